From an optimization exercise on the open Yosys and OpenROAD flow, aimed at a short achievable clock period and few clock cycles; shortcuts taken in it are not production practice. Function was checked by simulation only, so behaviour that the tests miss may differ from the original. The runs stand in the order in which they began. Some may have run side by side, so a run need not build on the results above it, and the first need not be the original design. Not every run is shown, and edits may drop behaviour that the tests do not exercise. No activity file was given, so power comes from the tool's default toggle rates.

==> flow/design.v <==
module anc_decoder (
    input  wire        clk,
    input  wire        rst,
    input  wire        in_valid,
    output wire        in_ready,
    input  wire [31:0] in_data,
    input  wire        in_last,
    output reg         out_valid,
    output reg  [2:0]  out_kind,
    output reg  [31:0] out_data,
    output reg  [2:0]  out_nbytes,
    output reg  [3:0]  out_bad
);
    localparam [2:0] K_PHDR = 3'd1,
                     K_MHDR = 3'd2,
                     K_MID  = 3'd3,
                     K_UDW  = 3'd4,
                     K_MEND = 3'd5,
                     K_PEND = 3'd6;
    localparam [3:0] S_PHDR  = 4'd0,
                     S_C     = 4'd1,
                     S_LINE  = 4'd2,
                     S_HOFF  = 4'd3,
                     S_DSF   = 4'd4,
                     S_SNUM  = 4'd5,
                     S_DID   = 4'd6,
                     S_SDID  = 4'd7,
                     S_DCP   = 4'd8,
                     S_DC    = 4'd9,
                     S_UDW   = 4'd10,
                     S_CS    = 4'd11,
                     S_PAD   = 4'd12,
                     S_DRAIN = 4'd13;
    reg  [3:0]  state;
    reg  [63:0] bitbuf;
    reg  [6:0]  bitcnt;
    reg         last_seen;      
    reg  [19:0] bitpos;         
    reg  [7:0]  msg_left;
    reg         f_c;
    reg  [10:0] f_line;
    reg  [11:0] f_hoff;
    reg         f_dsf;
    reg  [9:0]  f_did;
    reg  [9:0]  f_sdid;
    reg  [1:0]  f_dcp;
    reg  [7:0]  f_dc;
    reg  [7:0]  udw_left;
    reg  [7:0]  bad_cnt;
    reg  [8:0]  sum;
    reg  [9:0]  f_cs;
    reg         adv_cs;
    reg         trunc;
    reg         trailing;
    function [1:0] parity_pair;
        input [7:0] x;
        begin
            parity_pair = {^x, ~^x};
        end
    endfunction
    function [5:0] align_width;
        input [7:0] d;
        reg   [4:0] r;
        begin
            r = d * 10 + 8;             
            align_width = 6'd32 - {1'b0, r};
        end
    endfunction
    reg [5:0] width;
    always @(*) begin
        case (state)
            S_PHDR:  width = 6'd32;
            S_C:     width = 6'd1;
            S_LINE:  width = 6'd11;
            S_HOFF:  width = 6'd12;
            S_DSF:   width = 6'd1;
            S_SNUM:  width = 6'd7;
            S_DID:   width = 6'd10;
            S_SDID:  width = 6'd10;
            S_DCP:   width = 6'd2;
            S_DC:    width = 6'd8;
            S_UDW:   width = 6'd10;
            S_CS:    width = 6'd10;
            S_PAD:   width = align_width(f_dc);
            default: width = 6'd0;
        endcase
    end
    wire        reading  = (state != S_DRAIN);
    wire        have     = ({1'b0, bitcnt} >= {2'b0, width});
    wire        take     = reading && have;
    wire        starved  = reading && !have && last_seen;
    wire [31:0] field    = bitbuf[63:32] >> (6'd32 - width);
    assign in_ready = !last_seen && (bitcnt <= 7'd32);
    wire        accept   = in_valid && in_ready;
    wire [5:0]  used     = take ? width : 6'd0;
    wire [63:0] buf_rd   = bitbuf << used;
    wire [6:0]  cnt_rd   = bitcnt - {1'b0, used};
    wire [63:0] buf_in   = {in_data, 32'b0} >> cnt_rd;
    wire [1:0]  pp_dc    = parity_pair(field[7:0]);
    wire [1:0]  pp_udw   = parity_pair(field[7:0]);
    wire        udw_bad  = (field[9:8] != pp_udw);
    wire [8:0]  sum_cs   = sum;
    wire [9:0]  cs_word  = {~sum_cs[8], sum_cs};
    always @(posedge clk) begin
        if (rst) begin
            state     <= S_PHDR;
            bitbuf    <= 64'd0;
            bitcnt    <= 7'd0;
            last_seen <= 1'b0;
            bitpos    <= 20'd0;
            trunc     <= 1'b0;
            trailing  <= 1'b0;
            out_valid <= 1'b0;
        end else begin
            out_valid <= 1'b0;
            if (accept) begin
                bitbuf <= buf_rd | buf_in;
                bitcnt <= cnt_rd + 7'd32;
                if (in_last)
                    last_seen <= 1'b1;
            end else begin
                bitbuf <= buf_rd;
                bitcnt <= cnt_rd;
            end
            if (take)
                bitpos <= bitpos + {14'd0, width};
            if (starved) begin
                trunc <= 1'b1;
                state <= S_DRAIN;
            end else if (take) begin
                case (state)
                    S_PHDR: begin
                        msg_left  <= field[31:24];
                        out_valid <= 1'b1;
                        out_kind  <= K_PHDR;
                        out_data  <= field;
                        state     <= (field[31:24] == 8'd0) ? S_DRAIN : S_C;
                    end
                    S_C: begin
                        f_c   <= field[0];
                        state <= S_LINE;
                    end
                    S_LINE: begin
                        f_line <= field[10:0];
                        state  <= S_HOFF;
                    end
                    S_HOFF: begin
                        f_hoff <= field[11:0];
                        state  <= S_DSF;
                    end
                    S_DSF: begin
                        f_dsf <= field[0];
                        state <= S_SNUM;
                    end
                    S_SNUM: begin
                        out_valid <= 1'b1;
                        out_kind  <= K_MHDR;
                        out_data  <= {f_c, f_line, f_hoff, f_dsf, field[6:0]};
                        state     <= S_DID;
                    end
                    S_DID: begin
                        f_did <= field[9:0];
                        state <= S_SDID;
                    end
                    S_SDID: begin
                        f_sdid <= field[9:0];
                        sum    <= f_did[8:0] + field[8:0];
                        state  <= S_DCP;
                    end
                    S_DCP: begin
                        f_dcp <= field[1:0];
                        state <= S_DC;
                    end
                    S_DC: begin
                        f_dc      <= field[7:0];
                        udw_left  <= field[7:0];
                        bad_cnt   <= 8'd0;
                        sum       <= sum + {pp_dc[0], field[7:0]};
                        out_valid <= 1'b1;
                        out_kind  <= K_MID;
                        out_data  <= {1'b0, (f_dcp != pp_dc), f_did, f_sdid,
                                      f_dcp, field[7:0]};
                        state     <= (field[7:0] == 8'd0) ? S_CS : S_UDW;
                    end
                    S_UDW: begin
                        sum        <= sum + {pp_udw[0], field[7:0]};
                        if (udw_bad)
                            bad_cnt <= bad_cnt + 8'd1;
                        udw_left   <= udw_left - 8'd1;
                        out_valid  <= 1'b1;
                        out_kind   <= K_UDW;
                        out_data   <= {field[7:0], 24'd0};
                        out_nbytes <= 3'd1;
                        out_bad    <= {udw_bad, 3'b000};
                        state      <= (udw_left == 8'd1) ? S_CS : S_UDW;
                    end
                    S_CS: begin
                        f_cs   <= field[9:0];
                        adv_cs <= (field[9:0] != cs_word);
                        state  <= S_PAD;
                    end
                    S_PAD: begin
                        out_valid <= 1'b1;
                        out_kind  <= K_MEND;
                        out_data  <= {13'd0, bad_cnt, adv_cs, f_cs};
                        msg_left  <= msg_left - 8'd1;
                        state     <= (msg_left == 8'd1) ? S_DRAIN : S_C;
                    end
                    default: ;
                endcase
            end else if (state == S_DRAIN) begin
                if (!trunc && (bitcnt != 7'd0 || accept))
                    trailing <= 1'b1;
                bitbuf <= 64'd0;
                bitcnt <= 7'd0;
                if (last_seen) begin
                    out_valid <= 1'b1;
                    out_kind  <= K_PEND;
                    out_data  <= {trunc ? 24'd0 : {7'd0, bitpos[19:3]},
                                  6'd0, trailing | (!trunc && bitcnt != 7'd0),
                                  trunc};
                    state     <= S_PHDR;
                    last_seen <= 1'b0;
                    bitpos    <= 20'd0;
                    trunc     <= 1'b0;
                    trailing  <= 1'b0;
                end
            end
        end
    end
endmodule
==> flow/run.sh <==
#!/bin/bash
# synth_recipe.tcl (not shown) runs the flow's synth.tcl, then flattens the netlist and writes it again
# the make line also repeats each setting of config.mk as NAME=value (left out here)
make -C /OpenROAD-flow-scripts/flow DESIGN_CONFIG=/design/flow/config.mk WORK_HOME=/design/flow/orfs CLKGATE_MAP_FILE= SYNTH_SCRIPT=/design/flow/synth_recipe.tcl finish
==> flow/config.mk <==
export PLATFORM = sky130hd
export DESIGN_NAME = anc_decoder
export DESIGN_NICKNAME = anc_decoder
export VERILOG_FILES = /design/flow/design.v
export SDC_FILE = /design/flow/constraint.sdc
export NUM_CORES = 4
export LEC_CHECK = 0
export CAP_MARGIN = 20
export CORE_MARGIN = 2
export CORE_UTILIZATION = 40
export SLEW_MARGIN = 20
==> flow/constraint.sdc <==
create_clock -name core_clock -period 8.0 [get_ports {clk}]
set_input_delay 1.6000 -clock core_clock [delete_from_list [all_inputs] [get_ports {clk}]]
set_output_delay 1.6000 -clock core_clock [all_outputs]
set_load 0.01 [all_outputs]
==> results of run 1 <==
-- cell usage in the layout, fill, tap and decap left out, drive strengths merged, types with 71 or more instances in the layout --
cell type      instances
a211oi                82
a21oi                142
buf                   71
clkdlybuf4s50         73
dfxtp                 99
edfxtp               131
mux2i                168
nand2                286
nand3                133
nor2                 167
o21ai                136
-- cells by family (layout without fill, tap and decap cells) --
family	after synthesis	count (layout)
simple gates	827	827
compound gates	809	809
buf+inv	272	254
mux	245	245
flops	230	230
xor+xnor	54	54
fa+ha+maj	50	50
other cells	2	6
-- Yosys cell counts (24+ instances only) --
master,n
sky130_fd_sc_hd__nand4_1,25
sky130_fd_sc_hd__o211a_1,24
sky130_fd_sc_hd__clkbuf_1,108
sky130_fd_sc_hd__and3_1,27
sky130_fd_sc_hd__mux2_2,30
sky130_fd_sc_hd__a22oi_1,38
sky130_fd_sc_hd__nor3_1,56
sky130_fd_sc_hd__a31oi_1,49
sky130_fd_sc_hd__o21ai_0,125
sky130_fd_sc_hd__buf_2,71
sky130_fd_sc_hd__o211ai_1,44
sky130_fd_sc_hd__a211oi_1,80
sky130_fd_sc_hd__mux2i_1,168
sky130_fd_sc_hd__nor2_1,165
sky130_fd_sc_hd__o2111ai_1,40
sky130_fd_sc_hd__inv_1,51
sky130_fd_sc_hd__xnor2_1,37
sky130_fd_sc_hd__nand3_1,133
sky130_fd_sc_hd__ha_1,46
sky130_fd_sc_hd__edfxtp_1,131
sky130_fd_sc_hd__dfxtp_1,99
sky130_fd_sc_hd__mux4_2,46
sky130_fd_sc_hd__nand2_1,285
sky130_fd_sc_hd__o22ai_1,30
sky130_fd_sc_hd__a21oi_1,139
sky130_fd_sc_hd__and2_1,32
-- layer usage --
metal / track usage (%) / up-vias / share of wire, %
met5: 0 / - / 0.030
met4: 20.2 / 4 / 7.3
met3: 6.58 / 369 / 9.9
met2: 53.1 / 1517 / 44
met1: 42.8 / 10700 / 38
li1: - / 9613 / -
-- state kept, by name, summed over array words and instances, names as in the netlist, 8 cells and up --
name and flops:
f_line 11, sum 9, bad_cnt 8, f_sdid 10
f_did 10, bitpos 20, bitbuf 64, udw_left 8
f_hoff 12, out_data 32, f_cs 10, msg_left 8
-- through the flow --
| step | util, % | instances | hold WS [ns] | area (um2) | worst slack, ns |
|---|---|---|---|---|---|
| after floorplan | - | 2493 | 0.430 | 21100 | 1.26 |
| after global routing | 44.6 | 3163 | 0.498 | 23400 | 0.407 |
| final | 44.6 | 3163 | 0.474 | 23400 | 0.747 |
| after detailed placement | 42.7 | 3111 | 0.462 | 22300 | 0.985 |
| after global placement | 42.7 | 3111 | 0.442 | 22300 | 1.06 |
| after CTS | 44.6 | 3163 | 0.474 | 23300 | 0.945 |
-- worst max-delay path by stage --
stage                          start  slack, ns               endpoint
2_1_floorplan  state[2]$_SDFFE_PP0P_       1.26  out_data[0]$_DFFE_PP_
3_3_place_gp   state[2]$_SDFFE_PP0P_       1.06  bitbuf[57]$_SDFF_PP0_
3_5_place_dp   state[2]$_SDFFE_PP0P_       0.98  bitbuf[57]$_SDFF_PP0_
4_1_cts        state[2]$_SDFFE_PP0P_       0.95  bitbuf[57]$_SDFF_PP0_
5_1_grt        state[2]$_SDFFE_PP0P_       0.41  bitbuf[57]$_SDFF_PP0_
6_report       state[2]$_SDFFE_PP0P_       0.75  bitbuf[57]$_SDFF_PP0_
-- area by class of cell --
| class | instances | area, um2 |
|---|---|---|
| Multi-Input combinational cell | 1991 | 14100 |
| Sequential cell | 230 | 5920 |
| Timing Repair Buffer | 144 | 1260 |
| Fill cell | 5174 | 29000 |
| Clock inverter | 11 | 190 |
| Clock buffer | 41 | 810 |
| Inverter | 58 | 220 |
| Tap cell | 688 | 861 |
-- worst min-delay path: stages (launching register included) --
cell,delay (ns)
sky130_fd_sc_hd__dfxtp_1,0.31
sky130_fd_sc_hd__nand3_1,0.06
sky130_fd_sc_hd__a21oi_1,0.05
==> flow_summary.toml, run 1 <==
[global_routing]
vias_in_the_first_global_route = 21000
largest_net_degree_at_the_start_of_global_routing = 72
globalRouteOverflowTotal = 0
grt_first_pass_wirelength_um = 138000
antenna_found_initial = 6
grt.total_usage_pct = 33.7

[synth]
synth_comb_area_leader = "compound AO/OA/AOI/OAI gates"
yosys_warning_count = 1
synth-seq-area-share_pct = 28.1
ffs_latches_synth = 230
yosys-top-cells-area = "sky130_fd_sc_hd__edfxtp_1 19%, sky130_fd_sc_hd__dfxtp_1 9.4%, sky130_fd_sc_hd__mux2i_1 8.0%, sky130_fd_sc_hd__nand2_1 5.1%, sky130_fd_sc_hd__mux4_2 4.9%"
yosys_top_cell_by_area = "sky130_fd_sc_hd__edfxtp_1"
synth.cell_area_mm2 = 0.0211
async_sr_flop_fraction_pct = 0
synth_area_per_cell_um2 = 8.46
syn-instance-count = 2489
synth-edff-count = 131
synth-xor-area-share_pct = 2.34
synth_mux_area_share_pct = 14.6
yosys.cell_types.count = 106
synth_fa_ha_area_share_pct = 3.11
synth_largest_type_area_fraction_pct = 18.7
compound_gate_fraction_of_synth_area_pct = 27.5
post_synth_and_or_nand_nor_area_fraction_pct = 18.6
synth_ff_type = "sky130_fd_sc_hd__edfxtp_1"

[routing]
routed_wl_um = 94100
route.detailed.vias_per_inst = 7.01
avgRoutedWirePerCell_um = 29.8
dr.first_iter.drc_count = 3289
antenna_violating_nets_post_route = 0
vias = 22200
post-route-drc-count = 0
detailed_routing_iterations_pass_1 = 9

[critical_path]
timing.reg2reg.worst_path_depth = 16
timing.critical_path.fanout_max = 28
endpoint_kind = "flip-flop"
crit_buf_inv = 2
crit_path_cell_trace = "nor4bb_4, buf_4, nand2_1, ha_1, a21o_1, a21o_1, a21oi_4, nor2_4, fa_2, xor2_4, buf_4, o211ai_1, a31oi_2, nor2_1, o41ai_1, a21oi_1"
r2r_setup_slack_ns = 0.75
critPathMaxStageDelay_ns = 0.94
worstReg2RegStart = "state[2]$_SDFFE_PP0P_"
worstSetupPathDepth = 16
cpMaxStageDelayCell = "sky130_fd_sc_hd__dfxtp_1"
cp_data_arrival_time_ns = 7.68
worstSetupPathType = "flip-flop to flip-flop"
dominant_delay_contributor_by_cell_family_on_the_critical_path = "compound AO/OA/AOI/OAI gates"
critical_path_required_ns = 8.43
worst_setup_path_start_kind = "flip-flop"
worstReg2RegEnd = "bitbuf[57]$_SDFF_PP0_"

[run]
max-cap-violations = 0

[clock_network]
cts_tree = "built"
clock_sink_total = 230
clockRootBuffer = "sky130_fd_sc_hd__clkbuf_16"
htreeDepth = 1
cts-resized-gates = 0
clk_transition_reported_paths_ns = 0.06
clk_lat_worst_skew_ns = 0.60
cts.path.max_buffers = 3
cts_hold_buffers = 0
postCtsSetupBuffers = 0
cts-buffers-inserted = 28

[die]
placeableCoreArea_mm2 = 0.0523
initial_core_util_pct = 40.2
fp.dieW_um = 233
design.portCount = 80
die_area_mm2 = 0.0545
die_height_um = 233
fp-row-count = 84

[final_layout]
diode_insertion_count_for_antenna_repair = 0
syn_to_final_growth_pct = 10.9
post_route_cells_drive_above_1_share_pct = 10.5
design.final.nets = 2539

[timing]
setup_tns_ns = 0
timing.final.hold_violations = 0
drv_slew = 0
clock-skew-final_ns = 0.0273
period_needed_ns = 7.25
finalSetupViolCount = 0
worst-slew-pin-transition_ns = 1.10
fin_crit_sh_pct = 90.7
rsz0062_at_grt = "no"
slew-limit-headroom_pct = 26.6
fmax_ghz = 0.138

[worst_hold_path]
worstHoldStart = "bitpos[2]$_SDFF_PP0_"
hold_path_end = "bitpos[2]$_SDFF_PP0_"
whs_path_depth = 2
hp-class = "flip-flop to flip-flop"

[place]
port-buffer-count = 73
gp_congestion = 1.03
dp_hpwl_um = 69900

[status]
status = "complete, no violations"
Testbench counts, summed over its fixed seeds: cycles 65,060.
Power of run 1 is not shown: default switching activity piles up to over one toggle a cycle in this logic, so the estimate is an artifact.
==> inputs of run 2 (changes only) <==
==> flow/design.v (replaced) <==
module anc_decoder (
    input  wire        clk,
    input  wire        rst,
    input  wire        in_valid,
    output wire        in_ready,
    input  wire [31:0] in_data,
    input  wire        in_last,
    output reg         out_valid,
    output reg  [2:0]  out_kind,
    output reg  [31:0] out_data,
    output reg  [2:0]  out_nbytes,
    output reg  [3:0]  out_bad
);
    localparam [2:0] K_PHDR = 3'd1,
                     K_MHDR = 3'd2,
                     K_MID  = 3'd3,
                     K_UDW  = 3'd4,
                     K_MEND = 3'd5,
                     K_PEND = 3'd6;
    localparam integer ROWS  = 8;
    localparam integer DEPTH = 4 * ROWS;
    localparam integer THR   = DEPTH - 6 * 4;
    localparam integer EW = 42;
    integer i, j, m;
    reg         rst_r;
    always @(posedge clk)
        rst_r <= rst;
    reg         in_ready_r;
    reg  [31:0] a_d;
    reg         a_l;
    reg         a_v;
    assign in_ready = in_ready_r;
    always @(posedge clk) begin
        a_d <= in_data;
        a_l <= in_last;
        a_v <= in_valid && in_ready_r;
    end
    reg  [4:0]  st;
    wire        st_ph = st[0];
    wire        st_m0 = st[1];
    wire        st_m1 = st[2];
    wire        st_mw = st[3];
    wire        st_dn = st[4];
    reg  [4:0]  ph;           
    reg  [5:0]  rem_hi;
    reg  [1:0]  rem_lo;
    reg         csd;          
    reg  [7:0]  msg_left;
    reg  [31:0] b_prev;
    wire        n4       = ph[0];                       
    wire        hi0      = (rem_hi == 6'd0);
    wire        hi1      = (rem_hi == 6'd1);
    wire        rem_lt_n = hi0 && (n4 || rem_lo != 2'd3);
    wire        rem_le_n = rem_lt_n || (n4 ? (hi1 && rem_lo == 2'd0)
                                           : (hi0 && rem_lo == 2'd3));
    wire        cs_here  = st_mw && !csd && rem_lt_n;
    wire        pad_nxt  = cs_here && n4 && (rem_lo == 2'd3);
    wire        last_w   = st_mw && (csd || (cs_here && !pad_nxt));
    wire        msg_one  = (msg_left == 8'd1);
    wire        cnt0     = (a_d[31:24] == 8'd0);
    wire        pay_end  = (st_ph && cnt0) || (last_w && msg_one);
    wire        in_udw   = st_mw && !csd;
    wire [3:0]  b_mask;
    assign b_mask[0] = in_udw && !(hi0 && rem_lo == 2'd0);
    assign b_mask[1] = in_udw && !(hi0 && rem_lo[1] == 1'b0);
    assign b_mask[2] = in_udw && !(hi0 && rem_lo != 2'd3);
    assign b_mask[3] = in_udw && !hi0 && n4;
    wire [3:0]  b_csoh;
    assign b_csoh[0] = cs_here && (rem_lo == 2'd0);
    assign b_csoh[1] = cs_here && (rem_lo == 2'd1);
    assign b_csoh[2] = cs_here && (rem_lo == 2'd2);
    assign b_csoh[3] = cs_here && (rem_lo == 2'd3);
    wire        hi_dec  = n4 || (rem_lo != 2'd3);
    reg  [5:0]  hi_m1;
    always @(*)
        for (i = 0; i < 6; i = i + 1)
            hi_m1[i] = rem_hi[i] ^ ~|(rem_hi & ((6'd1 << i) - 6'd1));
    reg  [7:0]  ml_m1;
    always @(*)
        for (i = 0; i < 8; i = i + 1)
            ml_m1[i] = msg_left[i] ^ ~|(msg_left & ((8'd1 << i) - 8'd1));
    reg         c_v;
    reg  [4:0]  c_k;          
    reg  [31:0] c_cur, c_prev;
    reg  [4:0]  c_ph;
    reg  [3:0]  c_mask, c_csoh;
    reg         c_mend, c_pend, c_trunc, c_trail, c_flush;
    always @(posedge clk) begin
        if (rst_r) begin
            st  <= 5'b00001;
            csd <= 1'b0;
            c_v <= 1'b0;
        end else begin
            c_v <= a_v;
            if (a_v) begin
                b_prev <= a_d;
                if (st_ph)
                    msg_left <= a_d[31:24];
                if (last_w)
                    msg_left <= ml_m1;
                if (st_m1) begin
                    rem_hi <= a_d[9:4];
                    rem_lo <= a_d[3:2];
                    csd    <= 1'b0;
                    ph     <= 5'b00100;
                end
                if (st_mw) begin
                    if (hi_dec)
                        rem_hi <= hi_m1;
                    if (!n4)
                        rem_lo <= rem_lo + 2'd1;
                    ph <= {ph[3:0], ph[4]};
                    if (pad_nxt)
                        csd <= 1'b1;
                end
                if (a_l)
                    st <= 5'b00001;
                else if (st_ph)
                    st <= cnt0 ? 5'b10000 : 5'b00010;
                else if (st_m0)
                    st <= 5'b00100;
                else if (st_m1)
                    st <= 5'b01000;
                else if (st_mw && last_w)
                    st <= msg_one ? 5'b10000 : 5'b00010;
            end
        end
        c_k     <= st;
        c_cur   <= a_d;
        c_prev  <= b_prev;
        c_ph    <= ph;
        c_mask  <= b_mask;
        c_csoh  <= b_csoh;
        c_mend  <= last_w;
        c_pend  <= a_l;
        c_trunc <= !pay_end && !st_dn;
        c_trail <= st_dn;
        c_flush <= (in_udw && rem_le_n) || a_l;
    end
    function [1:0] parity_pair;
        input [7:0] x;
        begin
            parity_pair = {^x, ~^x};
        end
    endfunction
    wire [63:0] win = {c_prev, c_cur};
    reg  [9:0]  c_f [0:3];
    always @(*) begin
        for (j = 0; j < 4; j = j + 1) begin
            c_f[j] = ({10{c_ph[0]}} & win[63 - 24 - 10 * j -: 10])
                   | ({10{c_ph[1]}} & win[63 - 32 - 10 * (j % 3) -: 10])
                   | ({10{c_ph[2]}} & win[63 - 30 - 10 * (j % 3) -: 10])
                   | ({10{c_ph[3]}} & win[63 - 28 - 10 * (j % 3) -: 10])
                   | ({10{c_ph[4]}} & win[63 - 26 - 10 * (j % 3) -: 10]);
        end
    end
    reg  [14:0] wc;           
    wire        c_payw  = c_k[1] | c_k[2] | c_k[3];
    reg  [14:0] wc_p1;
    always @(*)
        for (i = 0; i < 15; i = i + 1)
            wc_p1[i] = wc[i] ^ &(wc | ~((15'd1 << i) - 15'd1));
    wire [14:0] wc_new  = c_k[0] ? 15'd1 : (c_payw ? wc_p1 : wc);
    wire [1:0]  c_ppdc  = parity_pair(c_cur[9:2]);
    reg         d_v;
    reg  [4:0]  d_k;
    reg  [7:0]  d_b   [0:3];
    reg  [3:0]  d_bad;
    reg  [8:0]  d_term [0:3];
    reg  [3:0]  d_mask;
    reg  [9:0]  d_cs;
    reg         d_cshere;
    reg         d_mend, d_pend, d_flush;
    reg  [31:0] d_pdata;
    reg  [2:0]  d_akind;
    reg  [31:0] d_adata;
    reg  [8:0]  d_did, d_sdid, d_dcw;
    always @(posedge clk) begin
        if (rst_r)
            d_v <= 1'b0;
        else
            d_v <= c_v;
        if (c_v)
            wc <= wc_new;
        d_k <= c_k;
        for (j = 0; j < 4; j = j + 1) begin
            d_b[j]    <= c_f[j][7:0];
            d_bad[j]  <= c_mask[j] && (c_f[j][9:8] != parity_pair(c_f[j][7:0]));
            d_term[j] <= c_mask[j] ? {~^c_f[j][7:0], c_f[j][7:0]} : 9'd0;
        end
        d_mask   <= c_mask;
        d_cs     <= ({10{c_csoh[0]}} & c_f[0]) | ({10{c_csoh[1]}} & c_f[1])
                  | ({10{c_csoh[2]}} & c_f[2]) | ({10{c_csoh[3]}} & c_f[3]);
        d_cshere <= |c_csoh;
        d_mend   <= c_mend;
        d_pend   <= c_pend;
        d_flush  <= c_flush;
        d_pdata  <= c_trunc ? 32'd1
                            : {7'd0, wc_new, 2'b00, 6'd0, c_trail, 1'b0};
        d_akind  <= c_k[0] ? K_PHDR : (c_k[1] ? K_MHDR : K_MID);
        d_adata  <= c_k[2] ? {1'b0, (c_cur[11:10] != c_ppdc), c_cur[31:2]}
                           : c_cur;
        d_did    <= c_cur[30:22];
        d_sdid   <= c_cur[20:12];
        d_dcw    <= {c_ppdc[0], c_cur[9:2]};
    end
    reg  [3:0]  lo_oh;
    reg  [8:0]  lb [0:2];     
    wire [8:0]  nb [0:3];
    assign nb[0] = {d_bad[0], d_b[0]};
    assign nb[1] = {d_bad[1], d_b[1]};
    assign nb[2] = {d_bad[2], d_b[2]};
    assign nb[3] = {d_bad[3], d_b[3]};
    wire [4:0]  nc_oh = {d_mask[3], d_mask[2] & ~d_mask[3], d_mask[1] & ~d_mask[2],
                         d_mask[0] & ~d_mask[1], ~d_mask[0]};
    reg  [8:0]  q [0:6];
    always @(*) begin
        for (m = 0; m < 7; m = m + 1) begin
            q[m] = 9'd0;
            if (lo_oh[0] && m < 4) q[m] = q[m] | nb[m];
            if (lo_oh[1]) q[m] = q[m] | ((m < 1) ? lb[m] : ((m < 5) ? nb[m - 1] : 9'd0));
            if (lo_oh[2]) q[m] = q[m] | ((m < 2) ? lb[m] : ((m < 6) ? nb[m - 2] : 9'd0));
            if (lo_oh[3]) q[m] = q[m] | ((m < 3) ? lb[m] : nb[m - 3]);
        end
    end
    reg  [7:0]  tot_oh;
    always @(*) begin
        tot_oh = 8'd0;
        for (i = 0; i < 4; i = i + 1)
            for (j = 0; j < 5; j = j + 1)
                if (lo_oh[i] && nc_oh[j])
                    tot_oh[i + j] = 1'b1;
    end
    wire        ge4   = |tot_oh[7:4];
    wire        u1    = ge4 || (d_flush && !tot_oh[0]);
    wire        u2    = d_flush && |tot_oh[7:5];
    wire [2:0]  u1n   = ge4 ? 3'd4 : {1'b0, tot_oh[3] | tot_oh[2], tot_oh[3] | tot_oh[1]};
    wire [2:0]  u2n   = {1'b0, tot_oh[7] | tot_oh[6], tot_oh[7] | tot_oh[5]};
    wire [3:0]  lo_nx = d_flush ? 4'b0001 : (tot_oh[3:0] | tot_oh[7:4]);
    wire        isA   = d_k[0] | d_k[1] | d_k[2];
    wire [EW-1:0] ev_u1 = {K_UDW, q[0][7:0], q[1][7:0], q[2][7:0], q[3][7:0],
                           u1n, q[0][8], q[1][8], q[2][8], q[3][8]};
    wire [EW-1:0] ev_u2 = {K_UDW, q[4][7:0], q[5][7:0], q[6][7:0], 8'd0,
                           u2n, q[4][8], q[5][8], q[6][8], 1'b0};
    wire [EW-1:0] ev_a  = {d_akind, d_adata, 3'd0, 4'd0};
    wire [8:0]  p01  = d_term[0] + d_term[1];
    wire [8:0]  p23  = d_term[2] + d_term[3];
    wire [2:0]  badc = {2'b0, d_bad[0]} + {2'b0, d_bad[1]}
                     + {2'b0, d_bad[2]} + {2'b0, d_bad[3]};
    wire [8:0]  init = d_did + d_sdid + d_dcw;
    wire [3:0]  d_ev = {d_pend, d_mend, u2, isA || u1};
    reg         e_v;
    reg         e_m1;
    reg  [8:0]  e_init, e_p01, e_p23;
    reg  [2:0]  e_badc;
    reg  [9:0]  e_cs;
    reg         e_cshere;
    reg  [3:0]  e_ev;
    reg  [EW-1:0] e_e0, e_e1;
    reg  [31:0] e_pdata;
    always @(posedge clk) begin
        if (rst_r) begin
            lo_oh <= 4'b0001;
            e_v   <= 1'b0;
        end else begin
            e_v <= d_v;
            if (d_v)
                lo_oh <= lo_nx;
        end
        if (d_v) begin
            if (ge4) begin
                lb[0] <= q[4];
                lb[1] <= q[5];
                lb[2] <= q[6];
            end else begin
                lb[0] <= q[0];
                lb[1] <= q[1];
                lb[2] <= q[2];
            end
        end
        e_m1     <= d_k[2];
        e_init   <= init;
        e_p01    <= p01;
        e_p23    <= p23;
        e_badc   <= badc;
        e_cs     <= d_cs;
        e_cshere <= d_cshere;
        e_ev     <= d_ev;
        e_e0     <= isA ? ev_a : ev_u1;
        e_e1     <= ev_u2;
        e_pdata  <= d_pdata;
    end
    reg  [8:0]  sum_a, sum_b;
    reg  [7:0]  bad_cnt;
    reg  [9:0]  cs;
    reg  [3:0]  f_ev;
    reg  [EW-1:0] f_e0, f_e1;
    reg  [31:0] f_pdata;
    always @(posedge clk) begin
        if (e_v) begin
            if (e_m1) begin
                sum_a   <= e_init;
                sum_b   <= 9'd0;
                bad_cnt <= 8'd0;
            end else begin
                sum_a   <= sum_a + e_p01;
                sum_b   <= sum_b + e_p23;
                bad_cnt <= bad_cnt + {5'd0, e_badc};
            end
            if (e_cshere)
                cs <= e_cs;
        end
        f_ev    <= (rst_r || !e_v) ? 4'd0 : e_ev;
        f_e0    <= e_e0;
        f_e1    <= e_e1;
        f_pdata <= e_pdata;
    end
    wire [8:0]  sum    = sum_a + sum_b;
    wire [9:0]  cs_exp = {~sum[8], sum};
    reg  [3:0]  h_ev;
    reg  [EW-1:0] h_e0, h_e1, h_mend, h_pend;
    always @(posedge clk) begin
        h_ev   <= rst_r ? 4'd0 : f_ev;
        h_e0   <= f_e0;
        h_e1   <= f_e1;
        h_mend <= {K_MEND, 13'd0, bad_cnt, (cs != cs_exp), cs, 7'd0};
        h_pend <= {K_PEND, f_pdata, 7'd0};
    end
    wire [EW-1:0] fe [0:3];
    assign fe[0] = h_e0;
    assign fe[1] = h_e1;
    assign fe[2] = h_mend;
    assign fe[3] = h_pend;
    reg  [3:0]      wbank;         
    reg  [ROWS-1:0] wrow;          
    reg  [3:0]      rbank;
    reg  [ROWS-1:0] rrow;
    reg  [EW-1:0]   fifo [0:3][0:ROWS-1];
    reg  [DEPTH-1:0] cnt_t;        
    reg  [DEPTH-1:0] res_t;        
    wire            pop = cnt_t[0];
    wire [3:0] pos_oh [0:3];
    assign pos_oh[0] = 4'b0001;
    assign pos_oh[1] = h_ev[0] ? 4'b0010 : 4'b0001;
    assign pos_oh[2] = (h_ev[0] & h_ev[1]) ? 4'b0100 :
                       (h_ev[0] | h_ev[1]) ? 4'b0010 : 4'b0001;
    assign pos_oh[3] = (h_ev[0] & h_ev[1] & h_ev[2]) ? 4'b1000 :
                       ((h_ev[0] & h_ev[1]) | (h_ev[0] & h_ev[2]) | (h_ev[1] & h_ev[2])) ? 4'b0100 :
                       (h_ev[0] | h_ev[1] | h_ev[2]) ? 4'b0010 : 4'b0001;
    function [3:0] rot4;
        input [3:0] b;
        input [3:0] by_oh;
        begin
            rot4 = ({4{by_oh[0]}} & b)
                 | ({4{by_oh[1]}} & {b[2:0], b[3]})
                 | ({4{by_oh[2]}} & {b[1:0], b[3:2]})
                 | ({4{by_oh[3]}} & {b[0], b[3:1]});
        end
    endfunction
    wire [3:0]    tb [0:3];        
    assign tb[0] = rot4(wbank, pos_oh[0]);
    assign tb[1] = rot4(wbank, pos_oh[1]);
    assign tb[2] = rot4(wbank, pos_oh[2]);
    assign tb[3] = rot4(wbank, pos_oh[3]);
    reg  [3:0]    sel [0:3];       
    reg  [EW-1:0] bd [0:3];        
    reg  [3:0]    bw;              
    always @(*) begin
        for (m = 0; m < 4; m = m + 1) begin
            sel[m] = 4'd0;
            bd[m]  = {EW{1'b0}};
        end
        for (i = 0; i < 4; i = i + 1)
            for (m = 0; m < 4; m = m + 1)
                sel[m][i] = h_ev[i] & tb[i][m];
        for (m = 0; m < 4; m = m + 1) begin
            for (i = 0; i < 4; i = i + 1)
                bd[m] = bd[m] | ({EW{sel[m][i]}} & fe[i]);
            bw[m] = |sel[m];
        end
    end
    wire [3:0]      wrap_b = {1'b0, wbank[3], wbank[3] | wbank[2], wbank[3] | wbank[2] | wbank[1]};
    wire [ROWS-1:0] wrow_n = {wrow[ROWS-2:0], wrow[ROWS-1]};
    always @(posedge clk) begin
        for (m = 0; m < 4; m = m + 1)
            for (i = 0; i < ROWS; i = i + 1)
                if (bw[m] && (wrap_b[m] ? wrow_n[i] : wrow[i]))
                    fifo[m][i] <= bd[m];
    end
    wire [4:0] h_noh;
    assign h_noh[0] = (h_ev == 4'd0);
    assign h_noh[4] = &h_ev;
    assign h_noh[1] = (h_ev == 4'b0001 || h_ev == 4'b0010 ||
                       h_ev == 4'b0100 || h_ev == 4'b1000);
    assign h_noh[3] = (h_ev == 4'b1110 || h_ev == 4'b1101 ||
                       h_ev == 4'b1011 || h_ev == 4'b0111);
    assign h_noh[2] = !(h_noh[0] | h_noh[1] | h_noh[3] | h_noh[4]);
    wire [3:0] wbank_nx = rot4(wbank, h_noh[3:0]) | ({4{h_noh[4]}} & wbank);
    wire       wrow_adv = h_noh[4]
                        | (h_noh[3] & (wbank[1] | wbank[2] | wbank[3]))
                        | (h_noh[2] & (wbank[2] | wbank[3]))
                        | (h_noh[1] & wbank[3]);
    wire [4:0] e_noh;
    assign e_noh[0] = !e_v || (e_ev == 4'd0);
    assign e_noh[4] = e_v && (&e_ev);
    assign e_noh[1] = e_v && (e_ev == 4'b0001 || e_ev == 4'b0010 ||
                              e_ev == 4'b0100 || e_ev == 4'b1000);
    assign e_noh[3] = e_v && (e_ev == 4'b1110 || e_ev == 4'b1101 ||
                              e_ev == 4'b1011 || e_ev == 4'b0111);
    assign e_noh[2] = !(e_noh[0] | e_noh[1] | e_noh[3] | e_noh[4]);
    function [DEPTH-1:0] therm_shift;
        input [DEPTH-1:0] t;
        input [4:0]       add_oh;
        input             dec;
        reg   [DEPTH+4:0] w;
        integer           k;
        begin
            w = {5'b0, t};
            therm_shift = {DEPTH{1'b0}};
            for (k = 0; k < 5; k = k + 1)
                if (add_oh[k])
                    therm_shift = therm_shift
                        | (dec ? (((w << k) | ((1 << k) - 1)) >> 1)
                               : ((w << k) | ((1 << k) - 1)));
        end
    endfunction
    always @(posedge clk) begin
        if (rst_r) begin
            wbank <= 4'b0001;
            wrow  <= {{(ROWS-1){1'b0}}, 1'b1};
            rbank <= 4'b0001;
            rrow  <= {{(ROWS-1){1'b0}}, 1'b1};
            cnt_t <= {DEPTH{1'b0}};
            res_t <= {DEPTH{1'b0}};
        end else begin
            wbank <= wbank_nx;
            if (wrow_adv)
                wrow <= wrow_n;
            if (pop) begin
                rbank <= {rbank[2:0], rbank[3]};
                if (rbank[3])
                    rrow <= {rrow[ROWS-2:0], rrow[ROWS-1]};
            end
            cnt_t <= therm_shift(cnt_t, h_noh, pop);
            res_t <= therm_shift(res_t, e_noh, pop);
        end
        in_ready_r <= !rst && (rst_r || !res_t[THR]);
    end
    reg [EW-1:0] bank_out [0:3];
    reg [EW-1:0] head;
    always @(*) begin
        head = {EW{1'b0}};
        for (m = 0; m < 4; m = m + 1) begin
            bank_out[m] = {EW{1'b0}};
            for (i = 0; i < ROWS; i = i + 1)
                bank_out[m] = bank_out[m] | ({EW{rrow[i]}} & fifo[m][i]);
            head = head | ({EW{rbank[m]}} & bank_out[m]);
        end
    end
    always @(posedge clk) begin
        out_valid  <= !rst && !rst_r && pop;
        out_kind   <= head[41:39];
        out_data   <= head[38:7];
        out_nbytes <= head[6:4];
        out_bad    <= head[3:0];
    end
endmodule
--- a/flow/config.mk
+++ b/flow/config.mk
@@ -6,6 +6,9 @@
 export NUM_CORES = 4
 export LEC_CHECK = 0
+export ABC_CLOCK_PERIOD_IN_PS = 2500
 export CAP_MARGIN = 20
 export CORE_MARGIN = 2
 export CORE_UTILIZATION = 40
+export SETUP_SLACK_MARGIN = 5
 export SLEW_MARGIN = 20
+export TNS_END_PERCENT = 100
==> run 2 against run 1 <==
Against the previous run:
- sequential share of layout area grew 39 points
- worst hold slack lost 0.15 ns
- cell area grew to 3.9 times the previous value
- critical path depth shrank 6
- die area grew to 3.7 times the previous value
- critical endpoint is now fifo[11][29]$_DFFE_PP_
- largest cell class is now registers
==> flow_summary.toml, run 2 <==
[timing]
timing.final.hold_violations = 0
setup_tns_ns = 0
slew-limit-headroom_pct = 21.6
final.hold.worst_slack_ns = 0.320
fmax_ghz = 0.337
worst-slew-pin-transition_ns = 1.18
period_needed_ns = 2.97
drv_slew = 0
rsz0062_at_grt = "yes"
fin_crit_sh_pct = 37.1
setup_ws_ns = 5.03
finalSetupViolCount = 0
clock-skew-final_ns = 0.0670

[critical_path]
setup.worst_path.start = "h_ev[0]$_SDFF_PP0_"
critPathMaxStageDelay_ns = 0.73
dominant_delay_contributor_by_cell_family_on_the_critical_path = "compound AO/OA/AOI/OAI gates"
cpMostUsedCell = "sky130_fd_sc_hd__buf_4"
endpoint_kind = "flip-flop"
critical_path_required_ns = 8.61
cpMaxStageDelayCell = "sky130_fd_sc_hd__a222oi_1"
worst_setup_path_start_kind = "flip-flop"
cp_data_arrival_time_ns = 3.58
worstReg2RegStart = "h_ev[0]$_SDFF_PP0_"
crit_buf_inv = 4
timing.critical_path.fanout_max = 8
crit_path_cell_trace = "buf_4, nor2_2, nor2_1, mux2_4, a221oi_4, nor2b_4, buf_4, a222oi_1, inv_1, buf_4"
worstSetupPathType = "flip-flop to flip-flop"

[routing]
avgRoutedWirePerCell_um = 29.0
antenna_violating_nets_post_route = 0
dr.first_iter.drc_count = 7913
post-route-drc-count = 0
routed_wl_um = 241000
detailed_routing_iterations_pass_1 = 15
route.detailed.vias_per_inst = 5.97
vias = 49600

[die]
die_height_um = 451
design.portCount = 80
die_area_mm2 = 0.203
fp.dieW_um = 451
fp-row-count = 164
initial_core_util_pct = 40.1
placeableCoreArea_mm2 = 0.199

[clock_network]
htreeDepth = 4
cts_tree = "built"
clock_sink_total = 2201
cts_hold_buffers = 0
cts.path.max_buffers = 3
clk_transition_reported_paths_ns = 0.06
clk_lat_worst_skew_ns = 0.88
clockRootBuffer = "sky130_fd_sc_hd__clkbuf_16"
cts-buffers-inserted = 209

[synth]
ffs_latches_synth = 2201
yosys_warning_count = 10
async_sr_flop_fraction_pct = 0
yosys-top-cells-area = "sky130_fd_sc_hd__edfxtp_1 55%, sky130_fd_sc_hd__dfxtp_1 19%, sky130_fd_sc_hd__a22oi_1 8.0%, sky130_fd_sc_hd__a222oi_1 2.1%, sky130_fd_sc_hd__nand2_1 1.9%"
synth_fa_ha_area_share_pct = 1.53
synth_area_per_cell_um2 = 14.7
compound_gate_fraction_of_synth_area_pct = 13.8
leading_cell_type_by_number_of_instances_after_synthesis = "sky130_fd_sc_hd__edfxtp_1"
synth_ff_type = "sky130_fd_sc_hd__edfxtp_1"
synth-edff-count = 1451
synth_mux_area_share_pct = 1.93
post_synth_and_or_nand_nor_area_fraction_pct = 5.81
ys_top_cells_by_count = "1451 x sky130_fd_sc_hd__edfxtp_1, 854 x sky130_fd_sc_hd__a22oi_1, 750 x sky130_fd_sc_hd__dfxtp_1"
synth.cell_area_mm2 = 0.0799
synth_largest_type_area_fraction_pct = 54.5
yosys_top_cell_by_area = "sky130_fd_sc_hd__edfxtp_1"
synth-seq-area-share_pct = 73.3
yosys.cell_types.count = 72
synth_comb_area_leader = "compound AO/OA/AOI/OAI gates"
syn-instance-count = 5449
synth-xor-area-share_pct = 1.22

[worst_hold_path]
worstHoldStart = "f_e0[39]$_DFF_P_"
hp-class = "flip-flop to flip-flop"

[power_and_ir_drop]
powerDensity_mw_per_mm2 = 247
leakagePower_nw = 33.2
finalPower_mw = 22.6
max-vdd-ir-drop_uv = 220

[run]
max-cap-violations = 0

[final_layout]
fillers = 17400
syn_to_final_growth_pct = 14.4
final-seq-area_mm2 = 0.0587
final_util_pct = 45.9
final_cell_mix = "1451 x sky130_fd_sc_hd__edfxtp_1, 853 x sky130_fd_sc_hd__a22oi_1, 714 x sky130_fd_sc_hd__dfxtp_1, 407 x sky130_fd_sc_hd__nand2_1, 219 x sky130_fd_sc_hd__clkbuf_16"
design.final.nets = 5599
post_route_cells_drive_above_1_share_pct = 12.5
multiInputGateArea_mm2 = 0.0200
regMostFlops = "fifo"
layout_commonest_cell = "sky130_fd_sc_hd__edfxtp_1"
number_of_flip_flops_in_the_largest_register = 1344

[place]
port-buffer-count = 79
dp_hpwl_um = 147000
gp_congestion = 1.00
dp_worst_setup_slack_ns = 4.20

[global_routing]
globalRouteOverflowTotal = 0
grt_first_pass_wirelength_um = 340000
grt.total_usage_pct = 23.0
vias_in_the_first_global_route = 46700
largest_net_degree_at_the_start_of_global_routing = 127
antenna_found_initial = 16

[status]
status = "complete, no violations"
-- run 2: cell types whose count changed after synthesis, sizes merged, moves of 54 or more --
cell / change
nand4: +148
inv: +54
a22o: +90
mux2: +65
o21ai: -63
clkbuf: +207
mux2i: -121
a222oi: +144
edfxtp: +1320
a22oi: +815
nand2: +124
a211oi: -78
nand3: -98
dfxtp: +651
-- run 2: power breakdown --
group	switching, mW	leakage, nW	internal [mW]
Sequential	0.147	21.7	12.1
Combinational	0.141	8.02	0.114
Clock	4.34	3.48	5.74
-- run 2: kinds of logic after synthesis --
| family | Yosys count |
|---|---|
| AOI/OAI and AO/OA | 1468 |
| xor gates and xnor gates | 108 |
| adders and majority gates | 88 |
| buffers and inverters | 485 |
| DFF | 2201 |
| muxes | 142 |
| and+or+nand+nor | 957 |
-- run 2: layer usage --
| layer | share of wire [%] | vias up | track usage, % |
|---|---|---|---|
| met5 | 0.054 | - | 0.166 |
| met4 | 4.1 | 18 | 8.51 |
| met3 | 10 | 521 | 6.31 |
| met2 | 44 | 2836 | 34.3 |
| met1 | 41 | 24800 | 32.0 |
| li1 | - | 21400 | - |
-- run 2: path summary, 6_finish.rpt --
| kind | to | slack (ns) | cells after the start |
|---|---|---|---|
| worst max-delay path | fifo[11][29]$_DFFE_PP_ | 5.03 | 10 |
| worst min-delay path | h_e0[39]$_DFF_P_ | 0.32 | 0 |
| worst max register to register | fifo[11][29]$_DFFE_PP_ | 5.03 | 10 |
| worst min register to register | h_e0[39]$_DFF_P_ | 0.32 | 0 |
-- run 2: per-stage QoR --
stage	instances	instance area, um2
2_1_floorplan	5449	80000
3_3_place_gp	7887	83600
3_5_place_dp	7888	83700
4_1_cts	8306	91200
5_1_grt	8311	91300
6_report	8315	91300
-- run 2: cell type report --
type / count / share of cell area, %
Sequential cell: 2201 / 64.2
Multi-Input combinational cell: 2768 / 21.9
Clock buffer: 285 / 6.47
Tap cell: 2656 / 3.64
Timing Repair Buffer: 184 / 2.00
Clock inverter: 106 / 1.31
Inverter: 111 / 0.459
Antenna cell: 4 / 0.0110
-- run 2: timing repair --
action	4_1_cts	5_1_grt
pin swaps	13	7
endpoints found under the setup margin	1698	1580
gates resized for setup	289	26
gates cloned	2	3
setup buffers	25	1
Testbench counts for the RTL of run 2, summed over its fixed seeds: cycles 19,926.
==> inputs of run 3 (changes only) <==
==> flow/design.v (replaced) <==
module anc_decoder (
    input  wire        clk,
    input  wire        rst,
    input  wire        in_valid,
    output wire        in_ready,
    input  wire [31:0] in_data,
    input  wire        in_last,
    output reg         out_valid,
    output reg  [2:0]  out_kind,
    output reg  [31:0] out_data,
    output reg  [2:0]  out_nbytes,
    output reg  [3:0]  out_bad
);
    localparam [2:0] K_PHDR = 3'd1,
                     K_MHDR = 3'd2,
                     K_MID  = 3'd3,
                     K_UDW  = 3'd4,
                     K_MEND = 3'd5,
                     K_PEND = 3'd6;
    localparam integer ROWS  = 5;
    localparam integer DEPTH = 4 * ROWS;
    localparam integer THR   = DEPTH - 3 * 4;
    localparam integer EW = 42;
    integer i, j, m;
    reg         rst_r;
    always @(posedge clk)
        rst_r <= rst;
    function [1:0] parity_pair;
        input [7:0] x;
        begin
            parity_pair = {^x, ~^x};
        end
    endfunction
    reg         in_ready_r;
    reg  [31:0] a_d;
    reg         a_l;
    reg         a_v;
    assign in_ready = in_ready_r;
    always @(posedge clk) begin
        a_d <= in_data;
        a_l <= in_last;
        a_v <= in_valid && in_ready_r;
    end
    reg  [4:0]  st;
    wire        st_ph = st[0];
    wire        st_m0 = st[1];
    wire        st_m1 = st[2];
    wire        st_mw = st[3];
    wire        st_dn = st[4];
    reg  [4:0]  ph;           
    reg  [5:0]  rem_hi;
    reg  [1:0]  rem_lo;
    reg         csd;          
    reg  [7:0]  msg_left;
    reg  [31:0] b_prev;
    wire        n4       = ph[0];                       
    wire        hi0      = (rem_hi == 6'd0);
    wire        hi1      = (rem_hi == 6'd1);
    wire        rem_lt_n = hi0 && (n4 || rem_lo != 2'd3);
    wire        rem_le_n = rem_lt_n || (n4 ? (hi1 && rem_lo == 2'd0)
                                           : (hi0 && rem_lo == 2'd3));
    wire        cs_here  = st_mw && !csd && rem_lt_n;
    wire        pad_nxt  = cs_here && n4 && (rem_lo == 2'd3);
    wire        last_w   = st_mw && (csd || (cs_here && !pad_nxt));
    wire        msg_one  = (msg_left == 8'd1);
    wire        cnt0     = (a_d[31:24] == 8'd0);
    wire        pay_end  = (st_ph && cnt0) || (last_w && msg_one);
    wire        in_udw   = st_mw && !csd;
    wire [3:0]  b_mask;
    assign b_mask[0] = in_udw && !(hi0 && rem_lo == 2'd0);
    assign b_mask[1] = in_udw && !(hi0 && rem_lo[1] == 1'b0);
    assign b_mask[2] = in_udw && !(hi0 && rem_lo != 2'd3);
    assign b_mask[3] = in_udw && !hi0 && n4;
    wire [3:0]  b_csoh;
    assign b_csoh[0] = cs_here && (rem_lo == 2'd0);
    assign b_csoh[1] = cs_here && (rem_lo == 2'd1);
    assign b_csoh[2] = cs_here && (rem_lo == 2'd2);
    assign b_csoh[3] = cs_here && (rem_lo == 2'd3);
    wire        hi_dec  = n4 || (rem_lo != 2'd3);
    reg  [5:0]  hi_m1;
    always @(*)
        for (i = 0; i < 6; i = i + 1)
            hi_m1[i] = rem_hi[i] ^ ~|(rem_hi & ((6'd1 << i) - 6'd1));
    reg  [7:0]  ml_m1;
    always @(*)
        for (i = 0; i < 8; i = i + 1)
            ml_m1[i] = msg_left[i] ^ ~|(msg_left & ((8'd1 << i) - 8'd1));
    wire [63:0] win = {b_prev, a_d};
    reg  [9:0]  b_f [0:3];
    always @(*) begin
        for (j = 0; j < 4; j = j + 1) begin
            b_f[j] = ({10{ph[0]}} & win[63 - 24 - 10 * j -: 10])
                   | ({10{ph[1]}} & win[63 - 32 - 10 * (j % 3) -: 10])
                   | ({10{ph[2]}} & win[63 - 30 - 10 * (j % 3) -: 10])
                   | ({10{ph[3]}} & win[63 - 28 - 10 * (j % 3) -: 10])
                   | ({10{ph[4]}} & win[63 - 26 - 10 * (j % 3) -: 10]);
        end
    end
    reg         c_v;
    reg  [4:0]  c_k;          
    reg  [31:0] c_cur;
    reg  [9:0]  c_f [0:3];
    reg  [3:0]  c_mask, c_csoh;
    reg         c_mend, c_pend, c_trunc, c_trail, c_flush;
    always @(posedge clk) begin
        if (rst_r) begin
            st  <= 5'b00001;
            csd <= 1'b0;
            c_v <= 1'b0;
        end else begin
            c_v <= a_v;
            if (a_v) begin
                b_prev <= a_d;
                if (st_ph)
                    msg_left <= a_d[31:24];
                if (last_w)
                    msg_left <= ml_m1;
                if (st_m1) begin
                    rem_hi <= a_d[9:4];
                    rem_lo <= a_d[3:2];
                    csd    <= 1'b0;
                    ph     <= 5'b00100;
                end
                if (st_mw) begin
                    if (hi_dec)
                        rem_hi <= hi_m1;
                    if (!n4)
                        rem_lo <= rem_lo + 2'd1;
                    ph <= {ph[3:0], ph[4]};
                    if (pad_nxt)
                        csd <= 1'b1;
                end
                if (a_l)
                    st <= 5'b00001;
                else if (st_ph)
                    st <= cnt0 ? 5'b10000 : 5'b00010;
                else if (st_m0)
                    st <= 5'b00100;
                else if (st_m1)
                    st <= 5'b01000;
                else if (st_mw && last_w)
                    st <= msg_one ? 5'b10000 : 5'b00010;
            end
        end
        c_k     <= st;
        c_cur   <= a_d;
        for (j = 0; j < 4; j = j + 1)
            c_f[j] <= b_f[j];
        c_mask  <= b_mask;
        c_csoh  <= b_csoh;
        c_mend  <= last_w;
        c_pend  <= a_l;
        c_trunc <= !pay_end && !st_dn;
        c_trail <= st_dn;
        c_flush <= (in_udw && rem_le_n) || a_l;
    end
    reg  [14:0] wc;           
    wire        c_payw  = c_k[1] | c_k[2] | c_k[3];
    reg  [14:0] wc_p1;
    always @(*)
        for (i = 0; i < 15; i = i + 1)
            wc_p1[i] = wc[i] ^ &(wc | ~((15'd1 << i) - 15'd1));
    wire [14:0] wc_new  = c_k[0] ? 15'd1 : (c_payw ? wc_p1 : wc);
    wire [1:0]  c_ppdc  = parity_pair(c_cur[9:2]);
    reg  [3:0]  lo_oh;
    wire [4:0]  nc_oh = {c_mask[3], c_mask[2] & ~c_mask[3], c_mask[1] & ~c_mask[2],
                         c_mask[0] & ~c_mask[1], ~c_mask[0]};
    reg  [7:0]  tot_oh;
    always @(*) begin
        tot_oh = 8'd0;
        for (i = 0; i < 4; i = i + 1)
            for (j = 0; j < 5; j = j + 1)
                if (lo_oh[i] && nc_oh[j])
                    tot_oh[i + j] = 1'b1;
    end
    wire        ge4   = |tot_oh[7:4];
    wire        u1    = ge4 || (c_flush && !tot_oh[0]);
    wire        u2    = c_flush && |tot_oh[7:5];
    wire [2:0]  u1n   = ge4 ? 3'd4 : {1'b0, tot_oh[3] | tot_oh[2], tot_oh[3] | tot_oh[1]};
    wire [1:0]  u2n   = {tot_oh[7] | tot_oh[6], tot_oh[7] | tot_oh[5]};
    wire [3:0]  lo_nx = c_flush ? 4'b0001 : (tot_oh[3:0] | tot_oh[7:4]);
    wire        isA   = c_k[0] | c_k[1] | c_k[2];
    wire [3:0]  c_ev  = {c_pend, c_mend, u2, isA || u1};
    wire [4:0] c_noh;
    assign c_noh[0] = !c_v || (c_ev == 4'd0);
    assign c_noh[4] = c_v && (&c_ev);
    assign c_noh[1] = c_v && (c_ev == 4'b0001 || c_ev == 4'b0010 ||
                              c_ev == 4'b0100 || c_ev == 4'b1000);
    assign c_noh[3] = c_v && (c_ev == 4'b1110 || c_ev == 4'b1101 ||
                              c_ev == 4'b1011 || c_ev == 4'b0111);
    assign c_noh[2] = !(c_noh[0] | c_noh[1] | c_noh[3] | c_noh[4]);
    reg         d_v;
    reg  [3:0]  d_ev;
    reg         d_isA, d_m1;
    reg  [3:0]  d_lo_oh;
    reg         d_ge4;
    reg  [2:0]  d_u1n;
    reg  [1:0]  d_u2n;
    reg  [7:0]  d_b   [0:3];
    reg  [3:0]  d_bad;
    reg  [8:0]  d_term [0:3];
    reg  [9:0]  d_cs;
    reg         d_cshere;
    reg  [16:0] d_pdata;      
    reg  [2:0]  d_akind;
    reg  [31:0] d_adata;
    reg  [8:0]  d_did, d_sdid, d_dcw;
    always @(posedge clk) begin
        if (rst_r) begin
            d_v   <= 1'b0;
            lo_oh <= 4'b0001;
        end else begin
            d_v <= c_v;
            if (c_v)
                lo_oh <= lo_nx;
        end
        if (c_v)
            wc <= wc_new;
        d_ev    <= (c_v && !rst_r) ? c_ev : 4'd0;
        d_isA   <= isA;
        d_m1    <= c_k[2];
        d_lo_oh <= lo_oh;
        d_ge4   <= ge4;
        d_u1n   <= u1n;
        d_u2n   <= u2n;
        for (j = 0; j < 4; j = j + 1) begin
            d_b[j]    <= c_f[j][7:0];
            d_bad[j]  <= c_mask[j] && (c_f[j][9:8] != parity_pair(c_f[j][7:0]));
            d_term[j] <= c_mask[j] ? {~^c_f[j][7:0], c_f[j][7:0]} : 9'd0;
        end
        d_cs     <= ({10{c_csoh[0]}} & c_f[0]) | ({10{c_csoh[1]}} & c_f[1])
                  | ({10{c_csoh[2]}} & c_f[2]) | ({10{c_csoh[3]}} & c_f[3]);
        d_cshere <= |c_csoh;
        d_pdata  <= c_trunc ? 17'd1 : {wc_new, c_trail, 1'b0};
        d_akind  <= c_k[0] ? K_PHDR : (c_k[1] ? K_MHDR : K_MID);
        d_adata  <= c_k[2] ? {1'b0, (c_cur[11:10] != c_ppdc), c_cur[31:2]}
                           : c_cur;
        d_did    <= c_cur[30:22];
        d_sdid   <= c_cur[20:12];
        d_dcw    <= {c_ppdc[0], c_cur[9:2]};
    end
    reg  [8:0]  lb [0:2];     
    wire [8:0]  nb [0:3];
    assign nb[0] = {d_bad[0], d_b[0]};
    assign nb[1] = {d_bad[1], d_b[1]};
    assign nb[2] = {d_bad[2], d_b[2]};
    assign nb[3] = {d_bad[3], d_b[3]};
    reg  [8:0]  q [0:6];
    always @(*) begin
        for (m = 0; m < 7; m = m + 1) begin
            q[m] = 9'd0;
            if (d_lo_oh[0] && m < 4) q[m] = q[m] | nb[m];
            if (d_lo_oh[1]) q[m] = q[m] | ((m < 1) ? lb[m] : ((m < 5) ? nb[m - 1] : 9'd0));
            if (d_lo_oh[2]) q[m] = q[m] | ((m < 2) ? lb[m] : ((m < 6) ? nb[m - 2] : 9'd0));
            if (d_lo_oh[3]) q[m] = q[m] | ((m < 3) ? lb[m] : nb[m - 3]);
        end
    end
    wire [EW-1:0] ev_u1 = {K_UDW, q[0][7:0], q[1][7:0], q[2][7:0], q[3][7:0],
                           d_u1n, q[0][8], q[1][8], q[2][8], q[3][8]};
    wire [28:0]   ev_u2 = {q[4][7:0], q[5][7:0], q[6][7:0],
                           d_u2n, q[4][8], q[5][8], q[6][8]};
    wire [EW-1:0] ev_a  = {d_akind, d_adata, 3'd0, 4'd0};
    wire [8:0]  p01  = d_term[0] + d_term[1];
    wire [8:0]  p23  = d_term[2] + d_term[3];
    wire [2:0]  badc = {2'b0, d_bad[0]} + {2'b0, d_bad[1]}
                     + {2'b0, d_bad[2]} + {2'b0, d_bad[3]};
    wire [8:0]  init = d_did + d_sdid + d_dcw;
    reg         e_v;
    reg         e_m1;
    reg  [8:0]  e_init, e_p01, e_p23;
    reg  [2:0]  e_badc;
    reg  [9:0]  e_cs;
    reg         e_cshere;
    reg  [3:0]  e_ev;
    reg  [EW-1:0] e_e0;
    reg  [28:0] e_u2;
    reg  [16:0] e_pdata;
    always @(posedge clk) begin
        if (rst_r)
            e_v <= 1'b0;
        else
            e_v <= d_v;
        if (d_v) begin
            if (d_ge4) begin
                lb[0] <= q[4];
                lb[1] <= q[5];
                lb[2] <= q[6];
            end else begin
                lb[0] <= q[0];
                lb[1] <= q[1];
                lb[2] <= q[2];
            end
        end
        e_m1     <= d_m1;
        e_init   <= init;
        e_p01    <= p01;
        e_p23    <= p23;
        e_badc   <= badc;
        e_cs     <= d_cs;
        e_cshere <= d_cshere;
        e_ev     <= rst_r ? 4'd0 : d_ev;
        e_e0     <= d_isA ? ev_a : ev_u1;
        e_u2     <= ev_u2;
        e_pdata  <= d_pdata;
    end
    reg  [8:0]  sum_a, sum_b;
    reg  [7:0]  bad_cnt;
    reg  [9:0]  cs;
    reg  [3:0]  f_ev;
    reg  [EW-1:0] f_e0;
    reg  [28:0] f_u2;
    reg  [16:0] f_pdata;
    always @(posedge clk) begin
        if (e_v) begin
            if (e_m1) begin
                sum_a   <= e_init;
                sum_b   <= 9'd0;
                bad_cnt <= 8'd0;
            end else begin
                sum_a   <= sum_a + e_p01;
                sum_b   <= sum_b + e_p23;
                bad_cnt <= bad_cnt + {5'd0, e_badc};
            end
            if (e_cshere)
                cs <= e_cs;
        end
        f_ev    <= rst_r ? 4'd0 : e_ev;
        f_e0    <= e_e0;
        f_u2    <= e_u2;
        f_pdata <= e_pdata;
    end
    wire [8:0]  sum    = sum_a + sum_b;
    wire [9:0]  cs_exp = {~sum[8], sum};
    reg  [3:0]  h_ev;
    reg  [EW-1:0] h_e0;
    reg  [28:0] h_u2;
    reg  [18:0] h_mend;       
    reg  [16:0] h_pdata;
    always @(posedge clk) begin
        h_ev    <= rst_r ? 4'd0 : f_ev;
        h_e0    <= f_e0;
        h_u2    <= f_u2;
        h_mend  <= {bad_cnt, (cs != cs_exp), cs};
        h_pdata <= f_pdata;
    end
    wire [EW-1:0] fe [0:3];
    assign fe[0] = h_e0;
    assign fe[1] = {K_UDW, h_u2[28:5], 8'd0, 1'b0, h_u2[4:3], h_u2[2:0], 1'b0};
    assign fe[2] = {K_MEND, 13'd0, h_mend, 7'd0};
    assign fe[3] = {K_PEND, 7'd0, h_pdata[16:2], 2'b00, 6'd0, h_pdata[1:0], 7'd0};
    reg  [3:0]      wbank;         
    reg  [ROWS-1:0] wrow;          
    reg  [3:0]      rbank;
    reg  [ROWS-1:0] rrow [0:3];    
    reg  [EW-1:0]   fifo [0:3][0:ROWS-1];
    reg  [DEPTH-1:0] cnt_t;        
    reg  [DEPTH-1:0] res_t;        
    wire            pop = cnt_t[0];
    function [3:0] rot4;
        input [3:0] b;
        input [3:0] by_oh;
        begin
            rot4 = ({4{by_oh[0]}} & b)
                 | ({4{by_oh[1]}} & {b[2:0], b[3]})
                 | ({4{by_oh[2]}} & {b[1:0], b[3:2]})
                 | ({4{by_oh[3]}} & {b[0], b[3:1]});
        end
    endfunction
    reg  [3:0]      h_sel [0:3];
    reg  [ROWS-1:0] h_en  [0:3];
    wire [3:0] wbank_nx;           
    wire [ROWS-1:0] wrow_nx;
    wire [3:0] fpos [0:3];         
    assign fpos[0] = 4'b0001;
    assign fpos[1] = f_ev[0] ? 4'b0010 : 4'b0001;
    assign fpos[2] = (f_ev[0] & f_ev[1]) ? 4'b0100 :
                     (f_ev[0] | f_ev[1]) ? 4'b0010 : 4'b0001;
    assign fpos[3] = (f_ev[0] & f_ev[1] & f_ev[2]) ? 4'b1000 :
                     ((f_ev[0] & f_ev[1]) | (f_ev[0] & f_ev[2]) | (f_ev[1] & f_ev[2])) ? 4'b0100 :
                     (f_ev[0] | f_ev[1] | f_ev[2]) ? 4'b0010 : 4'b0001;
    wire [3:0]      fwrap  = {1'b0, wbank_nx[3], wbank_nx[3] | wbank_nx[2],
                              wbank_nx[3] | wbank_nx[2] | wbank_nx[1]};
    wire [ROWS-1:0] frow_n = {wrow_nx[ROWS-2:0], wrow_nx[ROWS-1]};
    reg  [3:0]    fsel [0:3];
    reg  [3:0]    ftb;
    always @(*) begin
        for (m = 0; m < 4; m = m + 1)
            fsel[m] = 4'd0;
        for (i = 0; i < 4; i = i + 1) begin
            ftb = rot4(wbank_nx, fpos[i]);
            for (m = 0; m < 4; m = m + 1)
                fsel[m][i] = f_ev[i] & ftb[m];
        end
    end
    always @(posedge clk) begin
        for (m = 0; m < 4; m = m + 1) begin
            h_sel[m] <= fsel[m];
            if (rst_r || fsel[m] == 4'd0)
                h_en[m] <= {ROWS{1'b0}};
            else
                h_en[m] <= fwrap[m] ? frow_n : wrow_nx;
        end
    end
    reg  [EW-1:0] bd [0:3];        
    always @(*) begin
        for (m = 0; m < 4; m = m + 1) begin
            bd[m] = {EW{1'b0}};
            for (i = 0; i < 4; i = i + 1)
                bd[m] = bd[m] | ({EW{h_sel[m][i]}} & fe[i]);
        end
    end
    always @(posedge clk) begin
        for (m = 0; m < 4; m = m + 1)
            for (i = 0; i < ROWS; i = i + 1)
                if (h_en[m][i])
                    fifo[m][i] <= bd[m];
    end
    wire [4:0] h_noh;
    assign h_noh[0] = (h_ev == 4'd0);
    assign h_noh[4] = &h_ev;
    assign h_noh[1] = (h_ev == 4'b0001 || h_ev == 4'b0010 ||
                       h_ev == 4'b0100 || h_ev == 4'b1000);
    assign h_noh[3] = (h_ev == 4'b1110 || h_ev == 4'b1101 ||
                       h_ev == 4'b1011 || h_ev == 4'b0111);
    assign h_noh[2] = !(h_noh[0] | h_noh[1] | h_noh[3] | h_noh[4]);
    wire       wrow_adv = h_noh[4]
                        | (h_noh[3] & (wbank[1] | wbank[2] | wbank[3]))
                        | (h_noh[2] & (wbank[2] | wbank[3]))
                        | (h_noh[1] & wbank[3]);
    assign wbank_nx = rot4(wbank, h_noh[3:0]) | ({4{h_noh[4]}} & wbank);
    assign wrow_nx  = wrow_adv ? {wrow[ROWS-2:0], wrow[ROWS-1]} : wrow;
    function [DEPTH-1:0] therm_shift;
        input [DEPTH-1:0] t;
        input [4:0]       add_oh;
        input             dec;
        reg   [DEPTH+4:0] w;
        integer           k;
        begin
            w = {5'b0, t};
            therm_shift = {DEPTH{1'b0}};
            for (k = 0; k < 5; k = k + 1)
                if (add_oh[k])
                    therm_shift = therm_shift
                        | (dec ? (((w << k) | ((1 << k) - 1)) >> 1)
                               : ((w << k) | ((1 << k) - 1)));
        end
    endfunction
    wire [DEPTH-1:0] res_nx = therm_shift(res_t, c_noh, pop);
    always @(posedge clk) begin
        if (rst_r) begin
            wbank <= 4'b0001;
            wrow  <= {{(ROWS-1){1'b0}}, 1'b1};
            rbank <= 4'b0001;
            for (m = 0; m < 4; m = m + 1)
                rrow[m] <= {{(ROWS-1){1'b0}}, 1'b1};
            cnt_t <= {DEPTH{1'b0}};
            res_t <= {DEPTH{1'b0}};
        end else begin
            wbank <= wbank_nx;
            wrow  <= wrow_nx;
            if (pop) begin
                rbank <= {rbank[2:0], rbank[3]};
                for (m = 0; m < 4; m = m + 1)
                    if (rbank[m])
                        rrow[m] <= {rrow[m][ROWS-2:0], rrow[m][ROWS-1]};
            end
            cnt_t <= therm_shift(cnt_t, h_noh, pop);
            res_t <= res_nx;
        end
        in_ready_r <= !rst && (rst_r || !res_nx[THR]);
    end
    reg [EW-1:0] bank_out [0:3];
    reg [EW-1:0] head;
    always @(*) begin
        head = {EW{1'b0}};
        for (m = 0; m < 4; m = m + 1) begin
            bank_out[m] = {EW{1'b0}};
            for (i = 0; i < ROWS; i = i + 1)
                bank_out[m] = bank_out[m] | ({EW{rrow[m][i]}} & fifo[m][i]);
            head = head | ({EW{rbank[m]}} & bank_out[m]);
        end
    end
    always @(posedge clk) begin
        out_valid  <= !rst && !rst_r && pop;
        out_kind   <= head[41:39];
        out_data   <= head[38:7];
        out_nbytes <= head[6:4];
        out_bad    <= head[3:0];
    end
endmodule
==> flow/flow/run.sh (new file) <==
#!/bin/bash
set -euo pipefail
bash standard.sh SETUP_SLACK_MARGIN=5.6 finish > flow_make.log 2>&1
==> flow/standard.sh (new file) <==
#!/bin/bash
# synth_recipe.tcl (not shown) runs the flow's synth.tcl, then flattens the netlist and writes it again
# the make line also repeats each setting of config.mk as NAME=value (left out here)
make -C /OpenROAD-flow-scripts/flow DESIGN_CONFIG=/design/flow/config.mk WORK_HOME=/design/flow/orfs CLKGATE_MAP_FILE= SYNTH_SCRIPT=/design/flow/synth_recipe.tcl "${@:-finish}"
--- a/flow/config.mk
+++ b/flow/config.mk
@@ -9,6 +9,5 @@
 export CAP_MARGIN = 20
 export CORE_MARGIN = 2
-export CORE_UTILIZATION = 40
-export SETUP_SLACK_MARGIN = 5
+export CORE_UTILIZATION = 50
 export SLEW_MARGIN = 20
 export TNS_END_PERCENT = 100
removed: flow/run.sh
==> run 3 against run 2 <==
Against the previous run:
- still clean on timing, DRC and antenna
- die area shrank 36%
- core utilization grew 12 points
- clock power shrank 19%
- sequential cell count shrank 451
- count of clock-buffer cells in the layout shrank 27
- global-route usage grew 5.0 points
- cell area shrank 21%
- sequential power shrank 21%
- final cell count shrank 23%
- critical endpoint is now out_bad[1]
- largest power group unchanged
==> flow_summary.toml, run 3 <==
[synth]
yosys_warning_count = 14
syn-instance-count = 4572
synth-edff-count = 947
ffs_latches_synth = 1750
leading_cell_type_by_number_of_instances_after_synthesis = "sky130_fd_sc_hd__edfxtp_1"
async_sr_flop_fraction_pct = 0
yosys.cell_types.count = 97
yosys-top-cells-area = "sky130_fd_sc_hd__edfxtp_1 45%, sky130_fd_sc_hd__dfxtp_1 25%, sky130_fd_sc_hd__a22oi_1 5.3%, sky130_fd_sc_hd__a222oi_1 4.2%, sky130_fd_sc_hd__nand2_1 2.6%"
synth_mux_area_share_pct = 2.21
post_synth_and_or_nand_nor_area_fraction_pct = 6.19
ys_top_cells_by_count = "947 x sky130_fd_sc_hd__edfxtp_1, 803 x sky130_fd_sc_hd__dfxtp_1, 446 x sky130_fd_sc_hd__a22oi_1"
synth_ff_type = "sky130_fd_sc_hd__edfxtp_1"
compound_gate_fraction_of_synth_area_pct = 15.1
synth_area_per_cell_um2 = 13.8
synth_comb_area_leader = "compound AO/OA/AOI/OAI gates"
synth-seq-area-share_pct = 70.4
synth_largest_type_area_fraction_pct = 45.0
yosys_top_cell_by_area = "sky130_fd_sc_hd__edfxtp_1"
synth.cell_area_mm2 = 0.0632
synth-xor-area-share_pct = 1.47
synth_fa_ha_area_share_pct = 1.91

[critical_path]
dominant_delay_contributor_by_cell_family_on_the_critical_path = "flip-flops"
worstSetupPathDepth = 1
critPathMaxStageDelay_ns = 0.31
critical_path_required_ns = 6.40
cp_data_arrival_time_ns = 1.22
worstReg2RegStart = "h_ev[0]$_SDFF_PP0_"
worst_setup_path_start_kind = "flip-flop"
crit_path_cell_trace = "buf_2"
endpoint_kind = "output pin"
crit_buf_inv = 1
timing.critical_path.fanout_max = 1
cpMaxStageDelayCell = "sky130_fd_sc_hd__dfxtp_1"
worstSetupPathType = "flip-flop to output pin"
timing.reg2reg.worst_path_depth = 10
setup.worst_path.start = "out_bad[1]$_DFF_P_"

[run]
max-cap-violations = 0

[global_routing]
grt_first_pass_wirelength_um = 266000
antenna_found_initial = 9
globalRouteOverflowTotal = 0
vias_in_the_first_global_route = 38900
grtUsageMet1_pct = 37.9
largest_net_degree_at_the_start_of_global_routing = 69
global_route.usage.met3_pct = 5.65
grt.total_usage_pct = 28.0
grt_util_met2_pct = 45.2
global_route_layer_with_the_greatest_usage = "met2"

[worst_hold_path]
hp-class = "flip-flop to flip-flop"
worstHoldStart = "f_pdata[10]$_DFF_P_"
whs_path_depth = 0

[die]
placeableCoreArea_mm2 = 0.126
die_area_mm2 = 0.129
design.portCount = 80
initial_core_util_pct = 50.4
fp-row-count = 130
die_height_um = 360
fp.dieW_um = 360

[routing]
routed_wl_um = 185000
dr.first_iter.drc_count = 6136
route.detailed.vias_per_inst = 6.32
antenna_violating_nets_post_route = 0
avgRoutedWirePerCell_um = 28.8
detailed_routing_iterations_pass_1 = 11
vias = 40600
post-route-drc-count = 0

[clock_network]
clk_transition_reported_paths_ns = 0.06
cts_hold_buffers = 0
clockRootBuffer = "sky130_fd_sc_hd__clkbuf_16"
clock_sink_total = 1750
clk_lat_worst_skew_ns = 0.79
htreeDepth = 4
cts.path.max_buffers = 3
cts-buffers-inserted = 173
cts_tree = "built"

[power_and_ir_drop]
comb_power_share_pct = 1.4
power_frac_clock_pct = 45.4
leakagePower_nw = 26.3
powerDensity_mw_per_mm2 = 250
p_sw_mw = 3.69
max-vdd-ir-drop_uv = 236
sequentialPowerShare_pct = 53.1
p_sw_share_pct = 20.4
cell_internal_pwr_mw = 14.4

[final_layout]
final_cell_mix = "947 x sky130_fd_sc_hd__edfxtp_1, 710 x sky130_fd_sc_hd__dfxtp_1, 445 x sky130_fd_sc_hd__a22oi_1, 443 x sky130_fd_sc_hd__nand2_1, 264 x sky130_fd_sc_hd__a222oi_1"
layout_commonest_cell = "sky130_fd_sc_hd__edfxtp_1"
regMostFlops = "fifo"
design_area_mm2 = 0.0724
syn_to_final_growth_pct = 14.5
number_of_flip_flops_in_the_largest_register = 840
design.final.nets = 4748
fillers = 9960
post_route_cells_drive_above_1_share_pct = 15.3

[timing]
clock-skew-final_ns = 0.0265
rsz0062_at_grt = "yes"
fmax_ghz = 0.355
period_needed_ns = 2.82
drv_slew = 0
worst-slew-pin-transition_ns = 1.12
fin_crit_sh_pct = 35.3
timing.final.hold_violations = 0
setup_tns_ns = 0
slew-limit-headroom_pct = 25.6
finalSetupViolCount = 0

[place]
dp_hpwl_um = 104000
gp_congestion = 0.832
placed_area_mm2 = 0.0653
port-buffer-count = 79

[status]
status = "complete, no violations"
run 3: cell families (layout without fill, tap and decap cells):
logic type | Yosys count | after routing
flops | 1750 | 1750
compound gates | 1208 | 1209
simple gates | 862 | 862
buf+inv | 433 | 638
mux | 127 | 127
xor+xnor | 105 | 105
fa+ha+maj | 87 | 87
other cells | 0 | 3
run 3: final cells by class:
| class | instances | area (um2) | share of cell area (%) |
|---|---|---|---|
| Clock buffer | 258 | 5160 | 7.13 |
| Sequential cell | 1750 | 44700 | 61.8 |
| Antenna cell | 3 | 7.51 | 0.0104 |
| Tap cell | 1650 | 2060 | 2.85 |
| Timing Repair Buffer | 183 | 1630 | 2.26 |
| Multi-Input combinational cell | 2390 | 17600 | 24.3 |
| Clock inverter | 69 | 696 | 0.961 |
| Inverter | 128 | 489 | 0.676 |
run 3: routing by layer:
layer  vias to the layer above  wire length [um]
li1                      17700                 -
met4                         0              6430
met1                     20200             72900
met5                         -                 0
met2                      2307             87200
met3                       400             19000
run 3: worst register-to-register path: stages (launching register included):
cell	delay, ns
sky130_fd_sc_hd__dfxtp_4	0.37
sky130_fd_sc_hd__clkbuf_2	0.18
sky130_fd_sc_hd__buf_4	0.16
sky130_fd_sc_hd__or2_2	0.31
sky130_fd_sc_hd__o22ai_1	0.23
sky130_fd_sc_hd__o22ai_4	0.17
sky130_fd_sc_hd__a21oi_2	0.31
sky130_fd_sc_hd__o31a_1	0.26
sky130_fd_sc_hd__nor4_4	0.05
sky130_fd_sc_hd__buf_6	0.15
sky130_fd_sc_hd__a2111oi_2	0.34
run 3: worst paths after layout:
check	slack [ns]	to
hold / removal	0.32	h_pdata[10]$_DFF_P_
setup / recovery	5.18	out_bad[1]
hold reg to reg	0.32	h_pdata[10]$_DFF_P_
setup reg to reg	5.35	h_en[2][4]$_SDFF_PP0_
run 3: what timing repair did:
item                                    4_1_cts  5_1_grt
gates resized for setup                     288      100
setup buffers                                29       27
gates cloned                                  2        2
pin swaps                                    29       29
endpoints found under the setup margin      147      104
run 3: metrics by stage:
| stage | util (%) | hold WS, ns | power, mW | setup WS [ns] | cells |
|---|---|---|---|---|---|
| 2_1_floorplan | - | 0.310 | 9.93 | 5.60 | 4572 |
| 3_3_place_gp | 52.0 | 0.310 | 10.1 | 4.19 | 6040 |
| 3_5_place_dp | 52.0 | 0.312 | 10.1 | 4.18 | 6040 |
| 4_1_cts | 57.1 | 0.317 | 18.2 | 5.12 | 6398 |
| 5_1_grt | 57.6 | 0.321 | 18.6 | 5.13 | 6428 |
| 6_report | 57.6 | 0.317 | 18.1 | 5.18 | 6431 |
run 3: power by group through the flow:
stage               combinational [mW]  sequential, mW  clock [mW]
CTS                              0.252            9.62        8.33
floorplan                        0.176            9.76           0
detailed placement               0.248            9.81           0
global placement                 0.247            9.81           0
global route                     0.286            9.63        8.68
finish                           0.259            9.62        8.22
Testbench counts for the RTL of run 3, summed over its fixed seeds: cycles 19,953.
==> inputs of run 4 (changes only) <==
==> flow/run.sh (new file) <==
#!/bin/bash
# synth_recipe.tcl (not shown) runs the flow's synth.tcl, then flattens the netlist and writes it again
# the make line also repeats each setting of config.mk as NAME=value (left out here)
make -C /OpenROAD-flow-scripts/flow DESIGN_CONFIG=/design/flow/config.mk WORK_HOME=/design/flow/orfs CLKGATE_MAP_FILE= SYNTH_SCRIPT=/design/flow/synth_recipe.tcl finish
--- a/flow/config.mk
+++ b/flow/config.mk
@@ -10,4 +10,5 @@
 export CORE_MARGIN = 2
 export CORE_UTILIZATION = 50
+export SETUP_SLACK_MARGIN = 5
 export SLEW_MARGIN = 20
 export TNS_END_PERCENT = 100
removed: flow/flow/run.sh
removed: flow/standard.sh
==> run 4 against run 3 <==
Against the previous run:
- highest routed layer unchanged
- power about the same
- via count down 0.96%
- critical path type unchanged
- non-clock buffer count down 53
- setup slack worse by 0.13 ns
- fmax down 4.4%
- sequential share of layout area up 0.88 points
- critical endpoint is now out_data[5]
- largest power group unchanged
- clock skew about the same
- core utilization down 0.87 points
- synthesized cell count unchanged
- register-to-register slack worse by 0.21 ns
- area after synthesis unchanged
- clock power about the same
==> flow_summary.toml, run 4 <==
[critical_path]
crit_buf_inv = 1
worstSetupPathType = "flip-flop to output pin"
cpMaxStageDelayCell = "sky130_fd_sc_hd__dfxtp_1"
worstReg2RegStart = "cnt_t[0]$_SDFF_PP0_"
dominant_delay_contributor_by_cell_family_on_the_critical_path = "flip-flops"
critical_path_required_ns = 6.40
critPathMaxStageDelay_ns = 0.29
worstReg2RegEnd = "res_t[3]$_SDFF_PP0_"
endpoint_kind = "output pin"
worst_setup_path_start_kind = "flip-flop"
r2r_setup_slack_ns = 5.14
crit_path_cell_trace = "dlygate4sd2_1"
timing.critical_path.fanout_max = 1
timing.reg2reg.worst_path_depth = 6
cp_data_arrival_time_ns = 1.35

[clock_network]
cts-buffers-inserted = 173
clock_sink_total = 1750
clk_lat_worst_skew_ns = 0.79
cts_hold_buffers = 0
clockRootBuffer = "sky130_fd_sc_hd__clkbuf_16"
clk_transition_reported_paths_ns = 0.06
cts.path.max_buffers = 3
htreeDepth = 4
cts_tree = "built"

[place]
placed_area_mm2 = 0.0653
gp_congestion = 0.832
dp_hpwl_um = 104000
dp_worst_setup_slack_ns = 4.18
placed_cells_incl_taps = 6040
port-buffer-count = 79

[synth]
syn-instance-count = 4572
synth.cell_area_mm2 = 0.0632
ffs_latches_synth = 1750
synth-seq-area-share_pct = 70.4
synth_ff_type = "sky130_fd_sc_hd__edfxtp_1"
leading_cell_type_by_number_of_instances_after_synthesis = "sky130_fd_sc_hd__edfxtp_1"
async_sr_flop_fraction_pct = 0
ys_top_cells_by_count = "947 x sky130_fd_sc_hd__edfxtp_1, 803 x sky130_fd_sc_hd__dfxtp_1, 446 x sky130_fd_sc_hd__a22oi_1"
yosys-top-cells-area = "sky130_fd_sc_hd__edfxtp_1 45%, sky130_fd_sc_hd__dfxtp_1 25%, sky130_fd_sc_hd__a22oi_1 5.3%, sky130_fd_sc_hd__a222oi_1 4.2%, sky130_fd_sc_hd__nand2_1 2.6%"
synth_area_per_cell_um2 = 13.8
yosys.cell_types.count = 97
synth-edff-count = 947
yosys_top_cell_by_area = "sky130_fd_sc_hd__edfxtp_1"
synth_largest_type_area_fraction_pct = 45.0
yosys_warning_count = 14

[global_routing]
largest_net_degree_at_the_start_of_global_routing = 69
globalRouteOverflowTotal = 0
antenna_found_initial = 9
grt.total_usage_pct = 27.8
vias_in_the_first_global_route = 38500
grt_first_pass_wirelength_um = 264000

[worst_hold_path]
whs_path_depth = 0
hp-class = "flip-flop to flip-flop"
worstHoldStart = "f_pdata[10]$_DFF_P_"
hold_path_end = "h_pdata[10]$_DFF_P_"

[die]
fp-row-count = 130
design.portCount = 80
initial_core_util_pct = 50.4
die_area_mm2 = 0.129
placeableCoreArea_mm2 = 0.126
die_height_um = 360
fp.dieW_um = 360

[routing]
avgRoutedWirePerCell_um = 28.7
wl_met1_um = 72700
vias = 40200
topRoutingLayerUsed = "met4"
routed_wl_um = 183000
antenna_violating_nets_post_route = 0
post-route-drc-count = 0
route.detailed.vias_per_inst = 6.31
dr.first_iter.drc_count = 5952
routed-wl-met3_um = 18400
wl_met2_um = 85600
detailed_routing_iterations_pass_1 = 13

[final_layout]
design_area_mm2 = 0.0713
regMostFlops = "fifo"
fillers = 10100
final_util_pct = 56.8
design.final.nets = 4694
number_of_flip_flops_in_the_largest_register = 840
post_route_cells_drive_above_1_share_pct = 11.4
syn_to_final_growth_pct = 12.7
layout_commonest_cell = "sky130_fd_sc_hd__edfxtp_1"
final_cell_mix = "947 x sky130_fd_sc_hd__edfxtp_1, 740 x sky130_fd_sc_hd__dfxtp_1, 445 x sky130_fd_sc_hd__nand2_1, 445 x sky130_fd_sc_hd__a22oi_1, 264 x sky130_fd_sc_hd__a222oi_1"
finalNonFillerCells = 6375

[power_and_ir_drop]
max-vdd-ir-drop_uv = 235
powerDensity_mw_per_mm2 = 254
finalPower_mw = 18.1
leakagePower_nw = 25.9

[timing]
period_needed_ns = 2.95
setup_ws_ns = 5.05
drv_slew = 0
fmax_ghz = 0.339
setup_tns_ns = 0
worst-slew-pin-transition_ns = 1.09
final.hold.worst_slack_ns = 0.313
slew-limit-headroom_pct = 27.1
rsz0062_at_grt = "no"
clock-skew-final_ns = 0.0270
fin_crit_sh_pct = 36.9
finalSetupViolCount = 0
timing.final.hold_violations = 0

[status]
status = "complete, no violations"

[run]
max-cap-violations = 0
## run 4: cell types whose count changed in the layout (fill, tap and decap cells not counted), moves of 7 or more
| cell | previous run | this run |
|---|---|---|
| sky130_fd_sc_hd__a2111oi_4 | 9 | 1 |
| sky130_fd_sc_hd__buf_2 | 25 | 0 |
| sky130_fd_sc_hd__buf_4 | 79 | 49 |
| sky130_fd_sc_hd__buf_6 | 36 | 0 |
| sky130_fd_sc_hd__clkdlybuf4s15_1 | 0 | 25 |
| sky130_fd_sc_hd__dfxtp_1 | 710 | 740 |
| sky130_fd_sc_hd__dfxtp_2 | 56 | 32 |
| sky130_fd_sc_hd__dlygate4sd2_1 | 0 | 12 |
| sky130_fd_sc_hd__mux2i_1 | 20 | 27 |
| sky130_fd_sc_hd__o21ai_0 | 63 | 71 |
| sky130_fd_sc_hd__o21ai_1 | 8 | 1 |
## run 4: timing repair
action / in CTS / in global routing
resized for setup: 74 / 26
endpoints found under the setup margin: 76 / 69
hold endpoints to repair: 0 / 0
pin swaps: 1 / 4
gates cloned: 0 / 0
setup buffers: 5 / 1
## run 4: report_power, final
group          leakage (nW)  switching, mW  internal, mW
Combinational          7.45          0.130         0.119
Clock                  2.90           3.43          4.79
Sequential             15.6          0.125          9.50
Total                  25.9           3.68          14.4
## run 4: worst max path at each step
stage	endpoint	slack [ns]	start	cells past startpoint
6_report	out_data[5]	5.05	out_data[5]$_DFF_P_	1
5_1_grt	out_data[18]	5.00	out_data[18]$_DFF_P_	1
4_1_cts	out_nbytes[0]	5.00	out_nbytes[0]$_DFF_P_	1
3_5_place_dp	h_en[1][2]$_SDFF_PP0_	4.18	h_ev[3]$_SDFF_PP0_	7
3_3_place_gp	h_en[1][0]$_SDFF_PP0_	4.19	h_ev[3]$_SDFF_PP0_	7
2_1_floorplan	h_en[1][0]$_SDFF_PP0_	5.60	h_ev[3]$_SDFF_PP0_	9
## run 4: layout make-up
| cell class | instances | area (um2) | share of cell area (%) |
|---|---|---|---|
| sequential | 1750 | 44700 | 62.7 |
| multi-input combinational | 2389 | 17100 | 23.9 |
| clock buffer | 258 | 5160 | 7.24 |
| tap | 1650 | 2060 | 2.90 |
| timing repair buffer | 130 | 1160 | 1.62 |
| clock inverter | 69 | 696 | 0.976 |
| inverter | 128 | 484 | 0.679 |
| antenna | 1 | 2.50 | 0.00351 |
## run 4: per-layer routing
metal  up-vias  global-route usage (%)
met1     19900                    37.7
met5         -                       0
met3       398                    5.62
met4         0                    9.64
met2      2301                    44.8
li1      17600                       -
## run 4: logic make-up (layout without fill, tap and decap cells)
logic type                 Yosys count  in the layout  share of synthesized area [%]
and+or+nand+nor                    862            862                           6.19
xor gates and xnor gates           105            105                           1.47
muxes                              127            127                           2.21
DFF                               1750           1750                           70.4
buffers and inverters              433            585                           2.71
adders and majority gates           87             87                           1.91
AOI/OAI and AO/OA                 1208           1208                           15.1
other                                0              1                              0
==> inputs of run 5 (changes only) <==
==> flow/flow/run.sh (new file) <==
#!/bin/bash
set -euo pipefail
bash standard.sh SETUP_SLACK_MARGIN=5.6 finish > flow_make.log 2>&1
==> flow/standard.sh (new file) <==
#!/bin/bash
# synth_recipe.tcl (not shown) runs the flow's synth.tcl, then flattens the netlist and writes it again
# the make line also repeats each setting of config.mk as NAME=value (left out here)
make -C /OpenROAD-flow-scripts/flow DESIGN_CONFIG=/design/flow/config.mk WORK_HOME=/design/flow/orfs CLKGATE_MAP_FILE= SYNTH_SCRIPT=/design/flow/synth_recipe.tcl "${@:-finish}"
--- a/flow/config.mk
+++ b/flow/config.mk
@@ -9,6 +9,7 @@
 export CAP_MARGIN = 20
 export CORE_MARGIN = 2
-export CORE_UTILIZATION = 50
-export SETUP_SLACK_MARGIN = 5
+export CORE_UTILIZATION = 55
+export CTS_CLUSTER_DIAMETER = 60
+export CTS_CLUSTER_SIZE = 20
 export SLEW_MARGIN = 20
 export TNS_END_PERCENT = 100
removed: flow/run.sh
==> run 5 against run 4 <==
Against the previous run:
- still clean
- cell area fell by 0.71%
- register-to-register slack improved by 0.27 ns
- combinational power rose by 8%
- final cell count fell by 2.5%
- via count rose by 0.75%
- clock power fell by 21%
- worst hold slack improved by 0.013 ns
- area after synthesis did not move
- first-iteration DRC count rose by 2.4%
- global-route usage rose by 3.2 points
- die area fell by 9.0%
- synthesized cell count did not move
- largest power group unchanged
==> flow_summary.toml, run 5 <==
[global_routing]
grt.total_usage_pct = 31.0
antenna_found_initial = 10
vias_in_the_first_global_route = 38500
grt_first_pass_wirelength_um = 265000
globalRouteOverflowTotal = 0
largest_net_degree_at_the_start_of_global_routing = 72

[clock_network]
cts.path.max_buffers = 3
clockRootBuffer = "sky130_fd_sc_hd__clkbuf_16"
cts_hold_buffers = 0
cts-buffers-inserted = 121
clk_transition_reported_paths_ns = 0.08
clock_sink_total = 1750
clk_lat_worst_skew_ns = 0.74
cts_tree = "built"
htreeDepth = 3

[critical_path]
worstSetupPathType = "flip-flop to output pin"
worstReg2RegStart = "h_ev[2]$_SDFF_PP0_"
cp_data_arrival_time_ns = 1.18
critPathMaxStageDelay_ns = 0.32
timing.critical_path.fanout_max = 1
crit_buf_inv = 1
setup.worst_path.start = "out_kind[1]$_DFF_P_"
worst_setup_path_start_kind = "flip-flop"
r2r_setup_slack_ns = 5.41
critical_path_required_ns = 6.40
dominant_delay_contributor_by_cell_family_on_the_critical_path = "flip-flops"
endpoint_kind = "output pin"
cpMaxStageDelayCell = "sky130_fd_sc_hd__dfxtp_1"
crit_path_cell_trace = "buf_2"

[die]
initial_core_util_pct = 55.4
design.portCount = 80
die_area_mm2 = 0.118
fp-row-count = 124
placeableCoreArea_mm2 = 0.114
die_height_um = 343
fp.dieW_um = 343

[timing]
clock-skew-final_ns = 0.0284
rsz0062_at_grt = "yes"
drv_slew = 0
period_needed_ns = 2.78
final.hold.worst_slack_ns = 0.326
setup_tns_ns = 0
timing.final.hold_violations = 0
finalSetupViolCount = 0
fmax_ghz = 0.360
fin_crit_sh_pct = 34.7
worst-slew-pin-transition_ns = 1.08
slew-limit-headroom_pct = 28.0

[synth]
yosys.cell_types.count = 97
synth-edff-count = 947
synth_area_per_cell_um2 = 13.8
leading_cell_type_by_number_of_instances_after_synthesis = "sky130_fd_sc_hd__edfxtp_1"
async_sr_flop_fraction_pct = 0
yosys_warning_count = 14
synth.cell_area_mm2 = 0.0632
yosys-top-cells-area = "sky130_fd_sc_hd__edfxtp_1 45%, sky130_fd_sc_hd__dfxtp_1 25%, sky130_fd_sc_hd__a22oi_1 5.3%, sky130_fd_sc_hd__a222oi_1 4.2%, sky130_fd_sc_hd__nand2_1 2.6%"
syn-instance-count = 4572
synth_largest_type_area_fraction_pct = 45.0
yosys_top_cell_by_area = "sky130_fd_sc_hd__edfxtp_1"
synth-seq-area-share_pct = 70.4
ys_top_cells_by_count = "947 x sky130_fd_sc_hd__edfxtp_1, 803 x sky130_fd_sc_hd__dfxtp_1, 446 x sky130_fd_sc_hd__a22oi_1"
ffs_latches_synth = 1750
synth_ff_type = "sky130_fd_sc_hd__edfxtp_1"

[place]
gp_congestion = 0.842
placed_cells_incl_taps = 5918
port-buffer-count = 79
dp_hpwl_um = 104000

[final_layout]
design.final.nets = 4721
layout_commonest_cell = "sky130_fd_sc_hd__edfxtp_1"
regMostFlops = "fifo"
final_cell_mix = "947 x sky130_fd_sc_hd__edfxtp_1, 718 x sky130_fd_sc_hd__dfxtp_1, 445 x sky130_fd_sc_hd__a22oi_1, 444 x sky130_fd_sc_hd__nand2_1, 264 x sky130_fd_sc_hd__a222oi_1"
post_route_cells_drive_above_1_share_pct = 14.7
syn_to_final_growth_pct = 11.9
finalNonFillerCells = 6217
number_of_flip_flops_in_the_largest_register = 840

[run]
max-cap-violations = 0

[power_and_ir_drop]
leakagePower_nw = 25.6
powerDensity_mw_per_mm2 = 231
max-vdd-ir-drop_uv = 199

[routing]
antenna_violating_nets_post_route = 0
vias = 40500
post-route-drc-count = 0
detailed_routing_iterations_pass_1 = 9
avgRoutedWirePerCell_um = 29.8
routed_wl_um = 185000
dr.first_iter.drc_count = 6092
route.detailed.vias_per_inst = 6.52

[worst_hold_path]
hp-class = "flip-flop to flip-flop"
worstHoldStart = "e_pdata[2]$_DFF_P_"

[status]
status = "complete, no violations"
==> run 5: cell counts after synthesis <==
No cell type changed its count.
==> run 5: logic make-up after synthesis <==
family,count (synthesis),share of synthesized area (%)
multiplexers,127,2.21
flip-flops,1750,70.4
AO/OA/AOI/OAI,1208,15.1
XOR/XNOR,105,1.47
AND/OR/NAND/NOR,862,6.19
buffers and inverters,433,2.71
adder cells (fa/ha/maj),87,1.91
==> run 5: worst paths after layout <==
| path | cells past startpoint | end |
|---|---|---|
| worst max-delay path | 1 | out_kind[1] |
| worst min-delay path | 0 | f_pdata[2]$_DFF_P_ |
| worst max register to register | 10 | h_en[2][1]$_SDFF_PP0_ |
| worst min register to register | 0 | f_pdata[2]$_DFF_P_ |
==> run 5: per-stage QoR <==
step	power [mW]	area, um2	util, %	setup WS [ns]
finish	16.3	70800	62.0	5.22
global route	16.8	70800	62.0	5.19
CTS	16.4	70200	61.5	5.18
detailed placement	10.1	65300	57.2	4.20
global placement	10.1	65300	57.1	4.26
floorplan	9.93	63200	-	5.60
==> run 5: what timing repair did <==
action                                 CTS  global route
cloned                                   4             0
gates resized for setup                317            98
endpoints found under the hold margin    0             0
setup endpoints to repair              134           112
pin swaps                               41            38
setup buffers                           49            17
==> run 5: area by class of cell <==
class / count / area (um2)
multi-input combinational: 2391 / 17700
fill: 8776 / 43400
sequential: 1750 / 44700
clock buffer: 155 / 3470
antenna: 2 / 5.00
timing repair buffer: 207 / 1840
inverter: 128 / 482
tap: 1512 / 1890
clock inverter: 72 / 672
==> run 5: where the power goes <==
| group | internal, mW | switching (mW) | total [mW] |
|---|---|---|---|
| clock | 3.23 | 3.23 | 6.46 |
| sequential | 9.48 | 0.117 | 9.60 |
| combinational | 0.127 | 0.141 | 0.268 |
| total | 12.8 | 3.49 | 16.3 |
==> run 5: routing by layer <==
layer	global-route usage, %	share of wire, %	vias to the layer above
li1	-	-	17600
met1	43.4	40	20100
met2	50.6	47	2404
met3	4.51	9.8	365
met4	9.21	2.9	2
met5	0	0.0059	-
==> inputs of run 6 (changes only) <==
--- a/flow/config.mk
+++ b/flow/config.mk
@@ -9,7 +9,5 @@
 export CAP_MARGIN = 20
 export CORE_MARGIN = 2
-export CORE_UTILIZATION = 55
-export CTS_CLUSTER_DIAMETER = 60
-export CTS_CLUSTER_SIZE = 20
+export CORE_UTILIZATION = 65
 export SLEW_MARGIN = 20
 export TNS_END_PERCENT = 100
==> run 6 against run 5 <==
Against the previous run:
- die area shrank 15%
- count of clock-buffer cells in the layout up 91
- via count increased by 2.7%
- first-iteration DRC count grew 11%
- fmax down 1.6%
- sequential power about the same
- clock skew is 0.0016 ns lower
- synthesized cell count did not move
- register-to-register slack got worse by 0.08 ns
- worst hold slack lost 0.013 ns
- sequential cell count unchanged
- critical path type unchanged
==> flow_summary.toml, run 6 <==
[critical_path]
worstReg2RegEnd = "h_en[0][1]$_SDFF_PP0_"
worst_setup_path_start_kind = "flip-flop"
crit_buf_inv = 1
timing.critical_path.fanout_max = 1
cp_data_arrival_time_ns = 1.22
critPathMaxStageDelay_ns = 0.34
dominant_delay_contributor_by_cell_family_on_the_critical_path = "flip-flops"
worstSetupPathDepth = 1
r2r_setup_slack_ns = 5.33
worstSetupPathType = "flip-flop to output pin"
endpoint_kind = "output pin"
worstReg2RegStart = "h_ev[1]$_SDFF_PP0_"
cpMaxStageDelayCell = "sky130_fd_sc_hd__dfxtp_2"
timing.reg2reg.worst_path_depth = 11
crit_path_cell_trace = "buf_6"
setup.worst_path.start = "out_bad[3]$_DFF_P_"
critical_path_required_ns = 6.40

[routing]
post-route-drc-count = 0
antenna_violating_nets_post_route = 0
route.detailed.vias_per_inst = 6.83
routed_wl_um = 183000
detailed_routing_iterations_pass_1 = 10
avgRoutedWirePerCell_um = 30.0
vias = 41600
dr.first_iter.drc_count = 6750

[synth]
post_synth_and_or_nand_nor_area_fraction_pct = 6.19
synth-seq-area-share_pct = 70.4
compound_gate_fraction_of_synth_area_pct = 15.1
synth_area_per_cell_um2 = 13.8
yosys_top_cell_by_area = "sky130_fd_sc_hd__edfxtp_1"
synth_largest_type_area_fraction_pct = 45.0
synth_mux_area_share_pct = 2.21
synth.cell_area_mm2 = 0.0632
yosys-top-cells-area = "sky130_fd_sc_hd__edfxtp_1 45%, sky130_fd_sc_hd__dfxtp_1 25%, sky130_fd_sc_hd__a22oi_1 5.3%, sky130_fd_sc_hd__a222oi_1 4.2%, sky130_fd_sc_hd__nand2_1 2.6%"
synth_fa_ha_area_share_pct = 1.91
ffs_latches_synth = 1750
yosys_warning_count = 14
synth_comb_area_leader = "compound AO/OA/AOI/OAI gates"
synth-edff-count = 947
synth_ff_type = "sky130_fd_sc_hd__edfxtp_1"
syn-instance-count = 4572
synth-xor-area-share_pct = 1.47
async_sr_flop_fraction_pct = 0
ys_top_cells_by_count = "947 x sky130_fd_sc_hd__edfxtp_1, 803 x sky130_fd_sc_hd__dfxtp_1, 446 x sky130_fd_sc_hd__a22oi_1"
yosys.cell_types.count = 97
leading_cell_type_by_number_of_instances_after_synthesis = "sky130_fd_sc_hd__edfxtp_1"

[clock_network]
clock_sink_total = 1750
cts-buffers-inserted = 165
clk_transition_reported_paths_ns = 0.06
cts.path.max_buffers = 3
htreeDepth = 4
clockRootBuffer = "sky130_fd_sc_hd__clkbuf_16"
clk_lat_worst_skew_ns = 0.79
cts_tree = "built"

[power_and_ir_drop]
leakagePower_nw = 26.4
max-vdd-ir-drop_uv = 226
powerDensity_mw_per_mm2 = 246

[final_layout]
final_util_pct = 74.7
design.final.nets = 4788
regMostFlops = "fifo"
final_cell_mix = "947 x sky130_fd_sc_hd__edfxtp_1, 713 x sky130_fd_sc_hd__dfxtp_1, 445 x sky130_fd_sc_hd__a22oi_1, 444 x sky130_fd_sc_hd__nand2_1, 264 x sky130_fd_sc_hd__a222oi_1"
layout_commonest_cell = "sky130_fd_sc_hd__edfxtp_1"
syn_to_final_growth_pct = 14.1
post_route_cells_drive_above_1_share_pct = 16.1
fillers = 6083
number_of_flip_flops_in_the_largest_register = 840

[global_routing]
globalRouteOverflowTotal = 0
largest_net_degree_at_the_start_of_global_routing = 100
antenna_found_initial = 17
vias_in_the_first_global_route = 40000
grt_first_pass_wirelength_um = 262000
grt.total_usage_pct = 36.1

[timing]
clock-skew-final_ns = 0.0268
timing.final.hold_violations = 0
fin_crit_sh_pct = 35.3
worst-slew-pin-transition_ns = 1.13
period_needed_ns = 2.82
drv_slew = 0
finalSetupViolCount = 0
rsz0062_at_grt = "yes"
setup_tns_ns = 0
fmax_ghz = 0.354
slew-limit-headroom_pct = 24.5

[place]
gp_congestion = 0.873
dp_hpwl_um = 102000
port-buffer-count = 79

[worst_hold_path]
hold_path_end = "h_pdata[12]$_DFF_P_"
hp-class = "flip-flop to flip-flop"
whs_path_depth = 0
worstHoldStart = "f_pdata[12]$_DFF_P_"

[run]
max-cap-violations = 0

[die]
placeableCoreArea_mm2 = 0.0966
die_area_mm2 = 0.0998
fp-row-count = 114
fp.dieW_um = 316
die_height_um = 316
initial_core_util_pct = 65.5
design.portCount = 80

[status]
status = "complete, no violations"
[run 6: cell counts after synthesis]
Identical to the previous run, type by type.
[run 6: kinds of logic (layout without fill, tap and decap cells)]
family / after synthesis / in the layout
buf+inv: 433 / 668
compound gates: 1208 / 1209
simple gates: 862 / 863
mux: 127 / 127
xor+xnor: 105 / 105
other cells: 0 / 6
fa+ha+maj: 87 / 87
flops: 1750 / 1750
[run 6: through the flow]
step                      hold WS [ns]  instance area (um2)  cells  setup slack [ns]  power (mW)
after global routing             0.324                72100   6085              5.14        18.2
after global placement           0.310                65000   5686              4.31        10.1
final                            0.313                72100   6091              5.18        17.8
after detailed placement         0.312                65000   5686              4.21        10.1
after CTS                        0.320                71500   6058              5.14        17.8
after floorplan                  0.310                63200   4572              5.60        9.93
[run 6: where the power goes]
| group | internal [mW] | switching (mW) |
|---|---|---|
| clock | 4.51 | 3.36 |
| sequential | 9.50 | 0.116 |
| combinational | 0.130 | 0.148 |
[run 6: worst max path at each step]
stage	endpoint	slack [ns]
after floorplan	h_en[1][0]$_SDFF_PP0_	5.60
after global placement	h_en[1][0]$_SDFF_PP0_	4.31
after detailed placement	h_en[1][2]$_SDFF_PP0_	4.21
after CTS	out_data[15]	5.14
after global routing	out_data[15]	5.14
final	out_bad[3]	5.18
[run 6: what timing repair did]
| item | in CTS | in global routing |
|---|---|---|
| setup buffers | 60 | 26 |
| pin swaps | 39 | 40 |
| hold buffers | 0 | 0 |
| setup endpoints to repair | 142 | 108 |
| resized for setup | 321 | 100 |
| cloned | 2 | 0 |
[run 6: final cells by class]
cell class	count	area, um2	share of cell area, %
clock inverters	64	666	0.923
clock buffers	246	4900	6.80
diodes	6	15.0	0.0208
inverters	128	485	0.673
repair buffers	230	2020	2.80
multi-input cells	2391	17800	24.6
well taps	1276	1600	2.21
flip-flops and latches	1750	44700	61.9
[run 6: metal layers]
layer	up-vias	wire, um	track usage, %
met3	591	22200	7.99
met4	12	8260	15.3
met2	2902	85300	57.5
met5	-	71	0
met1	20300	67100	48.4
li1	17800	-	-
==> inputs of run 7 (changes only) <==
--- a/flow/design.v
+++ b/flow/design.v
@@ -18,5 +18,5 @@
                      K_MEND = 3'd5,
                      K_PEND = 3'd6;
-    localparam integer ROWS  = 5;
+    localparam integer ROWS  = 6;
     localparam integer DEPTH = 4 * ROWS;
     localparam integer THR   = DEPTH - 3 * 4;
--- a/flow/config.mk
+++ b/flow/config.mk
@@ -10,4 +10,6 @@
 export CORE_MARGIN = 2
 export CORE_UTILIZATION = 65
+export CTS_CLUSTER_DIAMETER = 60
+export CTS_CLUSTER_SIZE = 20
 export SLEW_MARGIN = 20
 export TNS_END_PERCENT = 100
==> run 7 against run 6 <==
Against the previous run:
- core utilization decreased by 2.4 points
- count of clock-buffer cells in the layout decreased by 64
- clock skew decreased by 0.0054 ns
==> flow_summary.toml, run 7 <==
[routing]
vias = 44200
detailed_routing_iterations_pass_1 = 14
avgRoutedWirePerCell_um = 30.3
antenna_violating_nets_post_route = 0
route.detailed.vias_per_inst = 6.81
routed_wl_um = 197000
post-route-drc-count = 0
dr.first_iter.drc_count = 6382

[global_routing]
grt.total_usage_pct = 35.1
largest_net_degree_at_the_start_of_global_routing = 73
grt_util_met2_pct = 56.3
grt_first_pass_wirelength_um = 283000
global_route.usage.met3_pct = 7.60
vias_in_the_first_global_route = 42300
globalRouteOverflowTotal = 0
global_route_layer_with_the_greatest_usage = "met2"
antenna_found_initial = 6
grtUsageMet1_pct = 46.8

[critical_path]
timing.critical_path.fanout_max = 1
cp_data_arrival_time_ns = 1.19
crit_path_cell_trace = "buf_2"
critical_path_required_ns = 6.40
critPathMaxStageDelay_ns = 0.31
endpoint_kind = "output pin"
crit_buf_inv = 1
worst_setup_path_start_kind = "flip-flop"
cpMaxStageDelayCell = "sky130_fd_sc_hd__dfxtp_1"
r2r_setup_slack_ns = 5.45
dominant_delay_contributor_by_cell_family_on_the_critical_path = "flip-flops"
worstSetupPathType = "flip-flop to output pin"

[status]
status = "complete, no violations"

[synth]
yosys_top_cell_by_area = "sky130_fd_sc_hd__edfxtp_1"
synth_area_per_cell_um2 = 14.1
synth.cell_area_mm2 = 0.0699
yosys.cell_types.count = 85
async_sr_flop_fraction_pct = 0
synth_largest_type_area_fraction_pct = 47.9
synth-edff-count = 1115
leading_cell_type_by_number_of_instances_after_synthesis = "sky130_fd_sc_hd__edfxtp_1"
ffs_latches_synth = 1935
yosys-top-cells-area = "sky130_fd_sc_hd__edfxtp_1 48%, sky130_fd_sc_hd__dfxtp_1 23%, sky130_fd_sc_hd__a22oi_1 8.6%, sky130_fd_sc_hd__mux2_2 1.7%, sky130_fd_sc_hd__clkbuf_1 1.6%"
syn-instance-count = 4962
synth-seq-area-share_pct = 71.4
yosys_warning_count = 14
ys_top_cells_by_count = "1115 x sky130_fd_sc_hd__edfxtp_1, 820 x sky130_fd_sc_hd__dfxtp_1, 803 x sky130_fd_sc_hd__a22oi_1"
synth_ff_type = "sky130_fd_sc_hd__edfxtp_1"

[final_layout]
finalNonFillerCells = 6491
layout_commonest_cell = "sky130_fd_sc_hd__edfxtp_1"
post_route_cells_drive_above_1_share_pct = 13.6
final_util_pct = 72.3
syn_to_final_growth_pct = 10.6
regMostFlops = "fifo"
design.final.nets = 5100
fillers = 6950
final_cell_mix = "1115 x sky130_fd_sc_hd__edfxtp_1, 802 x sky130_fd_sc_hd__a22oi_1, 729 x sky130_fd_sc_hd__dfxtp_1, 247 x sky130_fd_sc_hd__nand2_1, 216 x sky130_fd_sc_hd__nand3_1"
number_of_flip_flops_in_the_largest_register = 1008

[timing]
period_needed_ns = 2.79
setup_ws_ns = 5.21
slew-limit-headroom_pct = 22.4
fmax_ghz = 0.358
clock-skew-final_ns = 0.0213
finalSetupViolCount = 0
setup_tns_ns = 0
timing.final.hold_violations = 0
fin_crit_sh_pct = 34.9
rsz0062_at_grt = "yes"
drv_slew = 0
worst-slew-pin-transition_ns = 1.16

[power_and_ir_drop]
powerDensity_mw_per_mm2 = 231
max-vdd-ir-drop_uv = 197
leakagePower_nw = 27.7

[clock_network]
htreeDepth = 4
cts.path.max_buffers = 3
clk_transition_reported_paths_ns = 0.08
cts_tree = "built"
clk_lat_worst_skew_ns = 0.75
clock_sink_total = 1935
cts-buffers-inserted = 132
clockRootBuffer = "sky130_fd_sc_hd__clkbuf_16"

[place]
dp_hpwl_um = 114000
gp_congestion = 0.872
port-buffer-count = 79
dp_worst_setup_slack_ns = 4.26
placed_cells_incl_taps = 6175

[die]
fp-row-count = 120
design.portCount = 80
placeableCoreArea_mm2 = 0.107
fp.dieW_um = 332
die_area_mm2 = 0.110
die_height_um = 332
initial_core_util_pct = 65.4

[run]
max-cap-violations = 0

[worst_hold_path]
hp-class = "flip-flop to flip-flop"
==> run 7: cell count changes in the layout (fill, tap and decap cells not counted), sizes merged, moves of 10 or more <==
cell and delta:
nor3 +16, nand3 +170, buf -18, a22oi +357
a2111oi -11, clkbuf -64, dfxtp +17, a222oi -155
a31oi -10, a21oi +18, nand2 -197, edfxtp +168
==> run 7: final timing paths <==
check        cells past startpoint                    end                  from
max reg2reg                     11  h_en[2][5]$_SDFF_PP0_    h_ev[1]$_SDFF_PP0_
min                              0        f_e0[7]$_DFF_P_       e_e0[7]$_DFF_P_
max                              1           out_data[29]  out_data[29]$_DFF_P_
min reg2reg                      0        f_e0[7]$_DFF_P_       e_e0[7]$_DFF_P_
==> run 7: timing repair <==
| item | CTS | global route |
|---|---|---|
| hold endpoints to repair | 0 | 0 |
| pin swaps | 22 | 37 |
| gates cloned | 3 | 0 |
| setup buffers | 51 | 17 |
| hold buffers | 0 | 0 |
| resized for setup | 256 | 119 |
| setup endpoints to repair | 154 | 125 |
==> run 7: logic make-up after synthesis <==
group,Yosys count,synth area share [%]
flops,1935,71.4
compound gates,1382,14.8
simple gates,848,5.86
buf+inv,463,2.61
mux,144,2.26
xor+xnor,103,1.33
fa+ha+maj,87,1.73
==> run 7: area by class of cell <==
| cell class | count | area [um2] | area share (%) |
|---|---|---|---|
| diodes | 5 | 12.5 | 0.0162 |
| clock buffers | 182 | 3890 | 5.03 |
| clock inverters | 57 | 468 | 0.606 |
| inverters | 131 | 503 | 0.651 |
| multi-input cells | 2566 | 18700 | 24.2 |
| flip-flops and latches | 1935 | 50100 | 64.8 |
| well taps | 1403 | 1760 | 2.27 |
| repair buffers | 212 | 1870 | 2.42 |
==> run 7: stage by stage <==
step | power (mW) | hold WS, ns | cell area (um2)
floorplan | 11.0 | 0.310 | 69900
global placement | 11.1 | 0.310 | 71700
detailed placement | 11.1 | 0.312 | 71700
CTS | 17.9 | 0.327 | 76600
global route | 18.3 | 0.329 | 77300
finish | 17.8 | 0.322 | 77300
==> run 7: metal layers <==
layer | wire, um | up-vias
met3 | 22300 | 510
met2 | 92500 | 2759
li1 | - | 19100
met1 | 73200 | 21800
met5 | 39 | -
met4 | 9000 | 6
==> run 7: power by group <==
group / total (mW) / internal [mW] / switching [mW]
sequential: 10.6 / 10.5 / 0.120
combinational: 0.280 / 0.129 / 0.151
clock: 6.90 / 3.54 / 3.36
total: 17.8 / 14.2 / 3.63
Testbench counts for the RTL of run 7, summed over its fixed seeds: cycles 19,926.
==> inputs of run 8 (changes only) <==
--- a/flow/design.v
+++ b/flow/design.v
@@ -18,5 +18,5 @@
                      K_MEND = 3'd5,
                      K_PEND = 3'd6;
-    localparam integer ROWS  = 6;
+    localparam integer ROWS  = 5;
     localparam integer DEPTH = 4 * ROWS;
     localparam integer THR   = DEPTH - 3 * 4;
--- a/flow/config.mk
+++ b/flow/config.mk
@@ -9,7 +9,7 @@
 export CAP_MARGIN = 20
 export CORE_MARGIN = 2
-export CORE_UTILIZATION = 65
-export CTS_CLUSTER_DIAMETER = 60
-export CTS_CLUSTER_SIZE = 20
+export CORE_UTILIZATION = 55
+export CTS_CLUSTER_DIAMETER = 50
+export CTS_CLUSTER_SIZE = 16
 export SLEW_MARGIN = 20
 export TNS_END_PERCENT = 100
==> run 8 against run 7 <==
Against the previous run:
- critical path type unchanged
- sequential cell count shrank 185
- fmax shrank 0.50%
- largest power group unchanged
- power shrank 3.9%
- first-iteration DRC count shrank 7.2%
==> flow_summary.toml, run 8 <==
[status]
status = "complete, no violations"

[synth]
synth-edff-count = 947
async_sr_flop_fraction_pct = 0
yosys-top-cells-area = "sky130_fd_sc_hd__edfxtp_1 45%, sky130_fd_sc_hd__dfxtp_1 25%, sky130_fd_sc_hd__a22oi_1 5.3%, sky130_fd_sc_hd__a222oi_1 4.2%, sky130_fd_sc_hd__nand2_1 2.6%"
yosys.cell_types.count = 97
synth_fa_ha_area_share_pct = 1.91
synth_largest_type_area_fraction_pct = 45.0
synth_area_per_cell_um2 = 13.8
synth_ff_type = "sky130_fd_sc_hd__edfxtp_1"
leading_cell_type_by_number_of_instances_after_synthesis = "sky130_fd_sc_hd__edfxtp_1"
synth_mux_area_share_pct = 2.21
synth.cell_area_mm2 = 0.0632
yosys_warning_count = 14
synth-xor-area-share_pct = 1.47
ys_top_cells_by_count = "947 x sky130_fd_sc_hd__edfxtp_1, 803 x sky130_fd_sc_hd__dfxtp_1, 446 x sky130_fd_sc_hd__a22oi_1"
synth_comb_area_leader = "compound AO/OA/AOI/OAI gates"
compound_gate_fraction_of_synth_area_pct = 15.1
synth-seq-area-share_pct = 70.4
post_synth_and_or_nand_nor_area_fraction_pct = 6.19
syn-instance-count = 4572
yosys_top_cell_by_area = "sky130_fd_sc_hd__edfxtp_1"
ffs_latches_synth = 1750

[timing]
finalSetupViolCount = 0
clock-skew-final_ns = 0.0267
fin_crit_sh_pct = 35.1
rsz0062_at_grt = "yes"
setup_tns_ns = 0
period_needed_ns = 2.81
slew-limit-headroom_pct = 28.5
worst-slew-pin-transition_ns = 1.07
timing.final.hold_violations = 0
fmax_ghz = 0.356
drv_slew = 0
final.hold.worst_slack_ns = 0.311

[power_and_ir_drop]
finalPower_mw = 17.1
max-vdd-ir-drop_uv = 217
leakagePower_nw = 26.0
powerDensity_mw_per_mm2 = 239

[global_routing]
globalRouteOverflowTotal = 0
vias_in_the_first_global_route = 38500
largest_net_degree_at_the_start_of_global_routing = 72
grt_first_pass_wirelength_um = 265000
antenna_found_initial = 15
grt.total_usage_pct = 31.2

[clock_network]
cts.path.max_buffers = 3
cts_tree = "built"
htreeDepth = 4
clockRootBuffer = "sky130_fd_sc_hd__clkbuf_16"
clk_lat_worst_skew_ns = 0.78
cts-buffers-inserted = 150
clock_sink_total = 1750
clk_transition_reported_paths_ns = 0.07

[die]
fp.dieW_um = 343
fp-row-count = 124
placeableCoreArea_mm2 = 0.114
die_height_um = 343
initial_core_util_pct = 55.4
design.portCount = 80
die_area_mm2 = 0.118

[final_layout]
regMostFlops = "fifo"
final_cell_mix = "947 x sky130_fd_sc_hd__edfxtp_1, 719 x sky130_fd_sc_hd__dfxtp_1, 445 x sky130_fd_sc_hd__a22oi_1, 444 x sky130_fd_sc_hd__nand2_1, 264 x sky130_fd_sc_hd__a222oi_1"
syn_to_final_growth_pct = 13.3
post_route_cells_drive_above_1_share_pct = 15.2
layout_commonest_cell = "sky130_fd_sc_hd__edfxtp_1"
design.final.nets = 4766
number_of_flip_flops_in_the_largest_register = 840

[critical_path]
cpMaxStageDelayCell = "sky130_fd_sc_hd__dfxtp_1"
critPathMaxStageDelay_ns = 0.32
cp_data_arrival_time_ns = 1.21
timing.critical_path.fanout_max = 1
worstReg2RegEnd = "h_en[1][0]$_SDFF_PP0_"
worstReg2RegStart = "h_ev[3]$_SDFF_PP0_"
crit_path_cell_trace = "buf_2"
crit_buf_inv = 1
dominant_delay_contributor_by_cell_family_on_the_critical_path = "flip-flops"
worst_setup_path_start_kind = "flip-flop"
r2r_setup_slack_ns = 5.42
worstSetupPathType = "flip-flop to output pin"
timing.reg2reg.worst_path_depth = 11
critical_path_required_ns = 6.40
endpoint_kind = "output pin"

[place]
gp_congestion = 0.842
port-buffer-count = 79
dp_hpwl_um = 104000

[routing]
detailed_routing_iterations_pass_1 = 10
routed_wl_um = 186000
antenna_violating_nets_post_route = 0
vias = 40600
dr.first_iter.drc_count = 5921
route.detailed.vias_per_inst = 6.46
post-route-drc-count = 0
avgRoutedWirePerCell_um = 29.6

[worst_hold_path]
hp-class = "flip-flop to flip-flop"
whs_path_depth = 0
hold_path_end = "f_e0[28]$_DFF_P_"
worstHoldStart = "e_e0[28]$_DFF_P_"

[run]
max-cap-violations = 0
-- run 8: cell count changes in the layout (fill, tap and decap cells not counted), sizes merged, moves of 17 or more --
cell	change
a222oi	+155
nand2	+197
a22oi	-357
a21oi	-18
dfxtp	-17
clkbuf	+33
edfxtp	-168
nand3	-170
-- run 8: cell type report --
class,instances,area [um2]
Antenna cell,6,15.0
Multi-Input combinational cell,2391,17800
Fill cell,8701,42500
Clock inverter,62,607
Clock buffer,215,4260
Timing Repair Buffer,223,1990
Tap cell,1512,1890
Sequential cell,1750,44700
Inverter,128,482
-- run 8: power by group --
part,switching (mW),internal (mW)
Combinational,0.142,0.127
Clock,3.35,3.89
Sequential,0.117,9.49
Total,3.61,13.5
-- run 8: timing repair --
action | 4_1_cts | 5_1_grt
resized for setup | 311 | 108
setup buffers | 56 | 27
cloned | 3 | 0
hold buffers | 0 | 0
pin swaps | 30 | 40
endpoints found under the setup margin | 134 | 99
-- run 8: per-layer routing --
metal	global-route usage (%)	part of all wire [%]	up-vias	routed length [um]
met5	0	0.0070	-	13
met4	9.63	3.1	2	5820
met3	5.65	9.8	415	18200
met2	50.5	47	2381	87600
met1	43.1	40	20100	74400
li1	-	-	17700	-
-- run 8: how the worst max path moves through the flow --
stage	start	end	slack, ns	cells past startpoint
floorplan	h_ev[3]$_SDFF_PP0_	h_en[1][0]$_SDFF_PP0_	5.60	9
global placement	h_ev[3]$_SDFF_PP0_	h_en[1][2]$_SDFF_PP0_	4.26	7
detailed placement	h_ev[3]$_SDFF_PP0_	h_en[1][0]$_SDFF_PP0_	4.20	7
CTS	out_data[12]$_DFF_P_	out_data[12]	5.15	1
global route	out_data[6]$_DFF_P_	out_data[6]	5.14	1
finish	out_kind[1]$_DFF_P_	out_kind[1]	5.19	1
-- run 8: worst reg2reg max path, stage by stage, from the launching register on --
cell                        delay, ns
sky130_fd_sc_hd__dfxtp_4         0.37
sky130_fd_sc_hd__buf_4           0.15
sky130_fd_sc_hd__or4b_4          0.54
sky130_fd_sc_hd__a21oi_4         0.16
sky130_fd_sc_hd__nor4_4          0.04
sky130_fd_sc_hd__buf_4           0.16
sky130_fd_sc_hd__buf_4           0.15
sky130_fd_sc_hd__a21oi_4         0.19
sky130_fd_sc_hd__o31a_1          0.21
sky130_fd_sc_hd__nor4_4          0.05
sky130_fd_sc_hd__buf_6           0.15
sky130_fd_sc_hd__a2111oi_4       0.32
-- run 8: cells by family after synthesis --
group	after synthesis
flops	1750
compound gates	1208
simple gates	862
buf+inv	433
mux	127
xor+xnor	105
fa+ha+maj	87
-- run 8: through the flow --
step	setup slack (ns)	cells	utilization, %	instance area [um2]
6_report	5.19	6287	62.8	71700
5_1_grt	5.14	6281	62.8	71700
4_1_cts	5.15	6254	62.1	70900
3_5_place_dp	4.20	5918	57.2	65300
3_3_place_gp	4.26	5917	57.1	65300
2_1_floorplan	5.60	4572	-	63200
Testbench counts for the RTL of run 8, summed over its fixed seeds: cycles 19,953.
==> inputs of run 9 (changes only) <==
--- a/flow/design.v
+++ b/flow/design.v
@@ -18,5 +18,5 @@
                      K_MEND = 3'd5,
                      K_PEND = 3'd6;
-    localparam integer ROWS  = 5;
+    localparam integer ROWS  = 6;
     localparam integer DEPTH = 4 * ROWS;
     localparam integer THR   = DEPTH - 3 * 4;
--- a/flow/config.mk
+++ b/flow/config.mk
@@ -10,6 +10,6 @@
 export CORE_MARGIN = 2
 export CORE_UTILIZATION = 55
-export CTS_CLUSTER_DIAMETER = 50
-export CTS_CLUSTER_SIZE = 16
+export CTS_CLUSTER_DIAMETER = 60
+export CTS_CLUSTER_SIZE = 20
 export SLEW_MARGIN = 20
 export TNS_END_PERCENT = 100
==> run 9 against run 8 <==
Against the previous run:
- still clean
- sequential share of layout area grew 2.0 points
- fmax decreased by 0.66%
- combinational power up 2%
- clock skew is 0.0024 ns lower
- power rose by 6.7%
- core utilization fell by 0.89 points
- non-clock buffer count decreased by 14
- sequential power increased by about 10%
- count of clock-buffer cells in the layout fell by 30
- setup slack worse by 0.019 ns
- critical path depth stayed put
- cell area up 8.7%
- critical endpoint is now out_data[29]
- largest cell class unchanged
==> flow_summary.toml, run 9 <==
[worst_hold_path]
hp-class = "flip-flop to flip-flop"
whs_path_depth = 0

[critical_path]
critical_path_required_ns = 6.40
cpMaxStageDelayCell = "sky130_fd_sc_hd__dfxtp_2"
worstSetupPathType = "flip-flop to output pin"
crit_buf_inv = 1
endpoint_kind = "output pin"
dominant_delay_contributor_by_cell_family_on_the_critical_path = "flip-flops"
cp_data_arrival_time_ns = 1.22
critPathMaxStageDelay_ns = 0.31
worstSetupPathDepth = 1
worst_setup_path_start_kind = "flip-flop"
crit_path_cell_trace = "buf_2"
timing.critical_path.fanout_max = 1
timing.reg2reg.worst_path_depth = 9

[power_and_ir_drop]
p_sw_share_pct = 20.9
comb_power_share_pct = 1.5
finalPower_mw = 18.3
powerDensity_mw_per_mm2 = 234
power_frac_clock_pct = 40.3
max-vdd-ir-drop_uv = 228
sequentialPowerShare_pct = 58.2
cell_internal_pwr_mw = 14.5
p_sw_mw = 3.82
leakagePower_nw = 27.8

[die]
initial_core_util_pct = 55.5
die_area_mm2 = 0.130
fp-row-count = 130
fp.dieW_um = 360
die_height_um = 360
placeableCoreArea_mm2 = 0.126
design.portCount = 80

[routing]
route.detailed.vias_per_inst = 6.56
post-route-drc-count = 0
detailed_routing_iterations_pass_1 = 11
antenna_violating_nets_post_route = 0
routed_wl_um = 207000
dr.first_iter.drc_count = 5934
vias = 44300
avgRoutedWirePerCell_um = 30.7

[final_layout]
multiInputGateArea_mm2 = 0.0187
number_of_flip_flops_in_the_largest_register = 1008
post_route_cells_drive_above_1_share_pct = 13.8
syn_to_final_growth_pct = 11.5
regMostFlops = "fifo"
final-seq-area_mm2 = 0.0501
design.final.nets = 5103
layout_commonest_cell = "sky130_fd_sc_hd__edfxtp_1"
fillers = 9604
final_cell_mix = "1115 x sky130_fd_sc_hd__edfxtp_1, 803 x sky130_fd_sc_hd__a22oi_1, 727 x sky130_fd_sc_hd__dfxtp_1, 247 x sky130_fd_sc_hd__nand2_1, 216 x sky130_fd_sc_hd__nand3_1"
final_util_pct = 61.9

[synth]
yosys_top_cell_by_area = "sky130_fd_sc_hd__edfxtp_1"
leading_cell_type_by_number_of_instances_after_synthesis = "sky130_fd_sc_hd__edfxtp_1"
syn-instance-count = 4962
ys_top_cells_by_count = "1115 x sky130_fd_sc_hd__edfxtp_1, 820 x sky130_fd_sc_hd__dfxtp_1, 803 x sky130_fd_sc_hd__a22oi_1"
async_sr_flop_fraction_pct = 0
synth-seq-area-share_pct = 71.4
ffs_latches_synth = 1935
yosys.cell_types.count = 85
synth_largest_type_area_fraction_pct = 47.9
synth_area_per_cell_um2 = 14.1
synth.cell_area_mm2 = 0.0699
yosys_warning_count = 14
yosys-top-cells-area = "sky130_fd_sc_hd__edfxtp_1 48%, sky130_fd_sc_hd__dfxtp_1 23%, sky130_fd_sc_hd__a22oi_1 8.6%, sky130_fd_sc_hd__mux2_2 1.7%, sky130_fd_sc_hd__clkbuf_1 1.6%"
synth-edff-count = 1115
synth_ff_type = "sky130_fd_sc_hd__edfxtp_1"

[clock_network]
cts-buffers-inserted = 138
clk_lat_worst_skew_ns = 0.79
cts_tree = "built"
clockRootBuffer = "sky130_fd_sc_hd__clkbuf_16"
cts_hold_buffers = 0
cts.path.max_buffers = 3
htreeDepth = 4
clock_sink_total = 1935
clk_transition_reported_paths_ns = 0.08

[timing]
drv_slew = 0
rsz0062_at_grt = "yes"
fin_crit_sh_pct = 35.3
clock-skew-final_ns = 0.0243
final.hold.worst_slack_ns = 0.315
worst-slew-pin-transition_ns = 1.18
fmax_ghz = 0.354
timing.final.hold_violations = 0
setup_tns_ns = 0
finalSetupViolCount = 0
period_needed_ns = 2.82
slew-limit-headroom_pct = 21.6

[status]
status = "complete, no violations"

[global_routing]
antenna_found_initial = 6
grt.total_usage_pct = 31.4
largest_net_degree_at_the_start_of_global_routing = 93
grt_first_pass_wirelength_um = 296000
globalRouteOverflowTotal = 0
vias_in_the_first_global_route = 42000

[place]
gp_congestion = 0.833
port-buffer-count = 79
dp_hpwl_um = 119000

[run]
max-cap-violations = 0
==> run 9: repair_timing <==
action | in CTS | in global routing
setup endpoints to repair | 141 | 112
cloned | 4 | 0
pin swaps | 12 | 39
setup buffers | 46 | 16
resized for setup | 248 | 115
==> run 9: layout make-up <==
type | instances | area share, %
antenna | 1 | 0.00321
clock buffer | 185 | 5.10
clock inverter | 72 | 0.975
inverter | 131 | 0.636
multi-input combinational | 2566 | 24.0
sequential | 1935 | 64.3
tap | 1650 | 2.65
timing repair buffer | 209 | 2.32
==> run 9: worst register-to-register path, delay by kind of cell, from the launching register on <==
family	cells	cell delay (ns)
AOI/OAI and AO/OA	4	0.99
and+or+nand+nor	2	0.64
buffers and inverters	3	0.44
DFF	1	0.37
==> run 9: stage by stage <==
step | instance area, um2 | worst slack [ns] | cells
6_report | 77900 | 5.18 | 6749
5_1_grt | 77900 | 5.13 | 6748
4_1_cts | 77300 | 5.12 | 6732
3_5_place_dp | 72100 | 4.23 | 6425
3_3_place_gp | 72100 | 4.29 | 6425
2_1_floorplan | 69900 | 5.68 | 4962
==> run 9: routing by layer <==
metal  GRT usage (%)  vias up  share of wire [%]
met5               0        -              0.011
met4            10.8        4                3.5
met3            5.68      373                9.5
met2            51.1     2463                 48
met1            42.7    22300                 39
li1                -    19200                  -
==> run 9: final timing paths <==
path	slack (ns)	end	start
min reg2reg	0.32	h_u2[17]$_DFF_P_	f_u2[17]$_DFF_P_
min	0.32	h_u2[17]$_DFF_P_	f_u2[17]$_DFF_P_
max	5.18	out_data[29]	out_data[29]$_DFF_P_
max reg2reg	5.50	h_en[0][2]$_SDFF_PP0_	h_ev[1]$_SDFF_PP0_
==> run 9: cell families (layout without fill, tap and decap cells) <==
logic type               Yosys count  count (layout)  share of synthesized area, %
flip-flops                      1935            1935                          71.4
AO/OA/AOI/OAI                   1382            1383                          14.8
AND/OR/NAND/NOR                  848             849                          5.86
buffers and inverters            463             597                          2.61
multiplexers                     144             144                          2.26
XOR/XNOR                         103             103                          1.33
adder cells (fa/ha/maj)           87              87                          1.73
other                              0               1                             0
==> run 9: power groups by stage <==
stage / logic (mW) / clock network (mW) / registers (mW)
after floorplan: 0.177 / 0 / 10.8
after global placement: 0.261 / 0 / 10.9
after detailed placement: 0.263 / 0 / 10.9
after CTS: 0.268 / 7.45 / 10.6
after global routing: 0.300 / 7.82 / 10.6
final: 0.275 / 7.35 / 10.6
Testbench counts for the RTL of run 9, summed over its fixed seeds: cycles 19,926.

==> re-timing with driven ports <==
The results above use ideal ports. As a check the final layouts listed here were re-extracted and re-timed, cells and wires unchanged.
Step 1: set_driving_cell puts a clkbuf_16 on clk and a buf_2 on each other input, an assumption about the parent block.
Step 2, shift: input delay + t, output delay - t, t = (earliest + latest rising clock arrival at the registers) / 2. This alone moves slack from input paths to output paths.
Three values: no drivers, after step 1, after step 2; two values: the first two.
run | t, ns | setup WS [ns] | worst setup path after step 2
run 1 | 0.636 | 0.747 / 0.747 / 0.747 | register to register
run 2 | 0.918 | 5.030 / 4.954 / 5.030 | register to register
run 3 | 0.849 | 5.179 / 5.106 / 5.351 | register to register
run 4 | 0.846 | 5.050 / 4.980 / 5.140 | register to register
run 5 | 0.805 | 5.222 / 5.143 / 5.409 | register to register
run 6 | 0.853 | 5.175 / 5.101 / 5.326 | register to register
run 7 | 0.815 | 5.208 / 5.137 / 5.448 | register to register
run 8 | 0.839 | 5.194 / 5.113 / 5.417 | register to register
run 9 | 0.853 | 5.175 / 5.096 / 5.504 | register to register
After both steps setup and hold are still met in every run listed.
